This is an optimization exercise on Yosys and OpenROAD, whose aim is small area and a short achievable clock period, not a production implementation. RTL that was checked went through simulation tests only; none was proved equivalent to the original. Runs are listed by start time; runs that overlapped did not see each other's results, and the first one shown may already differ from the original design. The series may have gaps, and a smaller design here may also do less where the tests do not look. The RTL of run 3 was laid out without a check of its function. Power and IR drop assume default switching activity.

==> design.v <==
module perc_codec_exec (
    input  logic [15:0]       cmd,
    input  logic [7:0][31:0]  v,
    input  logic [7:0]        v_ok,
    input  logic [15:0][7:0]  sb,
    input  logic [15:0]       sb_ok,
    input  logic [4:0]        slen,
    input  logic              slen_ok,
    input  logic [31:0]       olen,
    input  logic              olen_ok,
    input  logic [15:0][7:0]  ib,
    input  logic [4:0]        ilen,
    output logic              do_fault,
    output logic [3:0]        fault_kind,
    output logic              do_status,
    output logic [7:0]        status,
    output logic [7:0]        v_we,
    output logic [7:0][31:0]  v_wd,
    output logic [15:0]       sb_we,
    output logic              slen_we,
    output logic              res_we,
    output logic [31:0]       res_wd,
    output logic              ob_we,
    output logic [15:0][7:0]  ob_wd,
    output logic [4:0]        oblen_wd
);
    localparam logic [7:0] ST_OK        = 8'd0;
    localparam logic [7:0] ST_MALFORMED = 8'd1;
    localparam logic [7:0] ST_INVALID   = 8'd2;
    localparam logic [3:0] FK_ILLEGAL   = 4'd1;
    localparam logic [3:0] FK_UNWRITTEN = 4'd2;
    localparam logic [3:0] FK_CONTRACT  = 4'd3;
    localparam logic [7:0] T_AST    = 8'h01;
    localparam logic [7:0] T_AL     = 8'h02;
    localparam logic [7:0] T_TOFF   = 8'h03;
    localparam logic [7:0] T_TSN    = 8'h04;
    localparam logic [7:0] T_CVO    = 8'h05;
    localparam logic [7:0] T_CVORAW = 8'h06;
    localparam logic [7:0] T_PDL    = 8'h07;
    localparam logic [7:0] T_VCT    = 8'h08;
    localparam logic [7:0] T_VT     = 8'h09;
    localparam logic [7:0] T_RSID   = 8'h0A;
    localparam logic [7:0] T_RRSID  = 8'h0B;
    localparam logic [7:0] T_FM     = 8'h0C;
    localparam int          PDL_G      = 10;
    localparam logic [31:0] PDL_MAX_MS = 32'd40950;
    localparam logic [31:0] NO_IDX     = 32'h0000_00FF;   
    localparam logic [7:0]  VCT_COUNT  = 8'd2;
    logic [3:0] cls, op;
    logic [7:0] arg;
    assign cls = cmd[15:12];
    assign op  = cmd[11:8];
    assign arg = cmd[7:0];
    logic fm_scalable;
    assign fm_scalable = (v[4] != 32'd0)
                      || (v[5] != 32'd0 && v[5] != NO_IDX)
                      || (v[6] != 32'd0 && v[6] != NO_IDX)
                      || (v[7] != 32'd0 && v[7] != NO_IDX);
    logic [11:0] pdl_min_raw, pdl_max_raw;
    assign pdl_min_raw = {ib[0], ib[1][7:4]};
    assign pdl_max_raw = {ib[1][3:0], ib[2]};
    logic [31:0] pdl_min_q, pdl_max_q;
    assign pdl_min_q = v[0] / PDL_G;
    assign pdl_max_q = v[1] / PDL_G;
    logic [15:0] slen_mask;    
    always_comb begin
        for (int i = 0; i < 16; i++) slen_mask[i] = (i < slen);
    end
    logic [15:0] ilen_mask;    
    always_comb begin
        for (int i = 0; i < 16; i++) ilen_mask[i] = (i < ilen);
    end
    logic [7:0] fm_b0;
    always_comb begin
        do_fault   = 1'b0;
        fault_kind = 4'd0;
        do_status  = 1'b0;
        status     = ST_OK;
        v_we       = '0;
        v_wd       = '0;
        sb_we      = '0;
        slen_we    = 1'b0;
        res_we     = 1'b0;
        res_wd     = '0;
        ob_we      = 1'b0;
        ob_wd      = '0;
        oblen_wd   = '0;
        fm_b0      = '0;
        if (cls != 4'h0) begin
            do_fault = 1'b1; fault_kind = FK_ILLEGAL;
        end else if (op == 4'h0 && arg >= 8'h01 && arg <= 8'h0C) begin
            do_status = 1'b1;
            case (arg)
                T_AST: begin
                    if (ilen != 5'd3) status = ST_MALFORMED;
                    else begin
                        v_we[0] = 1'b1;
                        v_wd[0] = {8'h00, ib[0], ib[1], ib[2]};
                    end
                end
                T_AL: begin
                    if (ilen != 5'd1) status = ST_MALFORMED;
                    else begin
                        v_we[1:0] = 2'b11;
                        v_wd[0] = {31'd0, ib[0][7]};
                        v_wd[1] = {25'd0, ib[0][6:0]};
                    end
                end
                T_TOFF: begin
                    if (ilen != 5'd3) status = ST_MALFORMED;
                    else begin
                        v_we[0] = 1'b1;
                        v_wd[0] = {{8{ib[0][7]}}, ib[0], ib[1], ib[2]};
                    end
                end
                T_TSN: begin
                    if (ilen != 5'd2) status = ST_MALFORMED;
                    else begin
                        v_we[0] = 1'b1;
                        v_wd[0] = {16'h0000, ib[0], ib[1]};
                    end
                end
                T_CVO: begin
                    if (ilen != 5'd1) status = ST_MALFORMED;
                    else begin
                        v_we[0] = 1'b1;
                        v_wd[0] = {30'd0, ib[0][1:0]};
                    end
                end
                T_CVORAW: begin
                    if (ilen != 5'd1) status = ST_MALFORMED;
                    else begin
                        v_we[0] = 1'b1;
                        v_wd[0] = {24'd0, ib[0]};
                    end
                end
                T_PDL: begin
                    if (ilen != 5'd3) status = ST_MALFORMED;
                    else if (pdl_min_raw > pdl_max_raw) status = ST_INVALID;
                    else begin
                        v_we[1:0] = 2'b11;
                        v_wd[0] = {20'd0, pdl_min_raw} * PDL_G;
                        v_wd[1] = {20'd0, pdl_max_raw} * PDL_G;
                    end
                end
                T_VCT: begin
                    if (ilen != 5'd1) status = ST_MALFORMED;
                    else if (ib[0] >= VCT_COUNT) status = ST_INVALID;
                    else begin
                        v_we[0] = 1'b1;
                        v_wd[0] = {24'd0, ib[0]};
                    end
                end
                T_VT: begin
                    if (ilen != 5'd12) status = ST_MALFORMED;
                    else begin
                        for (int k = 0; k < 6; k++) begin
                            v_we[k] = 1'b1;
                            v_wd[k] = {16'h0000, ib[2*k], ib[2*k+1]};
                        end
                    end
                end
                T_RSID, T_RRSID: begin
                    if (ilen > 5'd16) status = ST_MALFORMED;
                    else if (ilen == 5'd0) status = ST_INVALID;
                    else if (ib[0] == 8'h00) status = ST_INVALID;
                    else begin
                        sb_we   = ilen_mask;
                        slen_we = 1'b1;
                    end
                end
                default: begin  
                    if (ilen != 5'd1 && ilen != 5'd3) status = ST_MALFORMED;
                    else begin
                        v_we = 8'hFF;
                        v_wd[0] = {31'd0, ib[0][7]};
                        v_wd[1] = {31'd0, ib[0][6]};
                        v_wd[2] = {31'd0, ib[0][5]};
                        v_wd[3] = {31'd0, ib[0][4]};
                        if (ilen == 5'd3) begin
                            v_wd[4] = {31'd0, ib[0][3]};
                            v_wd[5] = {29'd0, ib[0][2:0]};
                            v_wd[6] = {24'd0, ib[1]};
                            v_wd[7] = {24'd0, ib[2]};
                        end
                    end
                end
            endcase
        end else if (op == 4'h1 && arg >= 8'h01 && arg <= 8'h0C) begin
            case (arg)
                T_AST: begin
                    if (!v_ok[0])                    begin do_fault = 1'b1; fault_kind = FK_UNWRITTEN; end
                    else if (v[0] > 32'h00FF_FFFF)   begin do_fault = 1'b1; fault_kind = FK_CONTRACT;  end
                    else if (!olen_ok)               begin do_fault = 1'b1; fault_kind = FK_UNWRITTEN; end
                    else if (olen != 32'd3)          begin do_fault = 1'b1; fault_kind = FK_CONTRACT;  end
                    else begin
                        ob_we = 1'b1; oblen_wd = 5'd3;
                        ob_wd[0] = v[0][23:16]; ob_wd[1] = v[0][15:8]; ob_wd[2] = v[0][7:0];
                    end
                end
                T_AL: begin
                    if (!v_ok[0] || !v_ok[1])        begin do_fault = 1'b1; fault_kind = FK_UNWRITTEN; end
                    else if (v[0] > 32'd1)           begin do_fault = 1'b1; fault_kind = FK_CONTRACT;  end
                    else if (v[1] > 32'd127)         begin do_fault = 1'b1; fault_kind = FK_CONTRACT;  end
                    else if (!olen_ok)               begin do_fault = 1'b1; fault_kind = FK_UNWRITTEN; end
                    else if (olen != 32'd1)          begin do_fault = 1'b1; fault_kind = FK_CONTRACT;  end
                    else begin
                        ob_we = 1'b1; oblen_wd = 5'd1;
                        ob_wd[0] = {v[0][0], v[1][6:0]};
                    end
                end
                T_TOFF: begin
                    if (!v_ok[0])                    begin do_fault = 1'b1; fault_kind = FK_UNWRITTEN; end
                    else if ($signed(v[0]) < -32'sd8388608 || $signed(v[0]) > 32'sd8388607)
                                                     begin do_fault = 1'b1; fault_kind = FK_CONTRACT;  end
                    else if (!olen_ok)               begin do_fault = 1'b1; fault_kind = FK_UNWRITTEN; end
                    else if (olen != 32'd3)          begin do_fault = 1'b1; fault_kind = FK_CONTRACT;  end
                    else begin
                        ob_we = 1'b1; oblen_wd = 5'd3;
                        ob_wd[0] = v[0][23:16]; ob_wd[1] = v[0][15:8]; ob_wd[2] = v[0][7:0];
                    end
                end
                T_TSN: begin
                    if (!v_ok[0])                    begin do_fault = 1'b1; fault_kind = FK_UNWRITTEN; end
                    else if (v[0] > 32'h0000_FFFF)   begin do_fault = 1'b1; fault_kind = FK_CONTRACT;  end
                    else if (!olen_ok)               begin do_fault = 1'b1; fault_kind = FK_UNWRITTEN; end
                    else if (olen != 32'd2)          begin do_fault = 1'b1; fault_kind = FK_CONTRACT;  end
                    else begin
                        ob_we = 1'b1; oblen_wd = 5'd2;
                        ob_wd[0] = v[0][15:8]; ob_wd[1] = v[0][7:0];
                    end
                end
                T_CVO: begin
                    if (!v_ok[0])                    begin do_fault = 1'b1; fault_kind = FK_UNWRITTEN; end
                    else if (v[0] > 32'd3)           begin do_fault = 1'b1; fault_kind = FK_CONTRACT;  end
                    else if (!olen_ok)               begin do_fault = 1'b1; fault_kind = FK_UNWRITTEN; end
                    else if (olen != 32'd1)          begin do_fault = 1'b1; fault_kind = FK_CONTRACT;  end
                    else begin
                        ob_we = 1'b1; oblen_wd = 5'd1;
                        ob_wd[0] = {6'd0, v[0][1:0]};
                    end
                end
                T_CVORAW: begin
                    if (!v_ok[0])                    begin do_fault = 1'b1; fault_kind = FK_UNWRITTEN; end
                    else if (v[0] > 32'h0000_00FF)   begin do_fault = 1'b1; fault_kind = FK_CONTRACT;  end
                    else if (!olen_ok)               begin do_fault = 1'b1; fault_kind = FK_UNWRITTEN; end
                    else if (olen != 32'd1)          begin do_fault = 1'b1; fault_kind = FK_CONTRACT;  end
                    else begin
                        ob_we = 1'b1; oblen_wd = 5'd1;
                        ob_wd[0] = v[0][7:0];
                    end
                end
                T_PDL: begin
                    if (!v_ok[0] || !v_ok[1])        begin do_fault = 1'b1; fault_kind = FK_UNWRITTEN; end
                    else if ($signed(v[0]) < 0 || $signed(v[0]) > $signed(v[1]) ||
                             $signed(v[1]) > $signed(PDL_MAX_MS))
                                                     begin do_fault = 1'b1; fault_kind = FK_CONTRACT;  end
                    else if (!olen_ok)               begin do_fault = 1'b1; fault_kind = FK_UNWRITTEN; end
                    else if (olen != 32'd3)          begin do_fault = 1'b1; fault_kind = FK_CONTRACT;  end
                    else begin
                        ob_we = 1'b1; oblen_wd = 5'd3;
                        ob_wd[0] = pdl_min_q[11:4];
                        ob_wd[1] = {pdl_min_q[3:0], pdl_max_q[11:8]};
                        ob_wd[2] = pdl_max_q[7:0];
                    end
                end
                T_VCT: begin
                    if (!v_ok[0])                    begin do_fault = 1'b1; fault_kind = FK_UNWRITTEN; end
                    else if (v[0] >= {24'd0, VCT_COUNT})
                                                     begin do_fault = 1'b1; fault_kind = FK_CONTRACT;  end
                    else if (!olen_ok)               begin do_fault = 1'b1; fault_kind = FK_UNWRITTEN; end
                    else if (olen != 32'd1)          begin do_fault = 1'b1; fault_kind = FK_CONTRACT;  end
                    else begin
                        ob_we = 1'b1; oblen_wd = 5'd1;
                        ob_wd[0] = v[0][7:0];
                    end
                end
                T_VT: begin
                    if (v_ok[5:0] != 6'h3F)          begin do_fault = 1'b1; fault_kind = FK_UNWRITTEN; end
                    else if (v[0] > 32'hFFFF || v[1] > 32'hFFFF || v[2] > 32'hFFFF ||
                             v[3] > 32'hFFFF || v[4] > 32'hFFFF || v[5] > 32'hFFFF)
                                                     begin do_fault = 1'b1; fault_kind = FK_CONTRACT;  end
                    else if (!olen_ok)               begin do_fault = 1'b1; fault_kind = FK_UNWRITTEN; end
                    else if (olen != 32'd12)         begin do_fault = 1'b1; fault_kind = FK_CONTRACT;  end
                    else begin
                        ob_we = 1'b1; oblen_wd = 5'd12;
                        for (int k = 0; k < 6; k++) begin
                            ob_wd[2*k]   = v[k][15:8];
                            ob_wd[2*k+1] = v[k][7:0];
                        end
                    end
                end
                T_RSID, T_RRSID: begin
                    if (!slen_ok)                    begin do_fault = 1'b1; fault_kind = FK_UNWRITTEN; end
                    else if (slen == 5'd0 || slen > 5'd16)
                                                     begin do_fault = 1'b1; fault_kind = FK_CONTRACT;  end
                    else if ((sb_ok & slen_mask) != slen_mask)
                                                     begin do_fault = 1'b1; fault_kind = FK_UNWRITTEN; end
                    else if (sb[0] == 8'h00)         begin do_fault = 1'b1; fault_kind = FK_CONTRACT;  end
                    else if (!olen_ok)               begin do_fault = 1'b1; fault_kind = FK_UNWRITTEN; end
                    else if (olen != {27'd0, slen})  begin do_fault = 1'b1; fault_kind = FK_CONTRACT;  end
                    else begin
                        ob_we = 1'b1; oblen_wd = slen;
                        ob_wd = sb;
                    end
                end
                default: begin  
                    if (v_ok != 8'hFF)               begin do_fault = 1'b1; fault_kind = FK_UNWRITTEN; end
                    else if (v[0] > 32'd1 || v[1] > 32'd1 || v[2] > 32'd1 || v[3] > 32'd1 || v[4] > 32'd1)
                                                     begin do_fault = 1'b1; fault_kind = FK_CONTRACT;  end
                    else if (v[5] > 32'd7 && v[5] != NO_IDX)
                                                     begin do_fault = 1'b1; fault_kind = FK_CONTRACT;  end
                    else if (v[6] > 32'hFF || v[7] > 32'hFF)
                                                     begin do_fault = 1'b1; fault_kind = FK_CONTRACT;  end
                    else if (!olen_ok)               begin do_fault = 1'b1; fault_kind = FK_UNWRITTEN; end
                    else if (olen != (fm_scalable ? 32'd3 : 32'd1))
                                                     begin do_fault = 1'b1; fault_kind = FK_CONTRACT;  end
                    else begin
                        ob_we = 1'b1;
                        fm_b0 = {v[0][0], v[1][0], v[2][0], v[3][0], 4'h0};
                        if (fm_scalable) begin
                            oblen_wd = 5'd3;
                            ob_wd[0] = fm_b0 | {4'h0, v[4][0], v[5][2:0]};
                            ob_wd[1] = v[6][7:0];
                            ob_wd[2] = v[7][7:0];
                        end else begin
                            oblen_wd = 5'd1;
                            ob_wd[0] = fm_b0;
                        end
                    end
                end
            endcase
            if (!do_fault) do_status = 1'b1;
        end else if (op == 4'h2 && arg >= 8'h01 && arg <= 8'h0C) begin
            case (arg)
                T_AST, T_TOFF, T_PDL: begin res_we = 1'b1; res_wd = 32'd3;  end
                T_AL, T_CVO, T_CVORAW, T_VCT: begin res_we = 1'b1; res_wd = 32'd1; end
                T_TSN:                begin res_we = 1'b1; res_wd = 32'd2;  end
                T_VT:                 begin res_we = 1'b1; res_wd = 32'd12; end
                T_RSID, T_RRSID: begin
                    if (!slen_ok) begin do_fault = 1'b1; fault_kind = FK_UNWRITTEN; end
                    else begin res_we = 1'b1; res_wd = {27'd0, slen}; end
                end
                default: begin  
                    if (v_ok[7:4] != 4'hF) begin do_fault = 1'b1; fault_kind = FK_UNWRITTEN; end
                    else begin res_we = 1'b1; res_wd = fm_scalable ? 32'd3 : 32'd1; end
                end
            endcase
            if (!do_fault) do_status = 1'b1;
        end else if (op == 4'h3 && arg == T_FM) begin
            if (v_ok[2:0] != 3'b111)                 begin do_fault = 1'b1; fault_kind = FK_UNWRITTEN; end
            else if (v[0] > 32'hFF || v[1] > 32'd1 || v[2] > 32'd1)
                                                     begin do_fault = 1'b1; fault_kind = FK_CONTRACT;  end
            else begin
                res_we    = 1'b1;
                res_wd    = {24'd0, 3'b000, v[1][0], v[0][2:0], v[2][0]};
                do_status = 1'b1;
            end
        end else begin
            do_fault = 1'b1; fault_kind = FK_ILLEGAL;
        end
    end
endmodule
module perc_codec (
    input  logic        clk,
    input  logic        rst,         
    input  logic        wr_en,
    input  logic [5:0]  wr_addr,
    input  logic [31:0] wr_data,
    input  logic        cmd_valid,
    input  logic [15:0] cmd,
    input  logic [5:0]  rd_addr,
    output logic [31:0] rd_data,
    output logic        halted
);
    localparam logic [5:0] A_V0     = 6'h00;   
    localparam logic [5:0] A_SB0    = 6'h08;   
    localparam logic [5:0] A_SLEN   = 6'h0C;
    localparam logic [5:0] A_OLEN   = 6'h0D;
    localparam logic [5:0] A_ILEN   = 6'h0E;
    localparam logic [5:0] A_IB0    = 6'h10;   
    localparam logic [5:0] A_STATUS = 6'h18;
    localparam logic [5:0] A_RES    = 6'h19;
    localparam logic [5:0] A_FAULT  = 6'h1A;
    localparam logic [5:0] A_FCMD   = 6'h1B;
    localparam logic [5:0] A_OBLEN  = 6'h1C;
    localparam logic [5:0] A_OB0    = 6'h20;   
    logic [7:0][31:0] v;
    logic [7:0]       v_ok;
    logic [15:0][7:0] sb;
    logic [15:0]      sb_ok;
    logic [4:0]       slen;
    logic             slen_ok;
    logic [31:0]      olen;
    logic             olen_ok;
    logic [15:0][7:0] ib;
    logic [4:0]       ilen;
    logic [7:0]       status;
    logic             status_ok;
    logic [31:0]      res;
    logic             res_ok;
    logic             flt;
    logic [3:0]       kind;
    logic [15:0]      fcmd;
    logic [15:0][7:0] ob;
    logic [4:0]       oblen;
    logic             x_fault;
    logic [3:0]       x_kind;
    logic             x_status_we;
    logic [7:0]       x_status;
    logic [7:0]       x_v_we;
    logic [7:0][31:0] x_v_wd;
    logic [15:0]      x_sb_we;
    logic             x_slen_we;
    logic             x_res_we;
    logic [31:0]      x_res_wd;
    logic             x_ob_we;
    logic [15:0][7:0] x_ob_wd;
    logic [4:0]       x_oblen_wd;
    perc_codec_exec u_exec (
        .cmd        (cmd),
        .v          (v),
        .v_ok       (v_ok),
        .sb         (sb),
        .sb_ok      (sb_ok),
        .slen       (slen),
        .slen_ok    (slen_ok),
        .olen       (olen),
        .olen_ok    (olen_ok),
        .ib         (ib),
        .ilen       (ilen),
        .do_fault   (x_fault),
        .fault_kind (x_kind),
        .do_status  (x_status_we),
        .status     (x_status),
        .v_we       (x_v_we),
        .v_wd       (x_v_wd),
        .sb_we      (x_sb_we),
        .slen_we    (x_slen_we),
        .res_we     (x_res_we),
        .res_wd     (x_res_wd),
        .ob_we      (x_ob_we),
        .ob_wd      (x_ob_wd),
        .oblen_wd   (x_oblen_wd)
    );
    logic run;   
    assign run = cmd_valid && !flt;
    logic commit;   
    assign commit = run && !x_fault;
    always_ff @(posedge clk) begin
        if (wr_en) begin
            for (int i = 0; i < 8; i++)
                if (wr_addr == A_V0 + 6'(i)) v[i] <= wr_data;
            for (int w = 0; w < 4; w++)
                if (wr_addr == A_SB0 + 6'(w)) begin
                    sb[4*w]   <= wr_data[31:24];
                    sb[4*w+1] <= wr_data[23:16];
                    sb[4*w+2] <= wr_data[15:8];
                    sb[4*w+3] <= wr_data[7:0];
                end
            for (int w = 0; w < 4; w++)
                if (wr_addr == A_IB0 + 6'(w)) begin
                    ib[4*w]   <= wr_data[31:24];
                    ib[4*w+1] <= wr_data[23:16];
                    ib[4*w+2] <= wr_data[15:8];
                    ib[4*w+3] <= wr_data[7:0];
                end
            if (wr_addr == A_SLEN) slen <= wr_data[4:0];
            if (wr_addr == A_OLEN) olen <= wr_data;
        end else if (commit) begin
            for (int i = 0; i < 8; i++)
                if (x_v_we[i]) v[i] <= x_v_wd[i];
            for (int i = 0; i < 16; i++)
                if (x_sb_we[i]) sb[i] <= ib[i];
            if (x_slen_we) slen <= ilen;
        end
    end
    always_ff @(posedge clk) begin
        if (commit) begin
            if (x_status_we) status <= x_status;
            if (x_res_we)    res    <= x_res_wd;
            if (x_ob_we)     ob     <= x_ob_wd;
        end
        if (run && x_fault) fcmd <= cmd;
    end
    always_ff @(posedge clk) begin
        if (rst) begin
            v_ok      <= '0;
            sb_ok     <= '0;
            slen_ok   <= 1'b0;
            olen_ok   <= 1'b0;
            ilen      <= '0;
            status_ok <= 1'b0;
            res_ok    <= 1'b0;
            flt       <= 1'b0;
            kind      <= '0;
            oblen     <= '0;
        end else if (wr_en) begin
            for (int i = 0; i < 8; i++)
                if (wr_addr == A_V0 + 6'(i)) v_ok[i] <= 1'b1;
            for (int w = 0; w < 4; w++)
                if (wr_addr == A_SB0 + 6'(w)) sb_ok[4*w +: 4] <= 4'hF;
            if (wr_addr == A_SLEN) slen_ok <= 1'b1;
            if (wr_addr == A_OLEN) olen_ok <= 1'b1;
            if (wr_addr == A_ILEN) ilen    <= wr_data[4:0];
        end else if (run) begin
            if (x_fault) begin
                flt  <= 1'b1;
                kind <= x_kind;
            end else begin
                v_ok  <= v_ok | x_v_we;
                sb_ok <= sb_ok | x_sb_we;
                if (x_slen_we)   slen_ok   <= 1'b1;
                if (x_status_we) status_ok <= 1'b1;
                if (x_res_we)    res_ok    <= 1'b1;
                if (x_ob_we)     oblen     <= x_oblen_wd;
            end
        end
    end
    logic fcmd_ok;
    assign fcmd_ok = flt;
    always_comb begin
        rd_data = 32'd0;
        case (rd_addr)
            6'h00, 6'h01, 6'h02, 6'h03, 6'h04, 6'h05, 6'h06, 6'h07:
                rd_data = v_ok[rd_addr[2:0]] ? v[rd_addr[2:0]] : 32'd0;
            6'h08, 6'h09, 6'h0A, 6'h0B: begin
                for (int j = 0; j < 4; j++)
                    if (sb_ok[4*rd_addr[1:0] + j])
                        rd_data[31-8*j -: 8] = sb[4*rd_addr[1:0] + j];
            end
            A_SLEN:   rd_data = slen_ok ? {27'd0, slen} : 32'd0;
            A_OLEN:   rd_data = olen_ok ? olen : 32'd0;
            A_ILEN:   rd_data = {27'd0, ilen};
            A_STATUS: rd_data = status_ok ? {24'd0, status} : 32'd0;
            A_RES:    rd_data = res_ok ? res : 32'd0;
            A_FAULT:  rd_data = {16'd0, 8'd0, kind, 3'd0, flt};
            A_FCMD:   rd_data = fcmd_ok ? {16'd0, fcmd} : 32'd0;
            A_OBLEN:  rd_data = {27'd0, oblen};
            A_OB0, A_OB0 + 6'd1, A_OB0 + 6'd2, A_OB0 + 6'd3: begin
                for (int j = 0; j < 4; j++)
                    if ({1'b0, rd_addr[1:0], 2'(j)} < oblen)
                        rd_data[31-8*j -: 8] = ob[4*rd_addr[1:0] + j];
            end
            default:  rd_data = 32'd0;
        endcase
    end
    assign halted = flt;
endmodule
==> run.sh <==
#!/bin/bash
# synth_recipe.tcl (not shown) runs the flow's synth.tcl, then flattens the netlist and writes it again
# the make line also repeats each setting of config.mk as NAME=value (left out here)
make -C /OpenROAD-flow-scripts/flow DESIGN_CONFIG=/design/flow/config.mk WORK_HOME=/design/flow/orfs CLKGATE_MAP_FILE= SYNTH_SCRIPT=/design/flow/synth_recipe.tcl finish
==> config.mk <==
export PLATFORM = sky130hd
export DESIGN_NAME = perc_codec
export DESIGN_NICKNAME = perc_codec
export VERILOG_FILES = /design/flow/design.v
export SDC_FILE = /design/flow/constraint.sdc
export NUM_CORES = 4
export LEC_CHECK = 0
export CAP_MARGIN = 20
export CORE_MARGIN = 2
export CORE_UTILIZATION = 40
export SLEW_MARGIN = 20
==> constraint.sdc <==
create_clock -name core_clock -period 18.0 [get_ports {clk}]
set_input_delay 3.6000 -clock core_clock [delete_from_list [all_inputs] [get_ports {clk}]]
set_output_delay 3.6000 -clock core_clock [all_outputs]
set_load 0.01 [all_outputs]
==> results of run 1 <==
[cells by family after synthesis]
kind of cell             count (synthesis)  synth area share
AO/OA/AOI/OAI                         1246             0.198
XOR/XNOR                                55            0.0113
adder cells (fa/ha/maj)                 96            0.0268
buffers and inverters                  476            0.0414
flip-flops                             741             0.488
multiplexers                           210            0.0852
AND/OR/NAND/NOR                       1353             0.149
[path summary, 6_finish.rpt]
path               start  endpoint  cells after the start
setup / recovery   v[29]    ob[12]                     34
hold / removal    res_ok    res_ok                      2
setup reg to reg   v[29]    ob[12]                     34
hold reg to reg   res_ok    res_ok                      2
[report_power, final]
part	switching (uW)	internal (uW)	total, uW
Sequential	31.4	1910	1940
Clock	730	943	1670
Combinational	187	100	287
[tightest hold or removal path: stages (launching register included)]
cell	delay, ns
dfxtp_1	0.34
a21oi_1	0.04
nor2_1	0.07
[flip-flops by register name, summed over array words and instances (netlist names), 5 cells and up]
name	cells
fcmd	16
ib	128
oblen	5
sb_ok	16
ilen	5
olen	32
sb	128
slen	5
res	5
ob	128
v	256
v_ok	8
[metrics by stage]
step                      instances  utilization  hold WS (ns)
after floorplan                4177            -         0.436
after global placement         5562        0.427         0.455
after detailed placement       5563        0.427         0.459
after CTS                      5704        0.450         0.476
after global routing           5705        0.451         0.518
final                          5709        0.451         0.482
[cell type report]
| class | instances | area share |
|---|---|---|
| Antenna cell | 4 | 0.000200 |
| Clock buffer | 87 | 0.0393 |
| Clock inverter | 54 | 0.0129 |
| Inverter | 184 | 0.0139 |
| Multi-Input combinational cell | 2960 | 0.426 |
| Sequential cell | 741 | 0.437 |
| Tap cell | 1488 | 0.0373 |
| Timing Repair Buffer | 191 | 0.0335 |
[layer usage]
metal  global-route usage  vias up  part of all wire
li1                     -    16400                 -
met5                    0        -           0.00035
met4                0.161       10             0.060
met3               0.0857      525              0.13
met2                0.466     2819              0.43
met1                0.409    19200              0.38
[layout by cell type, fill, tap and decap left out, types with 22 or more instances in the layout]
| master | instances |
|---|---|
| buf_4 | 94 |
| mux2i_1 | 62 |
| o211ai_1 | 35 |
| nor3_1 | 80 |
| a21oi_1 | 178 |
| inv_1 | 167 |
| nand4_1 | 69 |
| xnor2_1 | 40 |
| dfxtp_1 | 41 |
| nor2_1 | 344 |
| a222oi_1 | 40 |
| clkinv_1 | 22 |
| a21boi_0 | 35 |
| ha_1 | 87 |
| nand2_1 | 369 |
| a22oi_1 | 98 |
| nand3_1 | 87 |
| a211oi_1 | 38 |
| nor4_1 | 95 |
| nand2b_1 | 37 |
| or3_1 | 26 |
| o22ai_1 | 26 |
| o2111ai_1 | 27 |
| clkbuf_16 | 77 |
| and3_1 | 59 |
| o21ai_0 | 254 |
| mux4_2 | 135 |
| a221oi_1 | 38 |
| a31oi_1 | 44 |
| a21o_1 | 96 |
| clkdlybuf4s50_1 | 92 |
| edfxtp_1 | 700 |
| nor2b_1 | 32 |
==> summary.txt, run 1 <==
status no timing/DRC/antenna violations; fin. max-slew vios 0; GRT Util Overall 0.310; critical path fanouts, max 26; Worst Path Required around 19 ns; Top FF cell, synth edfxtp_1; total gr overflow 0; Seq cells post-synth 741; initial antenna violation count 10; max cap viols 0; wire per inst approximately 32 um; Starting Density 0.404; Clock Skew approximately 0.04 ns; number of global-route vias before repair about 36000; Post-synth ARST share 0; largest net degree at the start of global routing 73; postcts setup bufs 0; CP delay by family, top compound AO/OA/AOI/OAI gates; syn_area_per_cell about 11 sq um; R2R setup slack between 4 and 5 ns; fin crit share 0.770; Design Area, Final 49900 sq um; vias post-DR between 30000 and 40000; Worst EP arrival between 10 and 15 ns; Final #Nets ~4300; fmax roughly 70 MHz; Crit Path Category flip-flop to flip-flop; slowest CP cell edfxtp_1; Detailed Routing Iterations Pass 1 9; die width 338 um; most frequent cell after synthesis edfxtp_1; area delta synth->final 11.6%; setup slack after layout roughly 4.1 ns; DPL Wire Length approximately 130000 um; Hold Vio Cnt, Final 0; 1st-iter DRT viols between 6000 and 7000; total of warnings raised by yosys 2; Reg area about 22000 sq um; fillers 10400; dpl ws 4.11 ns; fin crit period roughly 14 ns; Seq/Total Area, Yosys 0.488; RSZ-0062 raised after global routing no; total power a little under 4000 uW; worst min-delay path class flip-flop to flip-flop; EDFF count, synth 700; post-synth top area cell edfxtp_1; slowest stage delay, CP 0.97 ns; Post-DRT Antenna Nets 0; synthesized cell area between 40000 and 50000 sq um; drt drc 0; core footprint ~110000 sq um; area occupied by multi-input gates 21300 sq um; Port Buffer Count 96; Root Buffer clkbuf_16; top post-synthesis cells by count edfxtp_1 (700), nand2_1 (370), nor2_1 (353), o21ai_0 (256), clkbuf_1 (218); Power Dens Cells a little under 80 nW/um^2; WP buf/inv 0; Die ar. approximately 110000 sq um; Synth Net Count about 4300; Worst-Margin Slew between 1 and 1.5 ns; routed wire length roughly 180000 um; Slew HR 0.150; H-tree Lvls 3; hold_buf cts 0; clock latency on the worst-skew pair 0.67 ns; number of buffers created by CTS 77; clock buffer depth 3; Synth top area share 0.470; cts repair resizes 0; Post-DP Area between 40000 and 50000 sq um; largest cells by area after synthesis edfxtp_1 (47%), mux4_2 (6.8%), nand2_1 (3.1%), nor2_1 (3.0%), o21ai_0 (2.9%); LEAKAGE roughly 0.017 uW; cells after synthesis about 4200; clk sinks 741; first-pass GRT wire length approximately 260000 um; Worst Setup End Kind flip-flop; share of cells above drive strength 1 0.111; vias per inst about 6.8; Setup violations, final 0; setup TNS 0 ns; RD Place Congestion 1.03; peak supply drop between 90 and 100 uV; TritonCTS clock tree built; row cnt 122; die height between 300 and 400 um; Setup crit start kind flip-flop; IO Pins slightly below 100; clock slew at reported path FFs 0.07 ns; Yosys cell types between 100 and 150
==> run 2: changes to the inputs <==
==> design.v (replaced) <==
module perc_codec_div10 (
    input  logic [15:0] x,
    output logic [11:0] q
);
    logic [3:0] r;
    logic [4:0] t;
    always_comb begin
        r = x[15:12];
        for (int i = 11; i >= 0; i--) begin
            t    = {r, x[i]};
            q[i] = (t >= 5'd10);
            r    = q[i] ? 4'(t - 5'd10) : t[3:0];
        end
    end
endmodule
module perc_codec (
    input  logic        clk,
    input  logic        rst,         
    input  logic        wr_en,
    input  logic [5:0]  wr_addr,
    input  logic [31:0] wr_data,
    input  logic        cmd_valid,
    input  logic [15:0] cmd,
    input  logic [5:0]  rd_addr,
    output logic [31:0] rd_data,
    output logic        halted
);
    logic [7:0][31:0] v;
    logic [7:0]       v_ok;
    logic [15:0][7:0] sb;
    logic [15:0]      sb_ok;
    logic [4:0]       slen;
    logic             slen_ok;
    logic [31:0]      olen;
    logic             olen_ok;
    logic [15:0][7:0] ib;
    logic [4:0]       ilen;
    logic [1:0]       status;    
    logic [4:0]       res;       
    logic             flt;
    logic [1:0]       kind;
    logic [15:0]      fcmd;
    logic [15:0][7:0] ob;
    logic [4:0]       oblen;
    logic [7:0] arg;
    assign arg = cmd[7:0];
    logic tv;   
    assign tv = (arg[7:4] == 4'h0) && (arg[3:0] != 4'h0) && (arg[3:0] <= 4'd12);
    logic t_ast, t_al, t_toff, t_tsn, t_cvo, t_cvoraw, t_pdl, t_vct, t_vt, t_sid, t_fm;
    assign t_ast    = arg[3:0] == 4'd1;
    assign t_al     = arg[3:0] == 4'd2;
    assign t_toff   = arg[3:0] == 4'd3;
    assign t_tsn    = arg[3:0] == 4'd4;
    assign t_cvo    = arg[3:0] == 4'd5;
    assign t_cvoraw = arg[3:0] == 4'd6;
    assign t_pdl    = arg[3:0] == 4'd7;
    assign t_vct    = arg[3:0] == 4'd8;
    assign t_vt     = arg[3:0] == 4'd9;
    assign t_sid    = arg[3:0] == 4'd10 || arg[3:0] == 4'd11;
    assign t_fm     = arg[3:0] == 4'd12;
    logic is_parse, is_write, is_vsize, is_vp9;
    assign is_parse = cmd[15:8] == 8'h00 && tv;
    assign is_write = cmd[15:8] == 8'h01 && tv;
    assign is_vsize = cmd[15:8] == 8'h02 && tv;
    assign is_vp9   = cmd == 16'h030C;
    logic run;
    assign run = cmd_valid && !flt;
    logic [7:0] hi16z;   
    logic [7:0] hi8z;    
    logic [7:0] le1;     
    always_comb
        for (int k = 0; k < 8; k++) begin
            hi16z[k] = v[k][31:16] == 16'h0;
            hi8z[k]  = hi16z[k] && v[k][15:8] == 8'h0;
            le1[k]   = hi8z[k] && v[k][7:1] == 7'h0;
        end
    logic ast_rng, al_rng, toff_rng, cvo_rng, pdl_rng, vt_rng, fm_rng;
    assign ast_rng  = v[0][31:24] == 8'h0;
    assign al_rng   = le1[0] && hi8z[1] && !v[1][7];
    assign toff_rng = v[0][31:23] == 9'h000 || v[0][31:23] == 9'h1FF;
    assign cvo_rng  = hi8z[0] && v[0][7:2] == 6'h0;
    assign pdl_rng  = hi16z[0] && hi16z[1] && v[1][15:0] <= 16'd40950 && v[0][15:0] <= v[1][15:0];
    assign vt_rng   = &hi16z[5:0];
    assign fm_rng   = &le1[4:0] && (v[5] == 32'h0000_00FF || (hi8z[5] && v[5][7:3] == 5'h0))
                   && hi8z[6] && hi8z[7];
    logic fm_scal;
    assign fm_scal = !(hi8z[4] && v[4][7:0] == 8'h0)
                  || (hi8z[5] && v[5][7:0] != 8'h00 && v[5][7:0] != 8'hFF) || !hi8z[5]
                  || (hi8z[6] && v[6][7:0] != 8'h00 && v[6][7:0] != 8'hFF) || !hi8z[6]
                  || (hi8z[7] && v[7][7:0] != 8'h00 && v[7][7:0] != 8'hFF) || !hi8z[7];
    logic sid_len;    
    assign sid_len = slen != 5'd0 && slen <= 5'd16;
    logic sid_bytes;  
    always_comb begin
        sid_bytes = 1'b1;
        for (int i = 0; i < 16; i++)
            if (5'(i) < slen && !sb_ok[i]) sid_bytes = 1'b0;
    end
    logic olen_hz;
    assign olen_hz = olen[31:5] == 27'h0;
    logic w_opnd, w_rng, w_size;
    always_comb begin
        w_opnd = v_ok[0];
        w_rng  = 1'b1;
        w_size = olen[4:0] == 5'd1;
        case (arg[3:0])
            4'd1:     begin w_rng = ast_rng;  w_size = olen[4:0] == 5'd3; end
            4'd2:     begin w_opnd = &v_ok[1:0]; w_rng = al_rng; end
            4'd3:     begin w_rng = toff_rng; w_size = olen[4:0] == 5'd3; end
            4'd4:     begin w_rng = hi16z[0]; w_size = olen[4:0] == 5'd2; end
            4'd5:     w_rng = cvo_rng;
            4'd6:     w_rng = hi8z[0];
            4'd7:     begin w_opnd = &v_ok[1:0]; w_rng = pdl_rng; w_size = olen[4:0] == 5'd3; end
            4'd8:     w_rng = le1[0];
            4'd9:     begin w_opnd = &v_ok[5:0]; w_rng = vt_rng; w_size = olen[4:0] == 5'd12; end
            4'd10, 4'd11: begin w_opnd = slen_ok; w_rng = sid_len; w_size = olen[4:0] == slen; end
            default:  begin w_opnd = &v_ok; w_rng = fm_rng; w_size = olen[4:0] == (fm_scal ? 5'd3 : 5'd1); end
        endcase
    end
    logic       w_flt, w_cv;
    always_comb begin
        w_flt = 1'b1;
        w_cv  = 1'b0;
        if (!w_opnd)                      w_cv = 1'b0;
        else if (!w_rng)                  w_cv = 1'b1;
        else if (t_sid && !sid_bytes)     w_cv = 1'b0;
        else if (t_sid && sb[0] == 8'h00) w_cv = 1'b1;
        else if (!olen_ok)                w_cv = 1'b0;
        else if (!(olen_hz && w_size))    w_cv = 1'b1;
        else                              w_flt = 1'b0;
    end
    logic s_flt, p_flt, p_cv;
    assign s_flt = t_sid ? !slen_ok : (t_fm && v_ok[7:4] != 4'hF);
    assign p_flt = v_ok[2:0] != 3'b111 || !(hi8z[0] && le1[1] && le1[2]);
    assign p_cv  = v_ok[2:0] == 3'b111;
    logic x_fault, x_cv;
    always_comb begin
        x_fault = 1'b1;
        x_cv    = 1'b0;
        if (is_parse)      x_fault = 1'b0;
        else if (is_write) begin x_fault = w_flt; x_cv = w_cv; end
        else if (is_vsize) x_fault = s_flt;
        else if (is_vp9)   begin x_fault = p_flt; x_cv = p_cv; end
    end
    logic x_illegal;
    assign x_illegal = !(is_parse || is_write || is_vsize || is_vp9);
    logic commit;
    assign commit = run && !x_fault;
    logic [7:0] b0, b1, b2;
    assign b0 = ib[0];
    assign b1 = ib[1];
    assign b2 = ib[2];
    logic [11:0] pmin, pmax;
    assign pmin = {b0, b1[7:4]};
    assign pmax = {b1[3:0], b2};
    logic il1, il2, il3, il12;
    assign il1  = ilen == 5'd1;
    assign il2  = ilen == 5'd2;
    assign il3  = ilen == 5'd3;
    assign il12 = ilen == 5'd12;
    logic p_mal, p_inv;
    always_comb begin
        p_mal = !il1;
        p_inv = 1'b0;
        case (arg[3:0])
            4'd1, 4'd3:    p_mal = !il3;
            4'd4:          p_mal = !il2;
            4'd7:          begin p_mal = !il3; p_inv = pmin > pmax; end
            4'd8:          p_inv = b0[7:1] != 7'h0;
            4'd9:          p_mal = !il12;
            4'd10, 4'd11:  begin p_mal = ilen > 5'd16; p_inv = ilen == 5'd0 || b0 == 8'h00; end
            4'd12:         p_mal = !(il1 || il3);
            default:       ;
        endcase
    end
    logic p_ok;   
    assign p_ok = run && is_parse && !p_mal && !p_inv;
    logic [15:0] p0, p1;   
    assign p0 = {1'b0, pmin, 3'b000} + {3'b000, pmin, 1'b0};
    assign p1 = {1'b0, pmax, 3'b000} + {3'b000, pmax, 1'b0};
    logic [7:0]       x_v_we;
    logic [7:0][31:0] x_v_wd;
    always_comb begin
        x_v_wd = '0;
        x_v_wd[0][31:24] = {8{t_toff & b0[7]}};
        x_v_wd[0][23:16] = (t_ast | t_toff) ? b0 : 8'h00;
        x_v_wd[0][15:8]  = (t_ast | t_toff) ? b1 :
                           (t_tsn | t_vt)   ? b0 :
                           t_pdl            ? p0[15:8] : 8'h00;
        x_v_wd[0][7:0]   = (t_ast | t_toff)     ? b2 :
                           (t_tsn | t_vt)       ? b1 :
                           (t_cvoraw | t_vct)   ? b0 :
                           t_cvo                ? {6'h0, b0[1:0]} :
                           (t_al | t_fm)        ? {7'h0, b0[7]} :
                           t_pdl                ? p0[7:0] : 8'h00;
        x_v_wd[1][15:0]  = t_vt  ? {ib[2], ib[3]} :
                           t_pdl ? p1 :
                           t_al  ? {9'h0, b0[6:0]} : {15'h0, b0[6]};
        x_v_wd[2][15:0]  = t_vt ? {ib[4], ib[5]}  : {15'h0, b0[5]};
        x_v_wd[3][15:0]  = t_vt ? {ib[6], ib[7]}  : {15'h0, b0[4]};
        x_v_wd[4][15:0]  = t_vt ? {ib[8], ib[9]}  : {15'h0, b0[3] & il3};
        x_v_wd[5][15:0]  = t_vt ? {ib[10], ib[11]} : {13'h0, b0[2:0] & {3{il3}}};
        x_v_wd[6][7:0]   = il3 ? b1 : 8'h00;
        x_v_wd[7][7:0]   = il3 ? b2 : 8'h00;
    end
    always_comb begin
        x_v_we = '0;
        if (p_ok) begin
            x_v_we[0] = !t_sid;
            x_v_we[1] = t_al | t_pdl | t_vt | t_fm;
            x_v_we[5:2] = {4{t_vt | t_fm}};
            x_v_we[7:6] = {2{t_fm}};
        end
    end
    logic [15:0] x_sb_we;   
    always_comb
        for (int i = 0; i < 16; i++)
            x_sb_we[i] = p_ok && t_sid && 5'(i) < ilen;
    logic [11:0] q0, q1;
    perc_codec_div10 u_d0 (.x(v[0][15:0]), .q(q0));
    perc_codec_div10 u_d1 (.x(v[1][15:0]), .q(q1));
    logic [15:0][7:0] x_ob;   
    always_comb begin
        for (int i = 0; i < 16; i++) x_ob[i] = sb[i];
        if (!t_sid) begin
            for (int k = 0; k < 6; k++) begin
                x_ob[2*k]   = v[k][15:8];
                x_ob[2*k+1] = v[k][7:0];
            end
            if (t_ast | t_toff) begin
                x_ob[0] = v[0][23:16];
                x_ob[1] = v[0][15:8];
                x_ob[2] = v[0][7:0];
            end else if (t_pdl) begin
                x_ob[0] = q0[11:4];
                x_ob[1] = {q0[3:0], q1[11:8]};
                x_ob[2] = q1[7:0];
            end else if (t_al) begin
                x_ob[0] = {v[0][0], v[1][6:0]};
            end else if (t_fm) begin
                x_ob[0] = {v[0][0], v[1][0], v[2][0], v[3][0], v[4][0], v[5][2:0] & {3{fm_scal}}};
                x_ob[1] = v[6][7:0];
                x_ob[2] = v[7][7:0];
            end else if (!t_tsn && !t_vt) begin
                x_ob[0] = v[0][7:0];
            end
        end
    end
    logic ob_we;
    assign ob_we = commit && is_write;
    logic [4:0] x_res;
    always_comb begin
        if (is_vp9)                      x_res = {v[1][0], v[0][2:0], v[2][0]};
        else if (t_sid)                  x_res = slen;
        else if (t_vt)                   x_res = 5'd12;
        else if (t_tsn)                  x_res = 5'd2;
        else if (t_ast | t_toff | t_pdl) x_res = 5'd3;
        else if (t_fm)                   x_res = fm_scal ? 5'd3 : 5'd1;
        else                             x_res = 5'd1;
    end
    logic [1:0] x_status;
    assign x_status = !is_parse ? 2'd0 : p_mal ? 2'd1 : p_inv ? 2'd2 : 2'd0;
    logic [7:0] h_v;
    logic [3:0] h_sb, h_ib;
    logic       h_slen, h_olen, h_ilen;
    always_comb begin
        for (int i = 0; i < 8; i++) h_v[i] = wr_en && wr_addr == 6'(i);
        for (int w = 0; w < 4; w++) begin
            h_sb[w] = wr_en && wr_addr == 6'h08 + 6'(w);
            h_ib[w] = wr_en && wr_addr == 6'h10 + 6'(w);
        end
        h_slen = wr_en && wr_addr == 6'h0C;
        h_olen = wr_en && wr_addr == 6'h0D;
        h_ilen = wr_en && wr_addr == 6'h0E;
    end
    always_ff @(posedge clk) begin
        for (int i = 0; i < 8; i++)
            if (h_v[i]) v[i] <= wr_data;
            else if (x_v_we[i]) v[i] <= x_v_wd[i];
        for (int w = 0; w < 4; w++)
            for (int j = 0; j < 4; j++) begin
                if (h_sb[w]) sb[4*w+j] <= wr_data[31-8*j -: 8];
                else if (x_sb_we[4*w+j]) sb[4*w+j] <= ib[4*w+j];
                if (h_ib[w]) ib[4*w+j] <= wr_data[31-8*j -: 8];
            end
        if (h_slen) slen <= wr_data[4:0];
        else if (p_ok && t_sid) slen <= ilen;
        if (h_olen) olen <= wr_data;
        if (ob_we) ob <= x_ob;
        if (run && x_fault) fcmd <= cmd;
    end
    always_ff @(posedge clk) begin
        if (rst) begin
            v_ok    <= '0;
            sb_ok   <= '0;
            slen_ok <= 1'b0;
            olen_ok <= 1'b0;
            ilen    <= '0;
            status  <= '0;
            res     <= '0;
            flt     <= 1'b0;
            kind    <= '0;
            oblen   <= '0;
        end else begin
            v_ok  <= v_ok | h_v | x_v_we;
            for (int w = 0; w < 4; w++)
                sb_ok[4*w +: 4] <= sb_ok[4*w +: 4] | {4{h_sb[w]}} | x_sb_we[4*w +: 4];
            if (h_slen || (p_ok && t_sid)) slen_ok <= 1'b1;
            if (h_olen) olen_ok <= 1'b1;
            if (h_ilen) ilen <= wr_data[4:0];
            if (commit) status <= x_status;
            if (commit && (is_vsize || is_vp9)) res <= x_res;
            if (run && x_fault) begin
                flt  <= 1'b1;
                kind <= {!x_illegal, x_illegal | x_cv};
            end
            if (ob_we) oblen <= olen[4:0];
        end
    end
    always_comb begin
        rd_data = 32'd0;
        case (rd_addr)
            6'h00, 6'h01, 6'h02, 6'h03, 6'h04, 6'h05, 6'h06, 6'h07:
                rd_data = v_ok[rd_addr[2:0]] ? v[rd_addr[2:0]] : 32'd0;
            6'h08, 6'h09, 6'h0A, 6'h0B:
                for (int j = 0; j < 4; j++)
                    if (sb_ok[4*rd_addr[1:0] + j])
                        rd_data[31-8*j -: 8] = sb[4*rd_addr[1:0] + j];
            6'h0C:   rd_data = slen_ok ? {27'd0, slen} : 32'd0;
            6'h0D:   rd_data = olen_ok ? olen : 32'd0;
            6'h0E:   rd_data = {27'd0, ilen};
            6'h18:   rd_data = {30'd0, status};
            6'h19:   rd_data = {27'd0, res};
            6'h1A:   rd_data = {24'd0, 2'd0, kind, 3'd0, flt};
            6'h1B:   rd_data = flt ? {16'd0, fcmd} : 32'd0;
            6'h1C:   rd_data = {27'd0, oblen};
            6'h20, 6'h21, 6'h22, 6'h23:
                for (int j = 0; j < 4; j++)
                    if ({1'b0, rd_addr[1:0], 2'(j)} < oblen)
                        rd_data[31-8*j -: 8] = ob[4*rd_addr[1:0] + j];
            default: rd_data = 32'd0;
        endcase
    end
    assign halted = flt;
endmodule
==> summary.txt, run 2 <==
Seq/Total Area, Yosys 0.539; number of global-route vias before repair approximately 30000; row cnt 116; Detailed Routing Iterations Pass 1 7; largest net degree at the start of global routing 96; Setup violations, final 0; clock share of power 0.435; cells after synthesis between 3000 and 4000; switch share 0.227; vias per inst about 6.5; setup TNS 0 ns; Worst-Margin Slew 1.18 ns; DPL Wire Length about 110000 um; Die ar. about 100000 sq um; vias post-DR ~31000; slowest CP cell edfxtp_1; Worst EP arrival about 14 ns; slowest stage delay, CP 0.61 ns; status no timing/DRC/antenna violations; fillers around 9000; die height about 320 um; Slew HR 0.206; Reg with most FFs v; EDFF count, synth 693; clk sinks between 700 and 800; commonest non-fill, non-tap cell in the layout edfxtp_1; 1st-iter DRT viols 4663; max reg flops about 260; core footprint between 100000 and 150000 sq um; Pint 2860 uW; number of buffers created by CTS 76; top post-synthesis cells by count edfxtp_1 (693), nand2_1 (500), nor2_1 (223), clkbuf_1 (207), o21ai_0 (207); RD Place Congestion about 1.0; critical path fanouts, max 13; clock slew at reported path FFs ~0.07 ns; CP delay by family, top compound AO/OA/AOI/OAI gates; Post-synth ARST share 0; Worst Path Required between 15 and 20 ns; Synth Net Count about 3600; first-pass GRT wire length 219000 um; initial antenna violation count 14; most frequent cell after synthesis edfxtp_1; Post-DRT Antenna Nets 0; Seq cells post-synth roughly 740; Design Area, Final roughly 45000 sq um; routed wire length 156000 um; Worst Setup End Kind flip-flop; Final #Nets approximately 3600; Cell Count, Final, Fillers Out ~4900; Hold Slack about 0.45 ns; wire per inst roughly 32 um; fin. max-slew vios 0; share of cells above drive strength 1 0.154; H-tree Lvls 3; post-synth top area cell edfxtp_1; fmax roughly 76 MHz; peak supply drop a little over 80 uV; cts repair resizes 0; die width ~320 um; synthesized cell area between 40000 and 50000 sq um; Post-DP Area ~43000 sq um; drt drc 0; Starting Density 0.403; IO Pins 97; Psw between 800 and 900 uW; hold_buf cts 0; area delta synth->final 12.3%; LEAKAGE around 0.015 uW; Crit Path Category flip-flop to flip-flop; dpl ws around 5 ns; Synth top area share 0.516; largest cells by area after synthesis edfxtp_1 (52%), mux4_2 (7.5%), nand2_1 (4.7%), mux2_2 (3.8%), o21ai_0 (2.6%); syn_area_per_cell 11.6 sq um; setup slack after layout 4.86 ns; Top FF cell, synth edfxtp_1; Root Buffer clkbuf_16; Setup crit start kind flip-flop; Power Dens Cells between 80 and 90 nW/um^2; fin crit period 13.14 ns; Yosys cell types ~110; power share of the sequential group 0.508; worst min-delay path class flip-flop to flip-flop; GRT Util Overall 0.297; Clock Skew ~0.036 ns; WP buf/inv 9; RSZ-0062 raised after global routing no; clock buffer depth 3; clock latency on the worst-skew pair 0.66 ns; total gr overflow 0; postcts setup bufs 0; TritonCTS clock tree built; Hold Vio Cnt, Final 0; Comb pwr share 0.057; fin crit share 0.730; most numerous cell on the critical path ha_1; total of warnings raised by yosys 2; DP Cell Count ~4700; Port Buffer Count between 90 and 100; most frequent cells in the layout edfxtp_1 (693), nand2_1 (499), nor2_1 (209); max cap viols 0
[run 2: layout make-up]
class,instances,area (sq um),area share
Inverter,100,375,0.00829
Antenna cell,4,10.0,0.000221
Clock inverter,33,368,0.00812
Clock buffer,100,2090,0.0460
Sequential cell,739,21700,0.480
Tap cell,1298,1620,0.0359
Multi-Input combinational cell,2396,17500,0.386
Timing Repair Buffer,182,1620,0.0357
[run 2: layer usage]
layer,track usage,vias to the layer above,part of all wire,wire length (um)
li1,-,13300,-,-
met2,0.443,1970,0.43,67800
met3,0.0768,391,0.12,18400
met5,0,-,0.0012,187
met1,0.402,15600,0.39,60900
met4,0.146,16,0.057,8920
[run 2: power by group through the flow]
| stage | clock, uW | combinational, uW | sequential [uW] |
|---|---|---|---|
| finish | 1610 | 210 | 1880 |
| detailed placement | 0 | 205 | 1920 |
| CTS | 1610 | 206 | 1880 |
| global route | 1680 | 219 | 1880 |
| global placement | 0 | 204 | 1920 |
| floorplan | 0 | 114 | 1910 |
[run 2: cells by family (layout without fill, tap and decap cells)]
group / after synthesis / after routing / synth area share
and+or+nand+nor: 1210 / 1210 / 0.142
DFF: 739 / 739 / 0.539
AOI/OAI and AO/OA: 734 / 734 / 0.123
buffers and inverters: 347 / 415 / 0.0332
muxes: 345 / 345 / 0.132
adders and majority gates: 78 / 78 / 0.0246
xor gates and xnor gates: 29 / 29 / 0.00630
other: 0 / 4 / 0
[run 2: stage by stage]
stage / util / total power, uW
after global routing: 0.453 / 3780
after global placement: 0.428 / 2120
after CTS: 0.453 / 3700
after detailed placement: 0.428 / 2120
after floorplan: - / 2030
final: 0.453 / 3700
[run 2: worst paths after layout]
check,start,end,slack (ns),cells past startpoint
setup / recovery,v[12],ob[12],4.86,56
hold / removal,sb[113],ob[113],0.45,0
setup reg to reg,v[12],ob[12],4.86,56
hold reg to reg,sb[113],ob[113],0.45,0
==> run 3: changes to the inputs <==
--- a/design.v
+++ b/design.v
@@ -3,13 +3,14 @@
     output logic [11:0] q
 );
     logic [3:0] r;
-    logic [4:0] t;
     always_comb begin
         r = x[15:12];
         for (int i = 11; i >= 0; i--) begin
-            t    = {r, x[i]};
-            q[i] = (t >= 5'd10);
-            r    = q[i] ? 4'(t - 5'd10) : t[3:0];
+            q[i] = r[3] | (r[2] & (r[1] | r[0]));
+            r = {(r[3] & r[0]) | (r[2] & ~r[1] & ~r[0]),
+                 (r[1] & (~r[2] | r[0])) | (r[3] & ~r[0]),
+                 (~r[3] & ~r[2] & r[0]) | (r[2] & r[1] & ~r[0]) | (r[3] & ~r[0]),
+                 x[i]};
         end
     end
 endmodule
@@ -180,28 +181,23 @@
     assign p1 = {1'b0, pmax, 3'b000} + {3'b000, pmax, 1'b0};
     logic [7:0]       x_v_we;
     logic [7:0][31:0] x_v_wd;
+    logic [7:0] ib_b0_lo;
+    assign ib_b0_lo = {{6{t_cvoraw | t_vct}} & b0[7:2], {2{s_lo}} & b0[1:0]};
     always_comb begin
         x_v_wd = '0;
         x_v_wd[0][31:24] = {8{t_toff & b0[7]}};
-        x_v_wd[0][23:16] = (t_ast | t_toff) ? b0 : 8'h00;
-        x_v_wd[0][15:8]  = (t_ast | t_toff) ? b1 :
-                           (t_tsn | t_vt)   ? b0 :
-                           t_pdl            ? p0[15:8] : 8'h00;
-        x_v_wd[0][7:0]   = (t_ast | t_toff)     ? b2 :
-                           (t_tsn | t_vt)       ? b1 :
-                           (t_cvoraw | t_vct)   ? b0 :
-                           t_cvo                ? {6'h0, b0[1:0]} :
-                           (t_al | t_fm)        ? {7'h0, b0[7]} :
-                           t_pdl                ? p0[7:0] : 8'h00;
-        x_v_wd[1][15:0]  = t_vt  ? {ib[2], ib[3]} :
-                           t_pdl ? p1 :
-                           t_al  ? {9'h0, b0[6:0]} : {15'h0, b0[6]};
-        x_v_wd[2][15:0]  = t_vt ? {ib[4], ib[5]}  : {15'h0, b0[5]};
-        x_v_wd[3][15:0]  = t_vt ? {ib[6], ib[7]}  : {15'h0, b0[4]};
-        x_v_wd[4][15:0]  = t_vt ? {ib[8], ib[9]}  : {15'h0, b0[3] & il3};
-        x_v_wd[5][15:0]  = t_vt ? {ib[10], ib[11]} : {13'h0, b0[2:0] & {3{il3}}};
-        x_v_wd[6][7:0]   = il3 ? b1 : 8'h00;
-        x_v_wd[7][7:0]   = il3 ? b2 : 8'h00;
+        x_v_wd[0][23:16] = {8{s_hi}} & b0;
+        x_v_wd[0][15:8]  = {8{s_hi}} & b1 | {8{s_mid}} & b0 | {8{t_pdl}} & p0[15:8];
+        x_v_wd[0][7:0]   = {8{s_hi}} & b2 | {8{s_mid}} & b1 | ib_b0_lo
+                         | {7'h0, (t_al | t_fm) & b0[7]} | {8{t_pdl}} & p0[7:0];
+        x_v_wd[1][15:0]  = {16{t_vt}} & {ib[2], ib[3]} | {16{t_pdl}} & p1
+                         | {9'h0, {7{t_al}} & b0[6:0]} | {15'h0, t_fm & b0[6]};
+        for (int k = 2; k < 6; k++)
+            x_v_wd[k][15:0] = {16{t_vt}} & {ib[2*k], ib[2*k+1]}
+                            | {15'h0, t_fm & b0[7-k] & (k < 4 || il3) & (k < 5)};
+        x_v_wd[5][2:0]   = x_v_wd[5][2:0] | {3{t_fm & il3}} & b0[2:0];
+        x_v_wd[6][7:0]   = {8{il3}} & b1;
+        x_v_wd[7][7:0]   = {8{il3}} & b2;
     end
     always_comb begin
         x_v_we = '0;
@@ -219,32 +215,35 @@
     logic [11:0] q0, q1;
     perc_codec_div10 u_d0 (.x(v[0][15:0]), .q(q0));
     perc_codec_div10 u_d1 (.x(v[1][15:0]), .q(q1));
-    logic [15:0][7:0] x_ob;   
-    always_comb begin
-        for (int i = 0; i < 16; i++) x_ob[i] = sb[i];
-        if (!t_sid) begin
-            for (int k = 0; k < 6; k++) begin
-                x_ob[2*k]   = v[k][15:8];
-                x_ob[2*k+1] = v[k][7:0];
-            end
-            if (t_ast | t_toff) begin
-                x_ob[0] = v[0][23:16];
-                x_ob[1] = v[0][15:8];
-                x_ob[2] = v[0][7:0];
-            end else if (t_pdl) begin
-                x_ob[0] = q0[11:4];
-                x_ob[1] = {q0[3:0], q1[11:8]};
-                x_ob[2] = q1[7:0];
-            end else if (t_al) begin
-                x_ob[0] = {v[0][0], v[1][6:0]};
-            end else if (t_fm) begin
-                x_ob[0] = {v[0][0], v[1][0], v[2][0], v[3][0], v[4][0], v[5][2:0] & {3{fm_scal}}};
-                x_ob[1] = v[6][7:0];
-                x_ob[2] = v[7][7:0];
-            end else if (!t_tsn && !t_vt) begin
-                x_ob[0] = v[0][7:0];
-            end
-        end
+    logic s_hi, s_mid, s_lo;
+    assign s_hi  = t_ast | t_toff;             
+    assign s_mid = t_tsn | t_vt;               
+    assign s_lo  = t_cvo | t_cvoraw | t_vct;   
+    logic [7:0] fm_b0;
+    assign fm_b0 = {v[0][0], v[1][0], v[2][0], v[3][0], v[4][0], v[5][2:0] & {3{fm_scal}}};
+    logic [15:0][7:0] x_ob;
+    always_comb begin
+        x_ob[0] = {8{s_hi}}   & v[0][23:16]
+                | {8{s_mid}}  & v[0][15:8]
+                | {8{s_lo}}   & v[0][7:0]
+                | {8{t_al}}   & {v[0][0], v[1][6:0]}
+                | {8{t_pdl}}  & q0[11:4]
+                | {8{t_fm}}   & fm_b0
+                | {8{t_sid}}  & sb[0];
+        x_ob[1] = {8{s_hi}}   & v[0][15:8]
+                | {8{s_mid}}  & v[0][7:0]
+                | {8{t_pdl}}  & {q0[3:0], q1[11:8]}
+                | {8{t_fm}}   & v[6][7:0]
+                | {8{t_sid}}  & sb[1];
+        x_ob[2] = {8{s_hi}}   & v[0][7:0]
+                | {8{s_mid}}  & v[1][15:8]
+                | {8{t_pdl}}  & q1[7:0]
+                | {8{t_fm}}   & v[7][7:0]
+                | {8{t_sid}}  & sb[2];
+        for (int i = 3; i < 12; i++)
+            x_ob[i] = t_sid ? sb[i] : ((i % 2) == 1 ? v[i/2][7:0] : v[i/2][15:8]);
+        for (int i = 12; i < 16; i++)
+            x_ob[i] = sb[i];
     end
     logic ob_we;
     assign ob_we = commit && is_write;
@@ -275,16 +274,14 @@
     end
     always_ff @(posedge clk) begin
         for (int i = 0; i < 8; i++)
-            if (h_v[i]) v[i] <= wr_data;
-            else if (x_v_we[i]) v[i] <= x_v_wd[i];
+            if (h_v[i] || x_v_we[i]) v[i] <= wr_en ? wr_data : x_v_wd[i];
         for (int w = 0; w < 4; w++)
             for (int j = 0; j < 4; j++) begin
-                if (h_sb[w]) sb[4*w+j] <= wr_data[31-8*j -: 8];
-                else if (x_sb_we[4*w+j]) sb[4*w+j] <= ib[4*w+j];
+                if (h_sb[w] || x_sb_we[4*w+j])
+                    sb[4*w+j] <= wr_en ? wr_data[31-8*j -: 8] : ib[4*w+j];
                 if (h_ib[w]) ib[4*w+j] <= wr_data[31-8*j -: 8];
             end
-        if (h_slen) slen <= wr_data[4:0];
-        else if (p_ok && t_sid) slen <= ilen;
+        if (h_slen || (p_ok && t_sid)) slen <= wr_en ? wr_data[4:0] : ilen;
         if (h_olen) olen <= wr_data;
         if (ob_we) ob <= x_ob;
         if (run && x_fault) fcmd <= cmd;
@@ -317,29 +314,37 @@
             if (ob_we) oblen <= olen[4:0];
         end
     end
+    logic [7:0]  r_v;
+    logic [15:0] r_sb, r_ob;
+    logic        r_slen, r_olen, r_ilen, r_st, r_res, r_flt, r_fcmd, r_oblen;
     always_comb begin
-        rd_data = 32'd0;
-        case (rd_addr)
-            6'h00, 6'h01, 6'h02, 6'h03, 6'h04, 6'h05, 6'h06, 6'h07:
-                rd_data = v_ok[rd_addr[2:0]] ? v[rd_addr[2:0]] : 32'd0;
-            6'h08, 6'h09, 6'h0A, 6'h0B:
-                for (int j = 0; j < 4; j++)
-                    if (sb_ok[4*rd_addr[1:0] + j])
-                        rd_data[31-8*j -: 8] = sb[4*rd_addr[1:0] + j];
-            6'h0C:   rd_data = slen_ok ? {27'd0, slen} : 32'd0;
-            6'h0D:   rd_data = olen_ok ? olen : 32'd0;
-            6'h0E:   rd_data = {27'd0, ilen};
-            6'h18:   rd_data = {30'd0, status};
-            6'h19:   rd_data = {27'd0, res};
-            6'h1A:   rd_data = {24'd0, 2'd0, kind, 3'd0, flt};
-            6'h1B:   rd_data = flt ? {16'd0, fcmd} : 32'd0;
-            6'h1C:   rd_data = {27'd0, oblen};
-            6'h20, 6'h21, 6'h22, 6'h23:
-                for (int j = 0; j < 4; j++)
-                    if ({1'b0, rd_addr[1:0], 2'(j)} < oblen)
-                        rd_data[31-8*j -: 8] = ob[4*rd_addr[1:0] + j];
-            default: rd_data = 32'd0;
-        endcase
+        for (int i = 0; i < 8; i++) r_v[i] = rd_addr == 6'(i) && v_ok[i];
+        for (int w = 0; w < 4; w++)
+            for (int j = 0; j < 4; j++) begin
+                r_sb[4*w+j] = rd_addr == 6'h08 + 6'(w) && sb_ok[4*w+j];
+                r_ob[4*w+j] = rd_addr == 6'h20 + 6'(w) && 5'(4*w+j) < oblen;
+            end
+        r_slen  = rd_addr == 6'h0C && slen_ok;
+        r_olen  = rd_addr == 6'h0D && olen_ok;
+        r_ilen  = rd_addr == 6'h0E;
+        r_st    = rd_addr == 6'h18;
+        r_res   = rd_addr == 6'h19;
+        r_flt   = rd_addr == 6'h1A;
+        r_fcmd  = rd_addr == 6'h1B && flt;
+        r_oblen = rd_addr == 6'h1C;
+    end
+    always_comb begin
+        rd_data = {32{r_olen}} & olen;
+        for (int i = 0; i < 8; i++) rd_data |= {32{r_v[i]}} & v[i];
+        for (int w = 0; w < 4; w++)
+            for (int j = 0; j < 4; j++)
+                rd_data[31-8*j -: 8] |= {8{r_sb[4*w+j]}} & sb[4*w+j]
+                                      | {8{r_ob[4*w+j]}} & ob[4*w+j];
+        rd_data[15:0] |= {16{r_fcmd}} & fcmd;
+        rd_data[4:0]  |= {5{r_slen}} & slen | {5{r_ilen}} & ilen
+                       | {5{r_res}} & res | {5{r_oblen}} & oblen;
+        rd_data[5:4]  |= {2{r_flt}} & kind;
+        rd_data[1:0]  |= {2{r_st}} & status | {1'b0, r_flt & flt};
     end
     assign halted = flt;
 endmodule
--- a/config.mk
+++ b/config.mk
@@ -8,4 +8,5 @@
 export CAP_MARGIN = 20
 export CORE_MARGIN = 2
 export CORE_UTILIZATION = 40
+export SETUP_SLACK_MARGIN = 5
 export SLEW_MARGIN = 20
==> summary.txt, run 3 <==
IO Pins between 90 and 100; share of cells above drive strength 1 0.0872; number of buffers created by CTS 80; fillers about 8300; status no timing/DRC/antenna violations; Reg with most FFs v; total of warnings raised by yosys 2; TritonCTS clock tree built; Pint 2940 uW; die height between 300 and 400 um; Cell Chain, Critical Path clkdlybuf4s50_1 > nor4b_1 > nand2_1 > a21oi_1 > o31a_1 > a221oi_1 > nand4_1 > clkdlybuf4s50_1; Worst Path Required 14.40 ns; fmax 86.3 MHz; row cnt 111; peak supply drop 67.4 uV; Slew HR 0.0943; synthesized cell area approximately 37000 sq um; syn_area_per_cell approximately 11 sq um; Psw between 800 and 900 uW; number of global-route vias before repair ~29000; post-synth top area cell edfxtp_1; hold_buf cts 0; max reg flops roughly 260; total gr overflow 0; Root Buffer clkbuf_16; Synth Net Count between 3000 and 4000; max cap viols 0; most numerous cell on the critical path clkdlybuf4s50_1; EDFF count, synth just under 700; Port Buffer Count 96; H-tree Lvls 3; postcts setup bufs 0; Post-DRT Antenna Nets 0; Reg area approximately 22000 sq um; Yosys cell types slightly above 100; GRT Util Overall 0.346; top post-synthesis cells by count edfxtp_1 (693), nand2_1 (491), o21ai_0 (235), inv_1 (189), clkbuf_1 (170); total power around 3800 uW; clock buffer depth 3; slowest stage delay, CP between 1 and 1.5 ns; vias post-DR roughly 32000; Setup crit start kind input pin; wire per inst 36.0 um; cells after synthesis roughly 3300; largest cells by area after synthesis edfxtp_1 (56%), nand2_1 (5.0%), o21ai_0 (3.2%), a222oi_1 (2.6%), a22oi_1 (2.5%); Setup violations, final 0; commonest non-fill, non-tap cell in the layout edfxtp_1; Synth top area share 0.564; Comb pwr share 0.044; core footprint 91500 sq um; DPL Wire Length ~120000 um; initial antenna violation count 14; LEAKAGE between 0.01 and 0.015 uW; power share of the sequential group 0.500; routed wire length ~170000 um; slowest CP cell a21oi_1; Detailed Routing Iterations Pass 1 10; largest net degree at the start of global routing 136; R2R setup slack 11.97 ns; Post-synth ARST share 0; switch share 0.226; cts repair resizes 0; Power Dens Cells roughly 90 nW/um^2; 1st-iter DRT viols about 6200; RD Place Congestion approximately 1.1; clock slew at reported path FFs approximately 0.06 ns; most frequent cell after synthesis edfxtp_1; clock share of power 0.456; first-pass GRT wire length 229000 um; RSZ-0062 raised after global routing no; Crit Path Category input pin to primary output; Final #Nets between 3000 and 4000; clock latency on the worst-skew pair 0.66 ns; die width 308 um; Worst Setup End Kind primary output; area occupied by multi-input gates 13700 sq um; Worst-Margin Slew 1.36 ns; Seq/Total Area, Yosys 0.589; Hold Vio Cnt, Final 0; Worst EP arrival ~8.0 ns; critical path fanouts, max 9; clk sinks between 700 and 800; setup TNS 0 ns; Clock Skew approximately 0.033 ns; Seq cells post-synth about 740; vias per inst around 6.8; worst min-delay path class flip-flop to flip-flop; fin. max-slew vios 0; drt drc 0; Starting Density 0.403; fin crit period between 10 and 15 ns; area delta synth->final 14.0%; Die ar. ~95000 sq um; Top FF cell, synth edfxtp_1; most frequent cells in the layout edfxtp_1 (693), nand2_1 (490), o21ai_0 (222); fin crit share 0.644
## run 3: cell types whose count changed after synthesis, moves of 69 or more
cell     change
a22oi_1     +95
nor2_1      -69
mux2_2     -131
inv_1       +93
and2_1      -74
mux4_2     -134
## run 3: logic make-up after synthesis
group,after synthesis,synth area share
buffers and inverters,417,0.0447
and+or+nand+nor,1130,0.147
AOI/OAI and AO/OA,948,0.186
adders and majority gates,53,0.0182
muxes,32,0.00889
DFF,739,0.589
xor gates and xnor gates,27,0.00641
## run 3: cell type report
cell class              count  share of cell area
diodes                      8            0.000476
repair buffers            188              0.0398
inverters                 198              0.0177
well taps                1186              0.0353
multi-input cells        2190               0.326
clock inverters            44              0.0129
clock buffers             103              0.0516
flip-flops and latches    739               0.517
## run 3: worst max-delay path: cells and delay by family
family | cells | cell delay, ns
AO/OA/AOI/OAI | 3 | 1.94
AND/OR/NAND/NOR | 3 | 1.23
buffers and inverters | 2 | 1.20
## run 3: worst paths after layout
path / from / to / cells after the start
worst min-delay path: sb[120] / ob[120] / 0
worst max register to register: v[52] / ob[22] / 12
worst max-delay path: rd_addr[5] / rd_data[12] / 8
worst min register to register: sb[120] / ob[120] / 0
## run 3: layer usage
layer / wire length, um / vias to the layer above / GRT usage
met5: 124 / - / 0
met4: 10400 / 8 / 0.178
met3: 23600 / 535 / 0.109
met2: 71400 / 2658 / 0.513
met1: 62300 / 15500 / 0.454
li1: - / 13000 / -
## run 3: through the flow
| step | hold slack, ns | instances | worst slack (ns) | area (sq um) | util |
|---|---|---|---|---|---|
| 5_1_grt | 0.465 | 4651 | 6.46 | 42000 | 0.459 |
| 3_5_place_dp | 0.442 | 4499 | 6.65 | 39300 | 0.429 |
| 4_1_cts | 0.453 | 4646 | 6.65 | 42000 | 0.459 |
| 6_report | 0.455 | 4656 | 6.41 | 42100 | 0.460 |
| 3_3_place_gp | 0.442 | 4499 | 6.64 | 39300 | 0.429 |
| 2_1_floorplan | 0.426 | 3346 | 7.11 | 36900 | - |
## run 3: power groups by stage
| stage | clock [uW] | combinational [uW] | sequential, uW |
|---|---|---|---|
| 5_1_grt | 1800 | 176 | 1900 |
| 4_1_cts | 1740 | 163 | 1900 |
| 3_5_place_dp | 0 | 162 | 1930 |
| 3_3_place_gp | 0 | 161 | 1930 |
| 2_1_floorplan | 0 | 81.9 | 1930 |
| 6_report | 1730 | 169 | 1900 |

-- static timing again, ports no longer ideal --
The flow's constraints put no driver on any port. The routed layouts listed below were extracted and timed again, unchanged, in two steps. Step 1 assumes that a clkbuf_16 drives the clock port and a buf_2 every other input. Step 2 times the ports against the registers' clock, not the clock port: input delays grow and output delays shrink by t, the midpoint of the rising clock arrivals with the driver on. Three values: ideal ports, drivers, drivers and shift; two values: the first two.
run | t, ns | slack for setup (ns) | hold slack, ns | worst register clock-pin slew, ns
run 1 | 0.708 | 4.143 / 4.143 / 4.143 | 0.482 / 0.482 / 0.482 | 0.07 / 0.07
run 2 | 0.711 | 4.856 / 4.856 / 4.856 | 0.446 / 0.446 / 0.446 | 0.07 / 0.07
run 3 | 0.714 | 6.410 / 6.348 / 6.348 | 0.455 / 0.455 / 0.455 | 0.07 / 0.07
After both steps every run listed still meets setup and hold. The setup slack of run 3, which loses most, moves by -0.062 ns with the drivers and by -0.062 ns with both steps.
